Background: an optimization exercise with open tools, aiming at small area, a short achievable clock period and few clock cycles per item. Do not read the settings as production practice.
Where RTL was checked, it was by simulation tests only, not by an equivalence proof against the original.
Order is by start time. A run may have started before the one above it ended, and the first run may already hold edits.
The series may have gaps, and a smaller design here may also do less where the tests do not look.
The RTL of runs 2 to 5 was laid out without a check of its function.

==> design.v <==
module checksum_engine (
    input  wire        clk,
    input  wire        rst,         
    input  wire        cmd_valid,
    output wire        cmd_ready,
    input  wire [31:0] cmd_data,
    output reg         rsp_valid,
    output reg  [7:0]  rsp_data
);
    localparam KEY_MAX = 16;
    localparam N       = 49;        
    localparam [5:0] STEP = 6'd27;  
    localparam [3:0] F_NONE     = 4'd0;
    localparam [3:0] F_ILLEGAL  = 4'd1;
    localparam [3:0] F_NOKEY    = 4'd2;
    localparam [3:0] F_KEYOVF   = 4'd3;
    localparam [3:0] F_GEOMETRY = 4'd4;
    localparam [3:0] F_MODRANGE = 4'd5;
    localparam [3:0] F_RASTER   = 4'd6;
    reg [31:0] q0, q1;
    reg        v0, v1;
    reg        rdy;
    assign cmd_ready = rdy;
    wire push = cmd_valid & rdy;
    wire pop;
    always @(posedge clk) begin
        if (rst) begin
            v0  <= 1'b0;
            v1  <= 1'b0;
            rdy <= 1'b1;
        end else begin
            if (pop) begin
                if (v1) begin
                    q0 <= q1;
                    v1 <= push;
                    rdy <= !push;
                    if (push) q1 <= cmd_data;
                end else begin
                    v0 <= push;
                    rdy <= 1'b1;
                    if (push) q0 <= cmd_data;
                end
            end else if (!v0) begin
                v0 <= push;
                rdy <= 1'b1;
                if (push) q0 <= cmd_data;
            end else if (!v1) begin
                v1 <= push;
                rdy <= !push;
                if (push) q1 <= cmd_data;
            end
        end
    end
    reg [15:0] crc;
    reg [8*KEY_MAX-1:0] key;
    reg [4:0]  klen;
    reg [3:0]  ph;
    reg [7:0]  size;
    reg [15:0] scale;
    reg [15:0] border;
    reg        run;
    reg        done;                
    reg [14:0] rxd, ryd;            
    reg [16:0] cx, cy;              
    reg [3:0]  flt;
    wire [31:0] c   = q0;
    wire [7:0]  op  = c[31:24];
    wire [23:0] arg = c[23:0];
    wire is_sys_stat  = (c == 32'h01000000);
    wire is_ce_init   = (c == 32'h10000000);
    wire is_ce_data   = (op == 8'h11) && (arg[23:8] == 16'h0);
    wire is_ce_out    = (op == 8'h12) && (arg[23:1] == 23'h0);
    wire is_xs_init   = (c == 32'h20000000);
    wire is_xs_key    = (op == 8'h21) && (arg[23:8] == 16'h0);
    wire is_xs_data   = (op == 8'h22) && (arg[23:8] == 16'h0);
    wire is_br_size   = (op == 8'h30) && (arg[23:8] == 16'h0);
    wire is_br_scale  = (op == 8'h31) && (arg[23:16] == 8'h0);
    wire is_br_border = (op == 8'h32) && (arg[23:16] == 8'h0);
    wire is_br_mod    = (op == 8'h33) && (arg[23:17] == 7'h0);
    wire is_br_start  = (c == 32'h34000000);
    wire is_br_pix    = (c == 32'h35000000);
    wire legal = is_sys_stat | is_ce_init | is_ce_data | is_ce_out |
                 is_xs_init | is_xs_key | is_xs_data |
                 is_br_size | is_br_scale | is_br_border | is_br_mod |
                 is_br_start | is_br_pix;
    wire [7:0] b  = c[7:0];
    wire       v  = c[16];
    wire [7:0] my = c[15:8];
    wire [7:0] mx = c[7:0];
    wire [15:0] table_val;
    crc16_table u_table (
        .idx (crc[7:0] ^ b),
        .val (table_val)
    );
    wire [15:0] crc_next = {8'h00, crc[15:8]} ^ table_val;
    wire        scale_bad  = scale[15] | (scale == 16'h0000);
    wire        border_bad = border[15];
    wire [16:0] side = {9'b0, size} + {border[15:0], 1'b0};
    wire [16:0] xend = {9'b0, size} + {1'b0, border} - 17'd1;   
    wire [16:0] nbd  = 17'd0 - {1'b0, border};                  
    wire [14:0] scm1 = scale[14:0] - 15'd1;
    reg  [1:0]  gst;        
    reg  [15:0] gacc;
    reg  [16:0] gm;         
    reg  [14:0] gs;         
    reg         govf;
    wire        gdone    = gst[1];
    wire        geom_bad = scale_bad | border_bad | govf;
    wire [16:0] gsum     = {1'b0, gacc} + {1'b0, gm[15:0]};
    reg [N*N-1:0] ring;             
    reg [5:0]     hrow;             
    reg [5:0]     swc;              
    wire [N-1:0]  r0 = ring[N-1:0];
    reg           wbv0, wbv1;       
    reg [5:0]     wbt0, wbt1;
    reg [N-1:0]   wbs0, wbs1;
    reg           rbv0, rbv1;       
    reg [5:0]     rbt0, rbt1;
    reg [N-1:0]   rb0, rb1;
    wire [N-1:0] dec;               
    genvar gi;
    generate
        for (gi = 0; gi < N; gi = gi + 1) begin : g_dec
            assign dec[gi] = (mx[5:0] == gi);
        end
    endgenerate
    wire fl0 = wbv0 && (wbt0 == hrow);
    wire fl1 = wbv1 && (wbt1 == hrow);
    wire at_head = (my[5:0] == hrow);
    wire hit0 = wbv0 && (wbt0 == my[5:0]);
    wire hit1 = wbv1 && (wbt1 == my[5:0]);
    wire free0 = !wbv0 || fl0;
    wire free1 = !wbv1 || fl1;
    wire in_x = !cx[16] && (cx[15:0] < N);
    wire in_y = !cy[16] && (cy[15:0] < N);
    wire rb_ok = cy[0] ? (rbv1 && rbt1 == cy[5:0]) : (rbv0 && rbt0 == cy[5:0]);
    wire [N-1:0] rbsel = cy[0] ? rb1 : rb0;
    wire pix_black = in_x && in_y && rbsel[cx[5:0]];
    wire pix_bad   = !run || done;
    wire x_last    = (rxd == 15'd0) && (cx == xend);
    wire y_last    = (ryd == 15'd0) && (cy == xend);
    wire mod_bad = (mx >= size) || (my >= size) || (mx >= N) || (my >= N);
    wire key_full = (klen == KEY_MAX);
    wire key_none = (klen == 5'd0);
    reg [3:0] fault;
    always @(*) begin
        fault = F_NONE;
        if (!legal)                       fault = F_ILLEGAL;
        else if (is_xs_data && key_none)  fault = F_NOKEY;
        else if (is_xs_key  && key_full)  fault = F_KEYOVF;
        else if (is_br_start && geom_bad) fault = F_GEOMETRY;
        else if (is_br_mod && mod_bad)    fault = F_MODRANGE;
        else if (is_br_pix && pix_bad)    fault = F_RASTER;
    end
    wire live = v0 && (flt == F_NONE);
    wire mod_wait = !mod_bad && !at_head && (!v || !(hit0 || hit1 || free0 || free1));
    wire pix_wait = !pix_bad && in_y && !rb_ok;
    wire stall = live && ((is_br_start && !gdone) ||
                          (is_br_mod && mod_wait) ||
                          (is_br_pix && pix_wait));
    assign pop = v0 && !stall && !rst;
    wire exec = pop && (flt == F_NONE);
    wire ok   = exec && (fault == F_NONE);
    wire clr_now  = rst || (ok && is_br_size);
    wire sweep    = clr_now || (swc != 6'd0);
    wire dir_set  = ok && is_br_mod && v && at_head;
    wire dir_clr  = ok && is_br_mod && !v;        
    wire buf_wr   = ok && is_br_mod && v && !at_head;
    wire [N-1:0] head_new =
        (((sweep ? {N{1'b0}} : r0) |
          (clr_now ? {N{1'b0}} : ((fl0 ? wbs0 : {N{1'b0}}) | (fl1 ? wbs1 : {N{1'b0}})))) |
         (dir_set ? dec : {N{1'b0}})) & ~(dir_clr ? dec : {N{1'b0}});
    reg       rsp_v_n;
    reg [7:0] rsp_d_n;
    always @(*) begin
        rsp_v_n = 1'b0;
        rsp_d_n = {4'h0, flt};
        if (pop && is_sys_stat) begin
            rsp_v_n = 1'b1;
        end else if (ok) begin
            if (is_ce_out) begin
                rsp_v_n = 1'b1;
                rsp_d_n = c[0] ? crc[7:0] : crc[15:8];
            end else if (is_xs_key) begin
                rsp_v_n = 1'b1;
                rsp_d_n = b;
            end else if (is_xs_data) begin
                rsp_v_n = 1'b1;
                rsp_d_n = b ^ key[8*ph +: 8];
            end else if (is_br_pix) begin
                rsp_v_n = 1'b1;
                rsp_d_n = {7'h00, pix_black};
            end
        end
    end
    always @(posedge clk) begin
        rsp_data <= rsp_d_n;
        if (rst) begin
            flt       <= F_NONE;
            rsp_valid <= 1'b0;
        end else begin
            rsp_valid <= rsp_v_n;
            if (exec && fault != F_NONE)
                flt <= fault;
        end
    end
    always @(posedge clk) begin
        if (rst)
            crc <= 16'h0000;
        else if (ok && is_ce_init)
            crc <= 16'h0000;
        else if (ok && is_ce_data)
            crc <= crc_next;
    end
    always @(posedge clk) begin
        if (rst) begin
            klen <= 5'd0;
            ph   <= 4'd0;
        end else if (ok) begin
            if (is_xs_init) begin
                klen <= 5'd0;
                ph   <= 4'd0;
            end else if (is_xs_key) begin
                klen <= klen + 5'd1;
            end else if (is_xs_data) begin
                if ({1'b0, ph} + 5'd1 == klen)
                    ph <= 4'd0;
                else
                    ph <= ph + 4'd1;
            end
        end
    end
    always @(posedge clk) begin
        if (ok && is_xs_key)
            key[8*klen[3:0] +: 8] <= b;
    end
    always @(posedge clk) begin
        if (rst) begin
            size   <= 8'd0;
            scale  <= 16'd4;
            border <= 16'd2;
            run    <= 1'b0;
            done   <= 1'b0;
        end else if (ok) begin
            if (is_br_size) begin
                size <= b;
                run  <= 1'b0;
            end else if (is_br_scale) begin
                scale <= c[15:0];
                run   <= 1'b0;
            end else if (is_br_border) begin
                border <= c[15:0];
                run    <= 1'b0;
            end else if (is_br_mod) begin
                run <= 1'b0;
            end else if (is_br_start) begin
                run  <= 1'b1;
                done <= (side == 17'd0);
            end else if (is_br_pix) begin
                if (x_last && y_last)
                    done <= 1'b1;
            end
        end
    end
    always @(posedge clk) begin
        if (ok && is_br_start) begin
            rxd <= scm1;
            ryd <= scm1;
            cx  <= nbd;
            cy  <= nbd;
        end else if (ok && is_br_pix) begin
            if (rxd == 15'd0) begin
                rxd <= scm1;
                if (cx == xend) begin
                    cx <= nbd;
                    if (ryd == 15'd0) begin
                        ryd <= scm1;
                        cy  <= cy + 17'd1;
                    end else begin
                        ryd <= ryd - 15'd1;
                    end
                end else begin
                    cx <= cx + 17'd1;
                end
            end else begin
                rxd <= rxd - 15'd1;
            end
        end
    end
    always @(posedge clk) begin
        if (rst || (ok && (is_br_size || is_br_scale || is_br_border))) begin
            gst <= 2'd0;
        end else if (gst == 2'd0) begin
            gacc <= 16'd0;
            gm   <= side;
            gs   <= scale[14:0];
            govf <= 1'b0;
            gst  <= 2'd1;
        end else if (gst == 2'd1) begin
            if (gs == 15'd0) begin
                gst <= 2'd2;
            end else begin
                if (gs[0]) begin
                    gacc <= gsum[15:0];
                    if (gsum[16] || gm[16])
                        govf <= 1'b1;
                end
                gm <= {gm[16] | gm[15], gm[14:0], 1'b0};
                gs <= {1'b0, gs[14:1]};
            end
        end
    end
    always @(posedge clk) begin
        ring <= {head_new, ring[N*N-1:N]};
    end
    always @(posedge clk) begin
        if (rst) begin
            hrow <= 6'd0;
            swc  <= 6'd48;
        end else begin
            hrow <= (hrow + STEP >= N) ? hrow + STEP - N : hrow + STEP;
            if (ok && is_br_size)
                swc <= 6'd48;
            else if (swc != 6'd0)
                swc <= swc - 6'd1;
        end
    end
    always @(posedge clk) begin
        if (clr_now) begin
            wbv0 <= 1'b0;
            wbv1 <= 1'b0;
        end else begin
            if (fl0) wbv0 <= 1'b0;
            if (fl1) wbv1 <= 1'b0;
            if (buf_wr) begin
                if (hit0) begin
                    wbs0 <= wbs0 | dec;
                end else if (hit1) begin
                    wbs1 <= wbs1 | dec;
                end else if (free0) begin
                    wbv0 <= 1'b1;
                    wbt0 <= my[5:0];
                    wbs0 <= dec;
                end else begin
                    wbv1 <= 1'b1;
                    wbt1 <= my[5:0];
                    wbs1 <= dec;
                end
            end
        end
    end
    wire [5:0] cyc  = cy[16] ? 6'd0 : cy[5:0];
    wire       want = (hrow == cyc) || (hrow == cyc + 6'd1);
    always @(posedge clk) begin
        if (rst || (ok && is_br_start)) begin
            rbv0 <= 1'b0;
            rbv1 <= 1'b0;
        end else if (want) begin
            if (hrow[0]) begin
                rbv1 <= 1'b1;
                rbt1 <= hrow;
                rb1  <= head_new;
            end else begin
                rbv0 <= 1'b1;
                rbt0 <= hrow;
                rb0  <= head_new;
            end
        end
    end
endmodule
module crc16_table (
    input  wire [7:0]  idx,
    output reg  [15:0] val
);
    integer i;
    reg [15:0] r;
    always @(*) begin
        r = {8'h00, idx};
        for (i = 0; i < 8; i = i + 1)
            r = r[0] ? ((r >> 1) ^ 16'hA001) : (r >> 1);
        val = r;
    end
endmodule
==> run.sh <==
#!/bin/bash
# synth_recipe.tcl (not shown) runs the flow's synth.tcl, then flattens the netlist and writes it again
# the make line also repeats each setting of config.mk as NAME=value (left out here)
make -C /OpenROAD-flow-scripts/flow DESIGN_CONFIG=/design/flow/config.mk WORK_HOME=/design/flow/orfs CLKGATE_MAP_FILE= SYNTH_SCRIPT=/design/flow/synth_recipe.tcl finish
==> config.mk <==
export PLATFORM = sky130hd
export DESIGN_NAME = checksum_engine
export DESIGN_NICKNAME = checksum_engine
export VERILOG_FILES = /design/flow/design.v
export SDC_FILE = /design/flow/constraint.sdc
export NUM_CORES = 4
export LEC_CHECK = 0
export CAP_MARGIN = 20
export CORE_MARGIN = 2
export CORE_UTILIZATION = 40
export SLEW_MARGIN = 20
==> constraint.sdc <==
create_clock -name core_clock -period 35.0 [get_ports {clk}]
set_input_delay 7.0000 -clock core_clock [delete_from_list [all_inputs] [get_ports {clk}]]
set_output_delay 7.0000 -clock core_clock [all_outputs]
set_load 0.01 [all_outputs]
==> results of run 1 <==
worst max path at each step:
stage | start | to | slack [ps] | depth (start not counted)
finish | rst | key[95] | 24510 | 9
global route | rst | key[5] | 24380 | 9
CTS | rst | key[104] | 24650 | 9
detailed placement | rst | key[17] | 23770 | 9
global placement | rst | key[104] | 23880 | 9
floorplan | rst | key[0] | 20450 | 7
metrics by stage:
step	cell area (um^2)	hold slack, ps
final	96050	280.7
after global routing	96040	286.1
after CTS	96010	273.5
after detailed placement	86450	312.1
after global placement	86430	309.6
after floorplan	82950	309.6
cells by family after synthesis:
family / after synthesis / share of synthesized area (%)
AOI/OAI and AO/OA: 695 / 5.994
DFF: 3024 / 79.29
buffers and inverters: 293 / 1.465
muxes: 221 / 3.801
xor gates and xnor gates: 224 / 2.431
adders and majority gates: 96 / 1.475
and+or+nand+nor: 941 / 5.546
cell usage after synthesis, drive strengths merged, types with 55 or more instances:
| cell type | instances | area [um^2] |
|---|---|---|
| nor2 | 303 | 1147 |
| mux2i | 99 | 991.0 |
| edfxtp | 523 | 15710 |
| ha | 93 | 1164 |
| mux4 | 70 | 1577 |
| dfxtp | 2501 | 50070 |
| o21ai | 101 | 505.5 |
| buf | 59 | 335.3 |
| a21oi | 191 | 955.9 |
| a21o | 112 | 840.8 |
| nor4 | 55 | 465.4 |
| xor2 | 76 | 665.6 |
| nand2 | 258 | 970.9 |
| clkbuf | 133 | 500.5 |
| nor3 | 72 | 365.3 |
| xnor2 | 144 | 1261 |
| inv | 100 | 375.4 |
cell type report:
cell class | instances | area share [%]
multi-input cells | 2177 | 16.77
repair buffers | 94 | 0.8650
flip-flops and latches | 3024 | 68.48
clock inverters | 88 | 0.9080
clock buffers | 411 | 9.053
inverters | 101 | 0.3947
diodes | 2 | 0.005211
well taps | 2704 | 3.523
routing by layer:
metal  up-vias  global-route usage, %  part of all wire, %
met4         0                  5.911                  3.7
li1      19480                      -                    -
met1     20210                  20.60                   46
met5         -                      0                    0
met2      1106                  22.25                   44
met3       360                  2.580                  5.5
worst max-delay path, stage by stage:
cell and delay (ps):
buf_2 210, inv_1 320, nand2_1 170, nor4_1 770, nand2_1 200, or3_1 590
nor2_4 130, buf_4 540, buf_4 950
sequential cells by signal, indices dropped and copies added (netlist names), 16 cells and up:
register  count
ring       2401
key         128
rb0          49
rb1          49
wbs0         49
wbs1         49
q0           32
q1           32
cx           17
cy           17
gm           17
border       16
crc          16
gacc         16
scale        16
==> out/results.txt, run 1 <==
Outcome -> complete, no violations
Drt initial violations -> 3368
Resize count post-CTS -> 0
Setup_tns -> 0 ps
Ys flop type -> dfxtp_1
GRT Total Usage -> 14.61%
Synth unique cells -> 95
DP Wirelength -> 95600 um
Die ar. -> 211000 um^2
Final nets -> 5820
Worst hold path class -> reg -> reg
Worst r2r dst -> key[87]
Post-route clock period utilization -> 29.97%
Row cnt -> 167
Post-route ant nets -> 0
Synth Register Bits -> 3024
Hold path depth -> 0
DP Worst Slack -> 23770 ps
Setup WS post-layout -> 24510 ps
Placed cells -> 8099
Reg clk slew, reported paths -> 60 ps
Die height -> 459.4 um
Avg Cell Area, Syn -> 15.10 um^2
Hold_buf cts -> 0
Largest net degree at the start of global routing -> 82
Clock latency (worst-skew pair) -> 900 ps
Crit-path max FO -> 81
Req. time, crit path -> 35460 ps
Via count -> 41150
Clock Sinks -> 3024
Hold Path End -> ring[1855]
Grt total ovfl -> 0
Ys async rst share -> 0%
Cts bufs inserted -> 291
Final core utilization -> 46.48%
Highest Clock Rate -> 95.33 MHz
Sequential share of the synthesized area -> 79.29%
Reg2Reg Launch Point -> q0[2]
Fin. max-slew vios -> 0
Final setup fails -> 0
RSZ-0062 raised after global routing -> no
Ratio of cells with drive above 1 in the final layout -> 11.87%
Clock Skew -> 78.34 ps
Initial antenna violation count -> 4
Cell depth of the worst flop-to-flop path -> 11
Core area -> 206700 um^2
Hold_sp -> ring[1904]
Min Tclk post-route -> 10490 ps
Commonest non-fill, non-tap cell in the layout -> dfxtp_1
Crit path arrival time -> 10950 ps
Area delta synth->final -> 15.78%
CP startpoint kind -> input pin
DRT Pass-1 Iters -> 8
Global-route wire length before repair -> 241700 um
Register area -> 65780 um^2
CTS H-tree depth -> 5
Max Cap Viol -> 0
Max-slew headroom -> 29.18%
DR WL/cell -> 18.03 um
Vias in the first global route -> 40840
Hold Vio Cnt, Final -> 0
Initial Util -> 40.14%
Die width -> 459.4 um
Post-CTS Repair Setup Buffers -> 0
Net Count, Synth -> 5625
Yosys warns -> 2
Final wirelength -> 155100 um
Vias/cell -> 4.785
Num ports -> 45
Fin cells -> 8601
Multi-input gate area -> 16100 um^2
CP endpoint kind -> flop
Reg-to-reg setup timing slack -> 29320 ps
Max Root-Sink Buffers -> 4
Residual DRC -> 0
Post-Synthesis Cells -> 5494
Cell area after synthesis -> 82950 um^2
Clock Tree Root -> clkbuf_16
Commonest cells after routing, fill and taps aside -> 2498 x dfxtp_1, 523 x edfxtp_1, 313 x clkbuf_16
Worst slew pin tran -> 1062 ps
Post-synth EDFFs -> 523
Fill cells -> 17810
TritonCTS clock tree -> done
GPL Wtd Cong -> 0.8448
Worst Path Class, Setup -> in -> reg
IO buf count -> 44
Testbench counts, summed over its fixed seeds: cycles 597,629, commands 595,965.
Power of run 1 is not shown: the default activity estimate is doubtful for this run.
==> run 2, diff against run 1 <==
--- a/design.v
+++ b/design.v
@@ -8,4 +8,10 @@
     output reg  [7:0]  rsp_data
 );
+    reg        rsp_v1;
+    reg  [7:0] rsp_d1;
+    always @(posedge clk) begin
+        rsp_valid <= rsp_v1 && !rst;
+        rsp_data  <= rsp_d1;
+    end
     localparam KEY_MAX = 16;
     localparam N       = 49;        
@@ -21,7 +27,14 @@
     reg        v0, v1;
     reg        rdy;
-    assign cmd_ready = rdy;
+    reg        rdy_o;               
+    assign cmd_ready = rdy_o;
     wire push = cmd_valid & rdy;
+    reg  rst_d;
+    wire rsti = rst_d;
+    always @(posedge clk) rst_d <= rst;
     wire pop;
+    wire v0_n = pop ? (v1 | push) : (v0 | push);
+    wire v1_n = pop ? (v1 & push) : (v1 | (v0 & push));
+    always @(posedge clk) rdy_o <= rst | !(v0_n & v1_n);
     always @(posedge clk) begin
         if (rst) begin
@@ -101,21 +114,16 @@
     wire [14:0] scm1 = scale[14:0] - 15'd1;
     reg  [1:0]  gst;        
-    reg  [15:0] gacc;
-    reg  [16:0] gm;         
-    reg  [14:0] gs;         
     reg         govf;
     wire        gdone    = gst[1];
     wire        geom_bad = scale_bad | border_bad | govf;
-    wire [16:0] gsum     = {1'b0, gacc} + {1'b0, gm[15:0]};
+    wire [16:0] gsum     = {1'b0, cy[15:0]} + {1'b0, cx[15:0]};
     reg [N*N-1:0] ring;             
     reg [5:0]     hrow;             
     reg [5:0]     swc;              
     wire [N-1:0]  r0 = ring[N-1:0];
-    reg           wbv0, wbv1;       
-    reg [5:0]     wbt0, wbt1;
-    reg [N-1:0]   wbs0, wbs1;
-    reg           rbv0, rbv1;       
-    reg [5:0]     rbt0, rbt1;
-    reg [N-1:0]   rb0, rb1;
+    reg           bv0, bv1;         
+    reg           bd0, bd1;         
+    reg [5:0]     bt0, bt1;
+    reg [N-1:0]   bb0, bb1;
     wire [N-1:0] dec;               
     genvar gi;
@@ -125,16 +133,33 @@
         end
     endgenerate
-    wire fl0 = wbv0 && (wbt0 == hrow);
-    wire fl1 = wbv1 && (wbt1 == hrow);
     wire at_head = (my[5:0] == hrow);
-    wire hit0 = wbv0 && (wbt0 == my[5:0]);
-    wire hit1 = wbv1 && (wbt1 == my[5:0]);
-    wire free0 = !wbv0 || fl0;
-    wire free1 = !wbv1 || fl1;
+    wire dt0  = bv0 && bd0;
+    wire dt1  = bv1 && bd1;
+    wire fl0  = dt0 && (bt0 == hrow);
+    wire fl1  = dt1 && (bt1 == hrow);
+    wire hit0 = dt0 && (bt0 == my[5:0]);
+    wire hit1 = dt1 && (bt1 == my[5:0]);
+    wire free0 = !dt0 || fl0;
+    wire free1 = !dt1 || fl1;
     wire in_x = !cx[16] && (cx[15:0] < N);
     wire in_y = !cy[16] && (cy[15:0] < N);
-    wire rb_ok = cy[0] ? (rbv1 && rbt1 == cy[5:0]) : (rbv0 && rbt0 == cy[5:0]);
-    wire [N-1:0] rbsel = cy[0] ? rb1 : rb0;
-    wire pix_black = in_x && in_y && rbsel[cx[5:0]];
+    wire m0 = bv0 && !bd0 && (bt0 == cy[5:0]);
+    wire m1 = bv1 && !bd1 && (bt1 == cy[5:0]);
+    wire rb_ok = m0 || m1;
+    wire [N-1:0] rbsel = m0 ? bb0 : bb1;
+    wire [N-1:0] xdec;
+    generate
+        for (gi = 0; gi < N; gi = gi + 1) begin : g_xdec
+            assign xdec[gi] = (cx[5:0] == gi);
+        end
+    endgenerate
+    wire pix_black = in_x && in_y && |(xdec & rbsel);
+    reg [7:0] key_rd;
+    integer ki;
+    always @(*) begin
+        key_rd = 8'h00;
+        for (ki = 0; ki < KEY_MAX; ki = ki + 1)
+            key_rd = key_rd | ({8{ph == ki}} & key[8*ki +: 8]);
+    end
     wire pix_bad   = !run || done;
     wire x_last    = (rxd == 15'd0) && (cx == xend);
@@ -159,8 +184,8 @@
                           (is_br_mod && mod_wait) ||
                           (is_br_pix && pix_wait));
-    assign pop = v0 && !stall && !rst;
+    assign pop = v0 && !stall;
     wire exec = pop && (flt == F_NONE);
     wire ok   = exec && (fault == F_NONE);
-    wire clr_now  = rst || (ok && is_br_size);
+    wire clr_now  = rsti || (ok && is_br_size);
     wire sweep    = clr_now || (swc != 6'd0);
     wire dir_set  = ok && is_br_mod && v && at_head;
@@ -169,5 +194,5 @@
     wire [N-1:0] head_new =
         (((sweep ? {N{1'b0}} : r0) |
-          (clr_now ? {N{1'b0}} : ((fl0 ? wbs0 : {N{1'b0}}) | (fl1 ? wbs1 : {N{1'b0}})))) |
+          (clr_now ? {N{1'b0}} : ((fl0 ? bb0 : {N{1'b0}}) | (fl1 ? bb1 : {N{1'b0}})))) |
          (dir_set ? dec : {N{1'b0}})) & ~(dir_clr ? dec : {N{1'b0}});
     reg       rsp_v_n;
@@ -187,5 +212,5 @@
             end else if (is_xs_data) begin
                 rsp_v_n = 1'b1;
-                rsp_d_n = b ^ key[8*ph +: 8];
+                rsp_d_n = b ^ key_rd;
             end else if (is_br_pix) begin
                 rsp_v_n = 1'b1;
@@ -195,16 +220,13 @@
     end
     always @(posedge clk) begin
-        rsp_data <= rsp_d_n;
-        if (rst) begin
-            flt       <= F_NONE;
-            rsp_valid <= 1'b0;
-        end else begin
-            rsp_valid <= rsp_v_n;
-            if (exec && fault != F_NONE)
-                flt <= fault;
-        end
+        rsp_d1 <= rsp_d_n;
+        rsp_v1 <= rsp_v_n && !rst;
+        if (rsti)
+            flt <= F_NONE;
+        else if (exec && fault != F_NONE)
+            flt <= fault;
     end
     always @(posedge clk) begin
-        if (rst)
+        if (rsti)
             crc <= 16'h0000;
         else if (ok && is_ce_init)
@@ -214,5 +236,5 @@
     end
     always @(posedge clk) begin
-        if (rst) begin
+        if (rsti) begin
             klen <= 5'd0;
             ph   <= 4'd0;
@@ -232,9 +254,10 @@
     end
     always @(posedge clk) begin
-        if (ok && is_xs_key)
-            key[8*klen[3:0] +: 8] <= b;
+        for (ki = 0; ki < KEY_MAX; ki = ki + 1)
+            if (ok && is_xs_key && klen[3:0] == ki)
+                key[8*ki +: 8] <= b;
     end
     always @(posedge clk) begin
-        if (rst) begin
+        if (rsti) begin
             size   <= 8'd0;
             scale  <= 16'd4;
@@ -263,4 +286,5 @@
         end
     end
+    wire gchange = ok && (is_br_size || is_br_scale || is_br_border);
     always @(posedge clk) begin
         if (ok && is_br_start) begin
@@ -286,27 +310,26 @@
                 rxd <= rxd - 15'd1;
             end
+        end else if (!gchange && gst == 2'd0) begin
+            rxd <= scale[14:0];
+            cx  <= side;
+            cy  <= 17'd0;
+        end else if (!gchange && gst == 2'd1 && rxd != 15'd0) begin
+            if (rxd[0])
+                cy <= gsum;
+            cx  <= {cx[16] | cx[15], cx[14:0], 1'b0};
+            rxd <= {1'b0, rxd[14:1]};
         end
     end
     always @(posedge clk) begin
-        if (rst || (ok && (is_br_size || is_br_scale || is_br_border))) begin
+        if (rsti || gchange) begin
             gst <= 2'd0;
         end else if (gst == 2'd0) begin
-            gacc <= 16'd0;
-            gm   <= side;
-            gs   <= scale[14:0];
             govf <= 1'b0;
             gst  <= 2'd1;
         end else if (gst == 2'd1) begin
-            if (gs == 15'd0) begin
+            if (rxd == 15'd0)
                 gst <= 2'd2;
-            end else begin
-                if (gs[0]) begin
-                    gacc <= gsum[15:0];
-                    if (gsum[16] || gm[16])
-                        govf <= 1'b1;
-                end
-                gm <= {gm[16] | gm[15], gm[14:0], 1'b0};
-                gs <= {1'b0, gs[14:1]};
-            end
+            else if (rxd[0] && (gsum[16] || cx[16]))
+                govf <= 1'b1;
         end
     end
@@ -315,5 +338,5 @@
     end
     always @(posedge clk) begin
-        if (rst) begin
+        if (rsti) begin
             hrow <= 6'd0;
             swc  <= 6'd48;
@@ -326,44 +349,53 @@
         end
     end
+    wire [5:0] cyc   = cy[16] ? 6'd0 : cy[5:0];
+    wire       want  = (hrow == cyc) || (hrow == cyc + 6'd1);
+    wire       alloc0 = buf_wr && !hit0 && !hit1 && free0;
+    wire       alloc1 = buf_wr && !hit0 && !hit1 && !free0;
+    wire       start  = ok && is_br_start;
+    wire       cap0   = want && !hrow[0] && !bd0;
+    wire       cap1   = want &&  hrow[0] && !bd1;
     always @(posedge clk) begin
         if (clr_now) begin
-            wbv0 <= 1'b0;
-            wbv1 <= 1'b0;
-        end else begin
-            if (fl0) wbv0 <= 1'b0;
-            if (fl1) wbv1 <= 1'b0;
-            if (buf_wr) begin
-                if (hit0) begin
-                    wbs0 <= wbs0 | dec;
-                end else if (hit1) begin
-                    wbs1 <= wbs1 | dec;
-                end else if (free0) begin
-                    wbv0 <= 1'b1;
-                    wbt0 <= my[5:0];
-                    wbs0 <= dec;
-                end else begin
-                    wbv1 <= 1'b1;
-                    wbt1 <= my[5:0];
-                    wbs1 <= dec;
-                end
-            end
+            bv0 <= 1'b0;
+            bd0 <= 1'b0;
+        end else if (alloc0) begin
+            bv0 <= 1'b1;
+            bd0 <= 1'b1;
+            bt0 <= my[5:0];
+            bb0 <= dec;
+        end else if (buf_wr && hit0) begin
+            bb0 <= bb0 | dec;
+        end else if (fl0) begin
+            bd0 <= 1'b0;
+            bb0 <= head_new;
+        end else if (start) begin
+            if (!bd0) bv0 <= 1'b0;
+        end else if (cap0) begin
+            bv0 <= 1'b1;
+            bt0 <= hrow;
+            bb0 <= head_new;
         end
     end
-    wire [5:0] cyc  = cy[16] ? 6'd0 : cy[5:0];
-    wire       want = (hrow == cyc) || (hrow == cyc + 6'd1);
     always @(posedge clk) begin
-        if (rst || (ok && is_br_start)) begin
-            rbv0 <= 1'b0;
-            rbv1 <= 1'b0;
-        end else if (want) begin
-            if (hrow[0]) begin
-                rbv1 <= 1'b1;
-                rbt1 <= hrow;
-                rb1  <= head_new;
-            end else begin
-                rbv0 <= 1'b1;
-                rbt0 <= hrow;
-                rb0  <= head_new;
-            end
+        if (clr_now) begin
+            bv1 <= 1'b0;
+            bd1 <= 1'b0;
+        end else if (alloc1) begin
+            bv1 <= 1'b1;
+            bd1 <= 1'b1;
+            bt1 <= my[5:0];
+            bb1 <= dec;
+        end else if (buf_wr && hit1) begin
+            bb1 <= bb1 | dec;
+        end else if (fl1) begin
+            bd1 <= 1'b0;
+            bb1 <= head_new;
+        end else if (start) begin
+            if (!bd1) bv1 <= 1'b0;
+        end else if (cap1) begin
+            bv1 <= 1'b1;
+            bt1 <= hrow;
+            bb1 <= head_new;
         end
     end
--- a/config.mk
+++ b/config.mk
@@ -8,4 +8,6 @@
 export CAP_MARGIN = 20
 export CORE_MARGIN = 2
-export CORE_UTILIZATION = 40
+export CORE_UTILIZATION = 55
+export CTS_BUF_LIST = sky130_fd_sc_hd__clkbuf_4 sky130_fd_sc_hd__clkbuf_8
+export CTS_CLUSTER_SIZE = 30
 export SLEW_MARGIN = 20
==> out/results.txt, run 2 <==
Outcome -> complete, no violations
Net Count, Synth -> 5863
Crit-path max FO -> 1
Hold Worst Slack -> 261.7 ps
Worst slew pin tran -> 1165 ps
Post-synth EDFFs -> 367
Setup_tns -> 0 ps
GRT Total Usage -> 21.38%
Die ar. -> 146600 um^2
Req. time, crit path -> 28000 ps
IO buf count -> 44
Ratio of cells with drive above 1 in the final layout -> 13.96%
Resize count post-CTS -> 0
Die height -> 382.8 um
Vias/cell -> 5.211
Min Tclk post-route -> 8886 ps
Post-CTS Repair Setup Buffers -> 0
Post-route clock period utilization -> 25.39%
Post-Synthesis Cells -> 5723
Reg-to-reg setup timing slack -> 28620 ps
Area delta synth->final -> 14.41%
Max reg flops -> 2401
Clock Skew -> 84.12 ps
Max-slew headroom -> 21.96%
Worst path max stage delay -> 530 ps
Cell family with most CP delay -> buffers and inverters
Vias in the first global route -> 42510
Cell depth of the worst flop-to-flop path -> 12
Clock Sinks -> 2879
Grt total ovfl -> 0
Hold Path End -> ring[1580]
GPL Wtd Cong -> 0.8946
Largest net degree at the start of global routing -> 65
DP Wirelength -> 93000 um
Num ports -> 45
Hold path depth -> 0
Die width -> 382.8 um
Max Cap Viol -> 0
Reg clk slew, reported paths -> 60 ps
RSZ-0062 raised after global routing -> no
Synth top area share -> 63.71%
Synth Register Bits -> 2879
Via count -> 42940
DR WL/cell -> 19.09 um
Hold_buf cts -> 0
Ys async rst share -> 0%
CTS H-tree depth -> 5
Top cells by count, synth -> 2512 x dfxtp_1, 411 x nor2_1, 367 x edfxtp_1
Biggest register -> ring
Most common cell in the netlist -> dfxtp_1
Commonest cells after routing, fill and taps aside -> 2511 x dfxtp_1, 525 x clkbuf_8, 408 x nor2_1
Main area contributors after synthesis -> dfxtp_1 64%, edfxtp_1 14%, nor2_1 2.0%
Worst path slowest cell -> clkdlybuf4s50_1
Row cnt -> 139
Final setup fails -> 0
Ys flop type -> dfxtp_1
DRT Pass-1 Iters -> 6
Sequential share of the synthesized area -> 77.67%
Hold_sp -> ring[1629]
Initial Util -> 55.21%
Reg2Reg Launch Point -> q0[0]
Hold Vio Cnt, Final -> 0
Final wirelength -> 157300 um
TritonCTS clock tree -> done
Post-route ant nets -> 0
Global-route wire length before repair -> 244500 um
Residual DRC -> 0
Cell Chain, Critical Path -> clkdlybuf4s50_1
Avg Cell Area, Syn -> 13.79 um^2
Worst hold path class -> reg -> reg
Worst Path Class, Setup -> reg -> out
Core area -> 143000 um^2
CP endpoint kind -> output pin
Synth unique cells -> 94
Yosys warns -> 2
Cts bufs inserted -> 420
Cell area after synthesis -> 78930 um^2
CP bufs+invs -> 1
Highest Clock Rate -> 112.5 MHz
Max Root-Sink Buffers -> 4
Crit path arrival time -> 1890 ps
Commonest non-fill, non-tap cell in the layout -> dfxtp_1
Worst r2r dst -> cy[3]
Initial antenna violation count -> 5
Fin. max-slew vios -> 0
Post-synth top area cell -> dfxtp_1
Final nets -> 6169
Clock latency (worst-skew pair) -> 1040 ps
Drt initial violations -> 3488
CP startpoint kind -> flop
Clock Tree Root -> clkbuf_8
[run 2: changes by cell type after synthesis, moves of 32 or more]
cell,delta
a22o_1,-37
o22ai_1,+45
o21ai_0,+47
a21o_1,-91
nor2_1,+110
and2_1,+35
nor3_1,+95
nand3_1,+32
edfxtp_1,-156
mux4_2,-63
o21a_1,+85
[run 2: worst max path at each step]
| stage | startpoint | end | depth (start not counted) |
|---|---|---|---|
| floorplan | cmd_valid | q1[0] | 3 |
| global placement | cmd_valid | q1[18] | 5 |
| detailed placement | cmd_valid | q1[19] | 5 |
| CTS | rsp_data[1] | rsp_data[1] | 1 |
| global route | rsp_data[3] | rsp_data[3] | 1 |
| finish | rsp_data[1] | rsp_data[1] | 1 |
[run 2: cell families after synthesis]
kind of cell	Yosys count	synth area share, %
XOR/XNOR	238	2.641
flip-flops	2879	77.67
multiplexers	106	1.492
buffers and inverters	316	1.639
AND/OR/NAND/NOR	1249	7.631
adder cells (fa/ha/maj)	106	1.706
AO/OA/AOI/OAI	829	7.217
[run 2: worst register-to-register path, cell delays in order, from the launching register on]
cell and delay, ps:
edfxtp_1 950, buf_4 510, inv_1 200, ha_1 330, nor2_1 80, a21oi_1 70
o31ai_1 270, a41oi_1 270, nor3_1 630, nand3_1 640, o21a_1 450, nand2_1 700
and3_1 910
[run 2: per-layer routing]
metal | routed length [um] | global-route usage [%] | vias to the layer above
met4 | 4577 | 8.756 | 0
met5 | 0 | 0 | -
li1 | - | - | 20470
met2 | 68290 | 31.45 | 1502
met3 | 11060 | 4.800 | 319
met1 | 73420 | 30.64 | 20650
[run 2: stage by stage]
stage	area [um^2]	std cells	utilization, %	worst slack [ps]
3_5_place_dp	81390	7510	56.93	25930
5_1_grt	90300	8239	63.17	26000
3_3_place_gp	81390	7510	56.93	25960
2_1_floorplan	78930	5723	-	23540
6_report	90310	8240	63.17	26110
4_1_cts	90290	8237	63.16	26000
[run 2: final cells by class]
cell class / count / area, um^2
antenna: 3 / 7.507
clock buffer: 658 / 8224
clock inverter: 69 / 676.9
fill: 11030 / 52650
inverter: 89 / 334.1
multi-input combinational: 2528 / 16430
sequential: 2879 / 61310
tap: 1903 / 2381
timing repair buffer: 111 / 943.4
Power of run 2 is not shown: the default activity estimate is doubtful for this run.
==> run 3, diff against run 2 <==
--- a/design.v
+++ b/design.v
@@ -74,6 +74,7 @@
     reg        run;
     reg        done;                
-    reg [14:0] rxd, ryd;            
-    reg [16:0] cx, cy;              
+    reg [14:0] rx, ry;
+    reg [15:0] cx, cy;
+    reg        xr, yr;
     reg [3:0]  flt;
     wire [31:0] c   = q0;
@@ -110,12 +111,12 @@
     wire        border_bad = border[15];
     wire [16:0] side = {9'b0, size} + {border[15:0], 1'b0};
-    wire [16:0] xend = {9'b0, size} + {1'b0, border} - 17'd1;   
-    wire [16:0] nbd  = 17'd0 - {1'b0, border};                  
-    wire [14:0] scm1 = scale[14:0] - 15'd1;
+    wire        bd_zero = (border == 16'd0);
+    wire        sz_zero = (size == 8'd0);
+    wire [15:0] col0    = bd_zero ? 16'd0 : ~border;    
     reg  [1:0]  gst;        
     reg         govf;
     wire        gdone    = gst[1];
     wire        geom_bad = scale_bad | border_bad | govf;
-    wire [16:0] gsum     = {1'b0, cy[15:0]} + {1'b0, cx[15:0]};
+    wire [16:0] gsum     = {1'b0, cy} + {1'b0, cx};
     reg [N*N-1:0] ring;             
     reg [5:0]     hrow;             
@@ -142,6 +143,6 @@
     wire free0 = !dt0 || fl0;
     wire free1 = !dt1 || fl1;
-    wire in_x = !cx[16] && (cx[15:0] < N);
-    wire in_y = !cy[16] && (cy[15:0] < N);
+    wire in_x = !cx[15] && (cx < N);
+    wire in_y = !cy[15] && (cy < N);
     wire m0 = bv0 && !bd0 && (bt0 == cy[5:0]);
     wire m1 = bv1 && !bd1 && (bt1 == cy[5:0]);
@@ -163,6 +164,14 @@
     end
     wire pix_bad   = !run || done;
-    wire x_last    = (rxd == 15'd0) && (cx == xend);
-    wire y_last    = (ryd == 15'd0) && (cy == xend);
+    wire [15:0] cx_inc = cx + 16'd1;
+    wire [15:0] cy_inc = cy + 16'd1;
+    wire x_bend = cx[15] && (cx == 16'hFFFE);               
+    wire y_bend = cy[15] && (cy == 16'hFFFE);
+    wire x_send = !cx[15] && (cx_inc == {8'h00, size});     
+    wire y_send = !cy[15] && (cy_inc == {8'h00, size});
+    wire x_end  = (x_bend && xr) || (x_send && bd_zero);    
+    wire y_end  = (y_bend && yr) || (y_send && bd_zero);
+    wire rx_one = (rx == 15'd1);
+    wire ry_one = (ry == 15'd1);
     wire mod_bad = (mx >= size) || (my >= size) || (mx >= N) || (my >= N);
     wire key_full = (klen == KEY_MAX);
@@ -279,7 +288,7 @@
             end else if (is_br_start) begin
                 run  <= 1'b1;
-                done <= (side == 17'd0);
+                done <= sz_zero && bd_zero;
             end else if (is_br_pix) begin
-                if (x_last && y_last)
+                if (rx_one && x_end && ry_one && y_end)
                     done <= 1'b1;
             end
@@ -289,34 +298,61 @@
     always @(posedge clk) begin
         if (ok && is_br_start) begin
-            rxd <= scm1;
-            ryd <= scm1;
-            cx  <= nbd;
-            cy  <= nbd;
+            rx <= scale[14:0];
+            ry <= scale[14:0];
+            cx <= col0;
+            cy <= col0;
+            xr <= 1'b0;
+            yr <= 1'b0;
         end else if (ok && is_br_pix) begin
-            if (rxd == 15'd0) begin
-                rxd <= scm1;
-                if (cx == xend) begin
-                    cx <= nbd;
-                    if (ryd == 15'd0) begin
-                        ryd <= scm1;
-                        cy  <= cy + 17'd1;
+            if (rx_one) begin
+                rx <= scale[14:0];
+                if (x_end) begin
+                    cx <= col0;
+                    xr <= 1'b0;
+                    if (ry_one) begin
+                        ry <= scale[14:0];
+                        if (y_bend || y_send) begin
+                            if (!cy[15] && !bd_zero) begin
+                                cy <= ~border;
+                                yr <= 1'b1;
+                            end else if (cy[15] && !yr && !sz_zero) begin
+                                cy <= 16'd0;
+                            end else begin
+                                cy <= ~border;
+                                yr <= 1'b1;
+                            end
+                        end else begin
+                            cy <= cy_inc;
+                        end
                     end else begin
-                        ryd <= ryd - 15'd1;
+                        ry <= ry - 15'd1;
+                    end
+                end else if (x_bend || x_send) begin
+                    if (!cx[15] && !bd_zero) begin
+                        cx <= ~border;
+                        xr <= 1'b1;
+                    end else if (cx[15] && !xr && !sz_zero) begin
+                        cx <= 16'd0;
+                    end else begin
+                        cx <= ~border;
+                        xr <= 1'b1;
                     end
                 end else begin
-                    cx <= cx + 17'd1;
+                    cx <= cx_inc;
                 end
             end else begin
-                rxd <= rxd - 15'd1;
+                rx <= rx - 15'd1;
             end
         end else if (!gchange && gst == 2'd0) begin
-            rxd <= scale[14:0];
-            cx  <= side;
-            cy  <= 17'd0;
-        end else if (!gchange && gst == 2'd1 && rxd != 15'd0) begin
-            if (rxd[0])
-                cy <= gsum;
-            cx  <= {cx[16] | cx[15], cx[14:0], 1'b0};
-            rxd <= {1'b0, rxd[14:1]};
+            rx <= scale[14:0];
+            cx <= side[15:0];
+            xr <= side[16];
+            cy <= 16'd0;
+        end else if (!gchange && gst == 2'd1 && rx != 15'd0) begin
+            if (rx[0])
+                cy <= gsum[15:0];
+            cx <= {cx[14:0], 1'b0};
+            xr <= xr | cx[15];
+            rx <= {1'b0, rx[14:1]};
         end
     end
@@ -328,7 +364,7 @@
             gst  <= 2'd1;
         end else if (gst == 2'd1) begin
-            if (rxd == 15'd0)
+            if (rx == 15'd0)
                 gst <= 2'd2;
-            else if (rxd[0] && (gsum[16] || cx[16]))
+            else if (rx[0] && (gsum[16] || xr))
                 govf <= 1'b1;
         end
@@ -349,5 +385,5 @@
         end
     end
-    wire [5:0] cyc   = cy[16] ? 6'd0 : cy[5:0];
+    wire [5:0] cyc   = cy[15] ? 6'd0 : cy[5:0];
     wire       want  = (hrow == cyc) || (hrow == cyc + 6'd1);
     wire       alloc0 = buf_wr && !hit0 && !hit1 && free0;
==> flow/run.sh (new file) <==
#!/bin/bash
# Own flow: the standard layout (standard.sh), with the port buffers that
# global placement inserts made sky130_fd_sc_hd__buf_4 instead of the default
# pick (a slow delay buffer). Each ORFS step keeps its own log under
# orfs/logs/; the make output is kept in standard.log.
set -euo pipefail
export BUFFER_PORTS_ARGS="-buffer_cell sky130_fd_sc_hd__buf_4"
bash standard.sh > standard.log 2>&1
==> standard.sh (new file) <==
#!/bin/bash
# synth_recipe.tcl (not shown) runs the flow's synth.tcl, then flattens the netlist and writes it again
# the make line also repeats each setting of config.mk as NAME=value (left out here)
make -C /OpenROAD-flow-scripts/flow DESIGN_CONFIG=/design/flow/config.mk WORK_HOME=/design/flow/orfs CLKGATE_MAP_FILE= SYNTH_SCRIPT=/design/flow/synth_recipe.tcl "${@:-finish}"
--- a/config.mk
+++ b/config.mk
@@ -8,6 +8,4 @@
 export CAP_MARGIN = 20
 export CORE_MARGIN = 2
-export CORE_UTILIZATION = 55
-export CTS_BUF_LIST = sky130_fd_sc_hd__clkbuf_4 sky130_fd_sc_hd__clkbuf_8
-export CTS_CLUSTER_SIZE = 30
+export CORE_UTILIZATION = 40
 export SLEW_MARGIN = 20
removed: run.sh
==> out/results.txt, run 3 <==
Residual DRC -> 0
Fin. max-slew vios -> 0
Max Cap Viol -> 0
Worst slew pin tran -> 1160 ps
Synth Register Bits -> 2879
Req. time, crit path -> 28000 ps
Fill cells -> 16440
Post-CTS Repair Setup Buffers -> 0
Most common cell in the netlist -> dfxtp_1
Sequential share of the synthesized area -> 79.85%
Grt total ovfl -> 0
Post-synth EDFFs -> 365
Vias in the first global route -> 39450
Clock latency (worst-skew pair) -> 900 ps
Net Count, Synth -> 5387
Crit path arrival time -> 1350 ps
DRT Pass-1 Iters -> 9
Setup_tns -> 0 ps
Worst hold path class -> reg -> reg
Cell Chain, Critical Path -> buf_4
Top cells by count, synth -> 2514 x dfxtp_1, 365 x edfxtp_1, 268 x nand2_1
Clock Skew -> 75.77 ps
Xor and xnor fraction of the mapped netlist area -> 2.077%
TritonCTS clock tree -> done
Min Tclk post-route -> 8354 ps
Final wirelength -> 149200 um
Crit-path max FO -> 1
Synth top area share -> 65.57%
Highest Clock Rate -> 119.7 MHz
Initial Util -> 40.32%
CP bufs+invs -> 1
GRT Total Usage -> 15.02%
Max Root-Sink Buffers -> 4
Worst path max stage delay -> 340 ps
DR WL/cell -> 18.29 um
Die width -> 442.1 um
Max reg flops -> 2401
Clock Sinks -> 2879
Worst path slowest cell -> dfxtp_1
Compound-gate portion of the synthesized area -> 8.374%
Final nets -> 5551
Max-slew headroom -> 22.29%
RSZ-0062 raised after global routing -> no
Ratio of cells with drive above 1 in the final layout -> 11.59%
Die height -> 442.1 um
Clock Tree Root -> clkbuf_16
Largest net degree at the start of global routing -> 65
IO buf count -> 44
GPL Wtd Cong -> 0.9097
CTS H-tree depth -> 5
Outcome -> complete, no violations
Commonest non-fill, non-tap cell in the layout -> dfxtp_1
Main area contributors after synthesis -> dfxtp_1 66%, edfxtp_1 14%, o21ai_0 1.5%
Post-route clock period utilization -> 23.87%
Yosys warns -> 2
Area delta synth->final -> 15.79%
Drt initial violations -> 3793
Die ar. -> 195400 um^2
Hold Vio Cnt, Final -> 0
Ys async rst share -> 0%
Row cnt -> 160
Initial antenna violation count -> 6
Post-synth top area cell -> dfxtp_1
Commonest cells after routing, fill and taps aside -> 2513 x dfxtp_1, 365 x edfxtp_1, 291 x clkbuf_16
Post-route ant nets -> 0
Ys flop type -> dfxtp_1
Main combinational cell family by area after synthesis -> compound AO/OA/AOI/OAI gates
DP Wirelength -> 88150 um
Simple-gate share of the synthesized area -> 5.581%
Hold_buf cts -> 0
Area share of fa/ha/maj cells after synthesis -> 1.144%
Resize count post-CTS -> 0
Cts bufs inserted -> 283
Num ports -> 45
Cell family with most CP delay -> flip-flops
CP startpoint kind -> flop
Via count -> 39700
Reg clk slew, reported paths -> 60 ps
Synth unique cells -> 95
Mux share of post-synthesis cell area -> 1.428%
Biggest register -> ring
Vias/cell -> 4.867
CP endpoint kind -> output pin
Core area -> 190400 um^2
Cell area after synthesis -> 76760 um^2
Post-Synthesis Cells -> 5283
Avg Cell Area, Syn -> 14.53 um^2
Final setup fails -> 0
Global-route wire length before repair -> 230900 um
Worst Path Class, Setup -> reg -> out
## run 3: cell types whose count changed in the layout (fill, tap and decap cells not counted), moves of 80 or more
cell and change:
o21ai_0 +80, nor3_1 -99, clkbuf_4 -133, a2bb2oi_1 +96, clkbuf_8 -479, clkbuf_16 +291
nor2_1 -162, o21a_1 -87
## run 3: cells by family (layout without fill, tap and decap cells)
logic type	count (synthesis)	count (layout)
compound gates	879	879
xor+xnor	182	182
fa+ha+maj	69	69
buf+inv	278	639
flops	2879	2879
mux	103	103
other cells	0	2
simple gates	893	893
## run 3: worst reg2reg max path, stage by stage (launching register included)
cell       delay (ps)
edfxtp_1          390
buf_4             230
buf_4             260
nor4_1            660
nand4_1           290
nor4b_1           860
nand2_1           190
o2111ai_2         240
or3_1             430
nor2b_2           120
nand3b_1          440
buf_4             620
nand2_1           180
o31a_4            660
## run 3: routing by layer
layer | GRT usage (%) | routed length, um | vias to the layer above
met1 | 21.13 | 68920 | 19090
met4 | 6.998 | 6291 | 0
met3 | 4.140 | 12360 | 429
met5 | 0 | 0 | -
met2 | 21.38 | 61660 | 1434
li1 | - | - | 18750
## run 3: cell type report
class                   instances  area [um^2]  share of cell area [%]
repair buffers                103        780.7                  0.8785
multi-input cells            2126        14400                   16.20
inverters                      54        202.7                  0.2281
well taps                    2511         3142                   3.535
flip-flops and latches       2879        61290                   68.96
clock inverters                92        935.9                   1.053
clock buffers                 390         8115                   9.131
diodes                          2        5.005                0.005631
## run 3: metrics by stage
stage | util, % | hold WS [ps] | setup slack [ps] | std cells | area, um^2
floorplan | - | 309.6 | 23880 | 5283 | 76760
global placement | 41.91 | 309.6 | 26060 | 7671 | 79780
detailed placement | 41.92 | 312.1 | 26060 | 7673 | 79810
CTS | 46.67 | 275.4 | 26570 | 8155 | 88860
global route | 46.68 | 280.8 | 26580 | 8156 | 88870
finish | 46.68 | 276.0 | 26650 | 8157 | 88870
## run 3: worst paths after layout
path,from,to,slack (ps),cells past startpoint
setup / recovery,rdy_o,cmd_ready,26650,1
hold / removal,ring[1816],ring[1767],280,0
setup reg to reg,q0[2],bb1[28],28970,13
hold reg to reg,ring[1816],ring[1767],280,0
Power of run 3 is not shown: the default activity estimate is doubtful for this run.
==> run 4, diff against run 3 <==
--- a/config.mk
+++ b/config.mk
@@ -9,3 +9,5 @@
 export CORE_MARGIN = 2
 export CORE_UTILIZATION = 40
+export CTS_CLUSTER_DIAMETER = 100
+export CTS_CLUSTER_SIZE = 30
 export SLEW_MARGIN = 20
==> out/results.txt, run 4 <==
Worst slew pin tran -> 1164 ps
Fin. max-slew vios -> 0
GRT Total Usage -> 14.44%
DP Wirelength -> 88150 um
Highest Clock Rate -> 121.1 MHz
Final setup fails -> 0
Row cnt -> 160
Most common cell in the netlist -> dfxtp_1
CP endpoint -> cmd_ready
GPL Wtd Cong -> 0.9097
Max-slew headroom -> 22.03%
Cell family with most CP delay -> flip-flops
Post-route clock period utilization -> 23.59%
Post-synth EDFFs -> 365
Area delta synth->final -> 7.925%
Reg clk slew, reported paths -> 120 ps
Synth top area share -> 65.57%
Initial Util -> 40.32%
Critical path depth -> 1
Die ar. -> 195400 um^2
Max Root-Sink Buffers -> 3
Req. time, crit path -> 28000 ps
CP bufs+invs -> 1
Global-route wire length before repair -> 222300 um
Clock latency (worst-skew pair) -> 800 ps
IO buf count -> 44
Via count -> 38380
Worst hold path class -> reg -> reg
Post-Synthesis Cells -> 5283
Cell area after synthesis -> 76760 um^2
Cts bufs inserted -> 109
Reg-to-reg setup timing slack -> 29000 ps
Top cells by count, synth -> 2514 x dfxtp_1, 365 x edfxtp_1, 268 x nand2_1
Post-route ant nets -> 0
Worst path slowest cell -> dfxtp_1
Setup_tns -> 0 ps
Ys flop type -> dfxtp_1
DR WL/cell -> 18.46 um
Cell Chain, Critical Path -> buf_4
Die width -> 442.1 um
Ys async rst share -> 0%
Drt initial violations -> 3700
Vias in the first global route -> 37280
Num ports -> 45
Grt total ovfl -> 0
Largest net degree at the start of global routing -> 65
Hold_buf cts -> 0
Cell depth of the worst flop-to-flop path -> 13
CP startpoint -> rdy_o
Commonest cells after routing, fill and taps aside -> 2513 x dfxtp_1, 365 x edfxtp_1, 265 x nand2_1
Post-synth top area cell -> dfxtp_1
Main area contributors after synthesis -> dfxtp_1 66%, edfxtp_1 14%, o21ai_0 1.5%
Vias/cell -> 4.908
TritonCTS clock tree -> done
Residual DRC -> 0
Clock Tree Root -> clkbuf_16
Core area -> 190400 um^2
Synth Register Bits -> 2879
Initial antenna violation count -> 5
Sequential share of the synthesized area -> 79.85%
Reg2Reg Launch Point -> q0[2]
Final wirelength -> 144300 um
Yosys warns -> 2
Min Tclk post-route -> 8256 ps
DRT Pass-1 Iters -> 10
Synth unique cells -> 95
Avg Cell Area, Syn -> 14.53 um^2
Resize count post-CTS -> 0
CP startpoint kind -> flop
Hold Vio Cnt, Final -> 0
Worst Path Class, Setup -> reg -> out
Crit path arrival time -> 1260 ps
Outcome -> complete, no violations
Net Count, Synth -> 5387
Commonest non-fill, non-tap cell in the layout -> dfxtp_1
Biggest register -> ring
CTS H-tree depth -> 3
CP endpoint kind -> output pin
Crit-path max FO -> 1
RSZ-0062 raised after global routing -> no
Ratio of cells with drive above 1 in the final layout -> 6.596%
Clock Sinks -> 2879
Die height -> 442.1 um
Worst path max stage delay -> 350 ps
Final nets -> 5377
Worst r2r dst -> bb1[25]
Max reg flops -> 2401
Clock Skew -> 63.63 ps
Post-CTS Repair Setup Buffers -> 0
Max Cap Viol -> 0
Hold path depth -> 0
==> run 4: worst min path at each step <==
stage,start,to
5_1_grt,ring[205],ring[156]
6_report,ring[205],ring[156]
3_5_place_dp,ring[1458],ring[1409]
4_1_cts,ring[58],ring[9]
2_1_floorplan,ring[49],ring[0]
3_3_place_gp,ring[1591],ring[1542]
==> run 4: kinds of logic after synthesis <==
| kind of cell | Yosys count | synth area share, % |
|---|---|---|
| muxes | 103 | 1.428 |
| adders and majority gates | 69 | 1.144 |
| xor gates and xnor gates | 182 | 2.077 |
| buffers and inverters | 278 | 1.547 |
| DFF | 2879 | 79.85 |
| AOI/OAI and AO/OA | 879 | 8.374 |
| and+or+nand+nor | 893 | 5.581 |
==> run 4: layer usage <==
layer	global-route usage [%]	vias up	wire length, um
met5	0	-	9
met4	5.547	2	5405
met3	3.080	309	10500
met2	20.99	1257	59740
met1	20.98	18610	68660
li1	-	18200	-
==> run 4: final cells by class <==
cell class	instances	area, um^2
fill	16970	107500
sequential	2879	61290
clock buffer	129	2813
inverter	54	202.7
timing repair buffer	103	780.7
tap	2511	3142
clock inverter	15	205.2
multi-input combinational	2126	14400
antenna	2	5.005
==> run 4: metrics by stage <==
stage,util (%),instance area (um^2),setup WS [ps],std cells,hold slack [ps]
2_1_floorplan,-,76760,23880,5283,309.6
6_report,43.51,82840,26740,7819,278.4
3_3_place_gp,41.91,79780,26060,7671,309.6
5_1_grt,43.51,82840,26670,7818,291.4
3_5_place_dp,41.92,79810,26060,7673,312.1
4_1_cts,43.51,82830,26660,7817,282.3
Power of run 4 is not shown: the default activity estimate is doubtful for this run.
==> run 5, diff against run 4 <==
--- a/config.mk
+++ b/config.mk
@@ -9,5 +9,5 @@
 export CORE_MARGIN = 2
 export CORE_UTILIZATION = 40
-export CTS_CLUSTER_DIAMETER = 100
-export CTS_CLUSTER_SIZE = 30
+export CTS_CLUSTER_DIAMETER = 70
+export CTS_CLUSTER_SIZE = 20
 export SLEW_MARGIN = 20
==> out/results.txt, run 5 <==
Xor and xnor fraction of the mapped netlist area -> 2.077%
Outcome -> complete, no violations
Residual DRC -> 0
Post-route clock period utilization -> 23.72%
Cell area after synthesis -> 76760 um^2
Hold_sp -> ring[1911]
Critical path depth -> 1
Fin cells -> 7907
Max reg flops -> 2401
Clock Skew -> 80.82 ps
Main combinational cell family by area after synthesis -> compound AO/OA/AOI/OAI gates
Ys flop type -> dfxtp_1
RSZ-0062 raised after global routing -> no
Ratio of cells with drive above 1 in the final layout -> 8.159%
Compound-gate portion of the synthesized area -> 8.374%
Mux share of post-synthesis cell area -> 1.428%
Synth top area share -> 65.57%
Commonest cells after routing, fill and taps aside -> 2513 x dfxtp_1, 365 x edfxtp_1, 265 x nand2_1
Post-synth EDFFs -> 365
CP endpoint kind -> output pin
Worst path max stage delay -> 340 ps
Core area -> 190400 um^2
Largest net degree at the start of global routing -> 65
Biggest register -> ring
Reg-to-reg setup timing slack -> 28960 ps
Avg Cell Area, Syn -> 14.53 um^2
Hold Vio Cnt, Final -> 0
Simple-gate share of the synthesized area -> 5.581%
Grt total ovfl -> 0
Post-synth top area cell -> dfxtp_1
CP startpoint kind -> flop
Highest Clock Rate -> 120.5 MHz
Post-route ant nets -> 0
Resize count post-CTS -> 0
Vias in the first global route -> 38270
Area delta synth->final -> 10.66%
DRT Pass-1 Iters -> 9
Max-slew headroom -> 22.27%
Row cnt -> 160
CTS H-tree depth -> 4
Max Cap Viol -> 0
Commonest non-fill, non-tap cell in the layout -> dfxtp_1
Net Count, Synth -> 5387
Synth Register Bits -> 2879
Worst hold path class -> reg -> reg
Worst slew pin tran -> 1161 ps
Placed cells -> 7673
Initial Util -> 40.32%
IO buf count -> 44
GRT Total Usage -> 14.73%
Reg2Reg Launch Point -> q0[2]
Sequential share of the synthesized area -> 79.85%
DP Wirelength -> 88150 um
Area share of fa/ha/maj cells after synthesis -> 1.144%
Cell family with most CP delay -> flip-flops
Clock Tree Root -> clkbuf_16
CP bufs+invs -> 1
Num ports -> 45
DR WL/cell -> 18.49 um
Die height -> 442.1 um
Ys async rst share -> 0%
Worst Path Class, Setup -> reg -> out
Post-Synthesis Cells -> 5283
Hold_buf cts -> 0
Reg clk slew, reported paths -> 80 ps
Hold Worst Slack -> 289.2 ps
Crit path arrival time -> 1300 ps
Setup_tns -> 0 ps
Met2 usage -> 21.16%
Main area contributors after synthesis -> dfxtp_1 66%, edfxtp_1 14%, o21ai_0 1.5%
CP startpoint -> rdy_o
Final setup fails -> 0
Hold path depth -> 0
Cell depth of the worst flop-to-flop path -> 13
Clock Sinks -> 2879
Initial antenna violation count -> 5
Cts bufs inserted -> 172
Hold Path End -> ring[1862]
Final wirelength -> 146200 um
Via count -> 38700
Req. time, crit path -> 28000 ps
Cell Chain, Critical Path -> buf_4
Final nets -> 5440
Crit-path max FO -> 1
Worst r2r dst -> bb1[34]
Drt initial violations -> 3854
TritonCTS clock tree -> done
Synth unique cells -> 95
Met3 Resource Use GR -> 3.705%
Max Root-Sink Buffers -> 3
Post-CTS Repair Setup Buffers -> 0
Vias/cell -> 4.894
Most common cell in the netlist -> dfxtp_1
Min Tclk post-route -> 8301 ps
DP Worst Slack -> 26060 ps
Setup WS post-layout -> 26700 ps
Top cells by count, synth -> 2514 x dfxtp_1, 365 x edfxtp_1, 268 x nand2_1
Yosys warns -> 2
GR peak layer -> met2
Clock latency (worst-skew pair) -> 850 ps
Global-route wire length before repair -> 226200 um
Met1 usage -> 21.06%
Die ar. -> 195400 um^2
Worst path slowest cell -> dfxtp_1
Fin. max-slew vios -> 0
Die width -> 442.1 um
GPL Wtd Cong -> 0.9097
[run 5: cell counts after synthesis]
No cell type changed its count.
[run 5: layout make-up]
| class | instances | area, um^2 |
|---|---|---|
| timing repair buffer | 103 | 780.7 |
| tap | 2511 | 3142 |
| clock inverter | 37 | 646.9 |
| clock buffer | 194 | 4469 |
| multi-input combinational | 2126 | 14400 |
| inverter | 54 | 202.7 |
| antenna | 3 | 7.507 |
| fill | 16780 | 105400 |
| sequential | 2879 | 61290 |
[run 5: cells by family (layout without fill, tap and decap cells)]
group | Yosys count | in the layout
xor gates and xnor gates | 182 | 182
DFF | 2879 | 2879
AOI/OAI and AO/OA | 879 | 879
and+or+nand+nor | 893 | 893
other | 0 | 3
muxes | 103 | 103
adders and majority gates | 69 | 69
buffers and inverters | 278 | 388
[run 5: worst max-delay path by stage]
stage / to / slack, ps
floorplan: q1[0] / 23880
global placement: q1[22] / 26060
detailed placement: q1[22] / 26060
CTS: cmd_ready / 26610
global route: cmd_ready / 26630
finish: cmd_ready / 26700
[run 5: layer usage]
metal | wire, um | vias up
met5 | 0 | -
met4 | 5493 | 0
met3 | 11270 | 317
met2 | 60820 | 1315
met1 | 68640 | 18710
li1 | - | 18360
[run 5: through the flow]
step | utilization (%) | cell area, um^2
final | 44.62 | 84940
after floorplan | - | 76760
after global placement | 41.91 | 79780
after CTS | 44.61 | 84930
after detailed placement | 41.92 | 79810
after global routing | 44.61 | 84940
Power of run 5 is not shown: the default activity estimate is doubtful for this run.
==> run 6, diff against run 5 <==
--- a/design.v
+++ b/design.v
@@ -24,5 +24,10 @@
     localparam [3:0] F_MODRANGE = 4'd5;
     localparam [3:0] F_RASTER   = 4'd6;
-    reg [31:0] q0, q1;
+    wire [27:0] in_e = {cmd_data[31:24],
+                        cmd_data[23:17] == 7'h0,
+                        cmd_data[15:8] == 8'h0,
+                        cmd_data[7:1] == 7'h0,
+                        cmd_data[16:0]};
+    reg [27:0] q0, q1;
     reg        v0, v1;
     reg        rdy;
@@ -48,18 +53,18 @@
                     v1 <= push;
                     rdy <= !push;
-                    if (push) q1 <= cmd_data;
+                    if (push) q1 <= in_e;
                 end else begin
                     v0 <= push;
                     rdy <= 1'b1;
-                    if (push) q0 <= cmd_data;
+                    if (push) q0 <= in_e;
                 end
             end else if (!v0) begin
                 v0 <= push;
                 rdy <= 1'b1;
-                if (push) q0 <= cmd_data;
+                if (push) q0 <= in_e;
             end else if (!v1) begin
                 v1 <= push;
                 rdy <= !push;
-                if (push) q1 <= cmd_data;
+                if (push) q1 <= in_e;
             end
         end
@@ -78,20 +83,24 @@
     reg        xr, yr;
     reg [3:0]  flt;
-    wire [31:0] c   = q0;
-    wire [7:0]  op  = c[31:24];
-    wire [23:0] arg = c[23:0];
-    wire is_sys_stat  = (c == 32'h01000000);
-    wire is_ce_init   = (c == 32'h10000000);
-    wire is_ce_data   = (op == 8'h11) && (arg[23:8] == 16'h0);
-    wire is_ce_out    = (op == 8'h12) && (arg[23:1] == 23'h0);
-    wire is_xs_init   = (c == 32'h20000000);
-    wire is_xs_key    = (op == 8'h21) && (arg[23:8] == 16'h0);
-    wire is_xs_data   = (op == 8'h22) && (arg[23:8] == 16'h0);
-    wire is_br_size   = (op == 8'h30) && (arg[23:8] == 16'h0);
-    wire is_br_scale  = (op == 8'h31) && (arg[23:16] == 8'h0);
-    wire is_br_border = (op == 8'h32) && (arg[23:16] == 8'h0);
-    wire is_br_mod    = (op == 8'h33) && (arg[23:17] == 7'h0);
-    wire is_br_start  = (c == 32'h34000000);
-    wire is_br_pix    = (c == 32'h35000000);
+    wire [16:0] c   = q0[16:0];
+    wire [7:0]  op  = q0[27:20];
+    wire        z17 = q0[19];                  
+    wire        z16 = z17 && !c[16];           
+    wire        z8  = z16 && q0[18];           
+    wire        z1  = z8 && q0[17];            
+    wire        z0  = z1 && !c[0];             
+    wire is_sys_stat  = (op == 8'h01) && z0;
+    wire is_ce_init   = (op == 8'h10) && z0;
+    wire is_ce_data   = (op == 8'h11) && z8;
+    wire is_ce_out    = (op == 8'h12) && z1;
+    wire is_xs_init   = (op == 8'h20) && z0;
+    wire is_xs_key    = (op == 8'h21) && z8;
+    wire is_xs_data   = (op == 8'h22) && z8;
+    wire is_br_size   = (op == 8'h30) && z8;
+    wire is_br_scale  = (op == 8'h31) && z16;
+    wire is_br_border = (op == 8'h32) && z16;
+    wire is_br_mod    = (op == 8'h33) && z17;
+    wire is_br_start  = (op == 8'h34) && z0;
+    wire is_br_pix    = (op == 8'h35) && z0;
     wire legal = is_sys_stat | is_ce_init | is_ce_data | is_ce_out |
                  is_xs_init | is_xs_key | is_xs_data |
==> out/results.txt, run 6 <==
Resize count post-CTS -> 0
Cell area after synthesis -> 76080 um^2
Worst Path Class, Setup -> reg -> out
Area delta synth->final -> 11.11%
Core area -> 189600 um^2
Drt initial violations -> 4151
Clock Sinks -> 2871
Simple-gate share of the synthesized area -> 5.950%
CTS H-tree depth -> 4
Highest Clock Rate -> 120.8 MHz
Vias/cell -> 4.940
Worst slew pin tran -> 1177 ps
Final setup fails -> 0
Xor and xnor fraction of the mapped netlist area -> 2.179%
Via count -> 39210
IO buf count -> 44
Mux share of post-synthesis cell area -> 1.506%
Yosys warns -> 2
DP Wirelength -> 88110 um
Post-Synthesis Cells -> 5295
Num ports -> 45
Initial Util -> 40.13%
Initial antenna violation count -> 2
Final wirelength -> 144900 um
DRT Pass-1 Iters -> 8
Main combinational cell family by area after synthesis -> compound AO/OA/AOI/OAI gates
CP startpoint kind -> flop
Final nets -> 5464
RSZ-0062 raised after global routing -> no
Setup_tns -> 0 ps
Post-route clock period utilization -> 23.65%
Max Root-Sink Buffers -> 3
Synth top area share -> 66.15%
DR WL/cell -> 18.25 um
Max Cap Viol -> 0
Crit-path max FO -> 1
GPL Wtd Cong -> 0.9229
Vias in the first global route -> 37690
CP bufs+invs -> 1
Die height -> 440.1 um
Hold_buf cts -> 0
Global-route wire length before repair -> 223900 um
Crit path arrival time -> 1280 ps
Reg clk slew, reported paths -> 80 ps
Post-synth EDFFs -> 357
Synth Register Bits -> 2871
CP endpoint kind -> output pin
Worst path slowest cell -> dfxtp_1
Synth unique cells -> 90
Biggest register -> ring
Commonest non-fill, non-tap cell in the layout -> dfxtp_1
Post-route ant nets -> 0
Fin. max-slew vios -> 0
Cell Chain, Critical Path -> buf_4
Largest net degree at the start of global routing -> 60
Clock latency (worst-skew pair) -> 840 ps
Most common cell in the netlist -> dfxtp_1
Commonest cells after routing, fill and taps aside -> 2512 x dfxtp_1, 357 x edfxtp_1, 275 x nor2_1
TritonCTS clock tree -> done
Compound-gate portion of the synthesized area -> 7.221%
Net Count, Synth -> 5399
Outcome -> complete, no violations
Top cells by count, synth -> 2514 x dfxtp_1, 357 x edfxtp_1, 279 x nor2_1
Cell family with most CP delay -> flip-flops
Area share of fa/ha/maj cells after synthesis -> 1.168%
GRT Total Usage -> 14.77%
Ys flop type -> dfxtp_1
Die width -> 440.1 um
Residual DRC -> 0
Main area contributors after synthesis -> dfxtp_1 66%, edfxtp_1 14%, nor2_1 1.4%
Grt total ovfl -> 0
Ys async rst share -> 0%
Ratio of cells with drive above 1 in the final layout -> 7.467%
Max-slew headroom -> 21.54%
Row cnt -> 160
Req. time, crit path -> 28000 ps
Clock Tree Root -> clkbuf_16
Clock Skew -> 51.27 ps
Fill cells -> 16700
Hold Vio Cnt, Final -> 0
Avg Cell Area, Syn -> 14.37 um^2
Post-synth top area cell -> dfxtp_1
Die ar. -> 193700 um^2
Worst hold path class -> reg -> reg
Min Tclk post-route -> 8277 ps
Worst path max stage delay -> 310 ps
Cts bufs inserted -> 177
Post-CTS Repair Setup Buffers -> 0
Max reg flops -> 2401
Sequential share of the synthesized area -> 80.24%
-- run 6: layout make-up --
class	count	area [um^2]	area share, %
Antenna cell	2	5.005	0.005921
Inverter	116	435.4	0.5151
Clock buffer	198	4558	5.392
Multi-Input combinational cell	2090	13870	16.41
Clock inverter	45	691.9	0.8185
Timing Repair Buffer	104	780.7	0.9236
Sequential cell	2871	61050	72.22
Tap cell	2511	3142	3.717
-- run 6: path summary, 6_finish.rpt --
| kind | start | end | slack (ps) | depth (start not counted) |
|---|---|---|---|---|
| worst max-delay path | rsp_data[4] | rsp_data[4] | 26720 | 1 |
| worst max register to register | q0[0] | bb1[15] | 28530 | 15 |
| worst min-delay path | ring[1329] | ring[1280] | 310 | 0 |
| worst min register to register | ring[1329] | ring[1280] | 310 | 0 |
-- run 6: per-stage QoR --
stage | area [um^2] | util, % | std cells | hold WS (ps) | setup slack (ps)
final | 84530 | 44.59 | 7937 | 307.6 | 26720
after global routing | 84530 | 44.59 | 7935 | 298.2 | 26640
after CTS | 84510 | 44.58 | 7934 | 298.7 | 26650
after detailed placement | 79260 | 41.81 | 7691 | 312.1 | 26500
after global placement | 79250 | 41.80 | 7691 | 309.7 | 26510
after floorplan | 76080 | - | 5295 | 309.6 | 24090
-- run 6: kinds of logic (layout without fill, tap and decap cells) --
logic type | Yosys count | in the layout
mux | 108 | 108
fa+ha+maj | 70 | 70
buf+inv | 334 | 463
other cells | 0 | 2
flops | 2871 | 2871
xor+xnor | 183 | 183
compound gates | 796 | 796
simple gates | 933 | 933
-- run 6: layer usage --
metal	share of wire, %	wire [um]	GRT usage [%]
met5	0	0	0
met4	3.6	5271	6.142
met3	7.0	10130	2.792
met2	43	62510	22.09
met1	46	66950	20.98
Testbench counts for the RTL of run 6, summed over its fixed seeds: cycles 597,645, commands 595,965.
Power of run 6 is not shown: the default activity estimate is doubtful for this run.
==> run 7, diff against run 6 <==
--- a/config.mk
+++ b/config.mk
@@ -8,6 +8,6 @@
 export CAP_MARGIN = 20
 export CORE_MARGIN = 2
-export CORE_UTILIZATION = 40
+export CORE_UTILIZATION = 55
 export CTS_CLUSTER_DIAMETER = 70
-export CTS_CLUSTER_SIZE = 20
+export CTS_CLUSTER_SIZE = 25
 export SLEW_MARGIN = 20
==> out/results.txt, run 7 <==
Placed cells -> 6971
Num ports -> 45
Crit path arrival time -> 8920 ps
Fin cells -> 7183
Main area contributors after synthesis -> dfxtp_1 66%, edfxtp_1 14%, nor2_1 1.4%
DP Wirelength -> 85670 um
Hold Vio Cnt, Final -> 0
Worst hold path class -> reg -> reg
DRT Pass-1 Iters -> 7
Vias in the first global route -> 37380
GRT Total Usage -> 20.18%
Clock Tree Root -> clkbuf_16
DR WL/cell -> 19.98 um
Synth unique cells -> 90
Post-synth EDFFs -> 357
Max-slew headroom -> 20.16%
Area delta synth->final -> 8.892%
Post-CTS Repair Setup Buffers -> 0
Row cnt -> 136
Hold_buf cts -> 0
Clock Skew -> 53.23 ps
Die height -> 375.9 um
Clock Sinks -> 2871
Min Tclk post-route -> 8470 ps
Final wirelength -> 143500 um
Initial Util -> 55.40%
Worst path slowest cell -> nor4b_2
CP endpoint kind -> flop
Fill cells -> 10710
Largest net degree at the start of global routing -> 60
Core area -> 137300 um^2
Biggest register -> ring
Grt total ovfl -> 0
Cell area after synthesis -> 76080 um^2
Yosys warns -> 2
Worst Path Class, Setup -> in -> reg
Cell Chain, Critical Path -> buf_4 > nand2_2 > nor4b_2 > buf_4
Commonest cells after routing, fill and taps aside -> 2512 x dfxtp_1, 357 x edfxtp_1, 275 x nor2_1
Initial antenna violation count -> 4
Drt initial violations -> 3800
Clock latency (worst-skew pair) -> 800 ps
Residual DRC -> 0
Cell family with most CP delay -> simple AND/OR/NAND/NOR gates
Sequential share of the synthesized area -> 80.24%
Ys flop type -> dfxtp_1
Die width -> 375.9 um
Final Cell Area -> 82850 um^2
Most frequent CP cell -> buf_4
Ratio of cells with drive above 1 in the final layout -> 6.795%
Reg clk slew, reported paths -> 90 ps
Fin. max-slew vios -> 0
Vias/cell -> 5.410
Outcome -> complete, no violations
IO buf count -> 44
Highest Clock Rate -> 118.1 MHz
CP startpoint kind -> input pin
Post-route clock period utilization -> 24.20%
Setup_tns -> 0 ps
Commonest non-fill, non-tap cell in the layout -> dfxtp_1
CTS H-tree depth -> 4
Max Cap Viol -> 0
Worst slew pin tran -> 1192 ps
Post-Synthesis Cells -> 5295
Synth top area share -> 66.15%
Resize count post-CTS -> 0
CP bufs+invs -> 2
Net Count, Synth -> 5399
Post-route ant nets -> 0
RSZ-0062 raised after global routing -> no
Final nets -> 5431
Ys async rst share -> 0%
Global-route wire length before repair -> 221400 um
Crit-path max FO -> 34
Synth Register Bits -> 2871
Max Root-Sink Buffers -> 3
Avg Cell Area, Syn -> 14.37 um^2
Via count -> 38860
Max reg flops -> 2401
Worst path max stage delay -> 760 ps
Top cells by count, synth -> 2514 x dfxtp_1, 357 x edfxtp_1, 279 x nor2_1
GPL Wtd Cong -> 0.8999
Most common cell in the netlist -> dfxtp_1
Post-synth top area cell -> dfxtp_1
Die ar. -> 141300 um^2
Cts bufs inserted -> 148
Final setup fails -> 0
DP Area -> 78380 um^2
TritonCTS clock tree -> done
Req. time, crit path -> 35450 ps
run 7: cell counts after synthesis:
No cell type changed its count.
run 7: cells by family (layout without fill, tap and decap cells):
kind of cell             count (synthesis)  count (layout)  share of synthesized area [%]
XOR/XNOR                               183             183                          2.179
flip-flops                            2871            2871                          80.24
adder cells (fa/ha/maj)                 70              70                          1.168
other                                    0               3                              0
AND/OR/NAND/NOR                        933             933                          5.950
multiplexers                           108             108                          1.506
AO/OA/AOI/OAI                          796             796                          7.221
buffers and inverters                  334             425                          1.735
run 7: through the flow:
stage	setup WS [ps]	hold slack (ps)	util [%]
2_1_floorplan	24090	309.6	-
3_3_place_gp	25770	309.8	57.05
3_5_place_dp	25700	312.1	57.08
4_1_cts	26550	289.5	60.32
5_1_grt	26450	288.6	60.33
6_report	26530	298.9	60.33
run 7: worst paths after layout:
kind,from,endpoint,slack (ps),depth (start not counted)
min,ring[2390],ring[2341],300,0
min reg2reg,ring[2390],ring[2341],300,0
max reg2reg,q0[0],bb1[3],28730,15
max,cmd_valid,q1[3],26530,4
run 7: worst reg2reg max path, delay by kind of cell (launching register included):
kind / cells / cell delay (ps)
buffers and inverters: 5 / 1940
adders and majority gates: 1 / 350
AOI/OAI and AO/OA: 3 / 740
DFF: 1 / 360
and+or+nand+nor: 6 / 2460
run 7: layout make-up:
| cell class | count | area (um^2) | area share, % |
|---|---|---|---|
| flip-flops and latches | 2871 | 61050 | 73.69 |
| repair buffers | 100 | 775.7 | 0.9364 |
| clock buffers | 167 | 3839 | 4.633 |
| diodes | 3 | 7.507 | 0.009062 |
| clock inverters | 42 | 610.6 | 0.7370 |
| inverters | 116 | 435.4 | 0.5256 |
| well taps | 1794 | 2245 | 2.709 |
| multi-input cells | 2090 | 13880 | 16.76 |
run 7: metal layers:
metal | vias to the layer above | share of wire, % | global-route usage [%]
met5 | - | 0.016 | 0
li1 | 18350 | - | -
met3 | 375 | 7.6 | 4.167
met2 | 1429 | 42 | 29.84
met4 | 4 | 4.2 | 8.638
met1 | 18700 | 46 | 28.92
Power of run 7 is not shown: the default activity estimate is doubtful for this run.
==> run 8, diff against run 7 <==
--- a/config.mk
+++ b/config.mk
@@ -8,5 +8,5 @@
 export CAP_MARGIN = 20
 export CORE_MARGIN = 2
-export CORE_UTILIZATION = 55
+export CORE_UTILIZATION = 40
 export CTS_CLUSTER_DIAMETER = 70
 export CTS_CLUSTER_SIZE = 25
==> out/results.txt, run 8 <==
Max Cap Viol -> 0
Commonest cells after routing, fill and taps aside -> 2512 x dfxtp_1, 357 x edfxtp_1, 275 x nor2_1
DRT Pass-1 Iters -> 9
Highest Clock Rate -> 121.0 MHz
Post-synth EDFFs -> 357
Row cnt -> 160
Most common cell in the netlist -> dfxtp_1
Post-Synthesis Cells -> 5295
Yosys warns -> 2
Grt total ovfl -> 0
Num ports -> 45
Fin cells -> 7912
Compound-gate portion of the synthesized area -> 7.221%
Vias/cell -> 4.947
Req. time, crit path -> 28000 ps
Max Root-Sink Buffers -> 3
Post-route clock period utilization -> 23.62%
Global-route wire length before repair -> 223000 um
Post-CTS Repair Setup Buffers -> 0
Die ar. -> 193700 um^2
Final setup fails -> 0
Final nets -> 5438
Main combinational cell family by area after synthesis -> compound AO/OA/AOI/OAI gates
CTS H-tree depth -> 4
Post-synth top area cell -> dfxtp_1
Hold Vio Cnt, Final -> 0
Largest net degree at the start of global routing -> 60
Multi-input gate area -> 13870 um^2
Final wirelength -> 144700 um
Die height -> 440.1 um
Area share of fa/ha/maj cells after synthesis -> 1.168%
Core area -> 189600 um^2
CP endpoint kind -> output pin
Ys async rst share -> 0%
Via count -> 39140
Setup_tns -> 0 ps
Main area contributors after synthesis -> dfxtp_1 66%, edfxtp_1 14%, nor2_1 1.4%
Sequential share of the synthesized area -> 80.24%
Area delta synth->final -> 10.39%
Cell area after synthesis -> 76080 um^2
Hold_buf cts -> 0
Clock latency (worst-skew pair) -> 820 ps
Biggest register -> ring
CP bufs+invs -> 1
Residual DRC -> 0
Reg2Reg Launch Point -> q0[8]
CP startpoint -> rsp_data[4]
Min Tclk post-route -> 8265 ps
CP startpoint kind -> flop
Register area -> 61050 um^2
Hold_sp -> ring[78]
Outcome -> complete, no violations
Drt initial violations -> 4385
Cts bufs inserted -> 151
Xor and xnor fraction of the mapped netlist area -> 2.179%
Die width -> 440.1 um
Placed cells -> 7691
Worst hold path class -> reg -> reg
Ys flop type -> dfxtp_1
Net Count, Synth -> 5399
Fill cells -> 16720
Commonest non-fill, non-tap cell in the layout -> dfxtp_1
Vias in the first global route -> 37630
Max-slew headroom -> 20.74%
Top cells by count, synth -> 2514 x dfxtp_1, 357 x edfxtp_1, 279 x nor2_1
Cell Chain, Critical Path -> buf_4
Worst path slowest cell -> dfxtp_1
Resize count post-CTS -> 0
DP Wirelength -> 88110 um
Fin. max-slew vios -> 0
Worst path max stage delay -> 310 ps
Initial Util -> 40.13%
Simple-gate share of the synthesized area -> 5.950%
Clock Sinks -> 2871
GRT Total Usage -> 14.70%
DR WL/cell -> 18.29 um
Worst Path Class, Setup -> reg -> out
Avg Cell Area, Syn -> 14.37 um^2
Crit path arrival time -> 1270 ps
Ratio of cells with drive above 1 in the final layout -> 7.169%
Reg clk slew, reported paths -> 90 ps
Synth top area share -> 66.15%
TritonCTS clock tree -> done
Cell family with most CP delay -> flip-flops
Synth Register Bits -> 2871
Synth unique cells -> 90
RSZ-0062 raised after global routing -> no
Mux share of post-synthesis cell area -> 1.506%
Clock Skew -> 44.86 ps
IO buf count -> 44
Max reg flops -> 2401
Worst slew pin tran -> 1189 ps
Clock Tree Root -> clkbuf_16
Crit-path max FO -> 1
Post-route ant nets -> 0
GPL Wtd Cong -> 0.9229
Initial antenna violation count -> 3
-- run 8: cell counts after synthesis --
Identical to the previous run, type by type.
-- run 8: routing by layer --
layer  track usage [%]  vias to the layer above  wire length [um]
met5                 0                        -                19
met4             6.286                        2              5552
met3             2.722                      336             10010
met2             21.99                     1471             61930
met1             20.83                    18960             67160
li1                  -                    18370                 -
-- run 8: worst paths after layout --
check	to	slack, ps	cells after the start
hold / removal	ring[29]	300	0
hold reg to reg	ring[29]	300	0
setup reg to reg	bb1[14]	28600	14
setup / recovery	rsp_data[4]	26730	1
-- run 8: layout make-up --
| cell class | count | area share, % |
|---|---|---|
| antenna | 3 | 0.008939 |
| clock buffer | 164 | 4.647 |
| clock inverter | 53 | 0.9520 |
| inverter | 116 | 0.5184 |
| multi-input combinational | 2090 | 16.51 |
| sequential | 2871 | 72.69 |
| tap | 2511 | 3.741 |
| timing repair buffer | 104 | 0.9296 |
-- run 8: logic make-up (layout without fill, tap and decap cells) --
kind of cell,after synthesis,count (layout)
DFF,2871,2871
and+or+nand+nor,933,933
AOI/OAI and AO/OA,796,796
buffers and inverters,334,437
xor gates and xnor gates,183,183
muxes,108,108
adders and majority gates,70,70
other,0,3
-- run 8: through the flow --
stage                     instance area [um^2]  utilization (%)  hold slack [ps]  setup slack (ps)
after detailed placement                 79260            41.81            312.1             26500
after floorplan                          76080                -            309.6             24090
after global routing                     83980            44.30            298.9             26650
final                                    83990            44.30            298.2             26730
after global placement                   79250            41.80            309.7             26510
after CTS                                83960            44.29            288.5             26660
Power of run 8 is not shown: the default activity estimate is doubtful for this run.
==> run 9, diff against run 8 <==
--- a/design.v
+++ b/design.v
@@ -48,26 +48,15 @@
             rdy <= 1'b1;
         end else begin
-            if (pop) begin
-                if (v1) begin
-                    q0 <= q1;
-                    v1 <= push;
-                    rdy <= !push;
-                    if (push) q1 <= in_e;
-                end else begin
-                    v0 <= push;
-                    rdy <= 1'b1;
-                    if (push) q0 <= in_e;
-                end
-            end else if (!v0) begin
-                v0 <= push;
-                rdy <= 1'b1;
-                if (push) q0 <= in_e;
-            end else if (!v1) begin
-                v1 <= push;
-                rdy <= !push;
-                if (push) q1 <= in_e;
-            end
+            v0  <= v0_n;
+            v1  <= v1_n;
+            rdy <= !(v0_n & v1_n);
         end
     end
+    always @(posedge clk) begin
+        if (pop || !v0)
+            q0 <= v1 ? q1 : in_e;
+        if (pop || !v1)
+            q1 <= in_e;
+    end
     reg [15:0] crc;
     reg [8*KEY_MAX-1:0] key;
==> out/results.txt, run 9 <==
Final wirelength -> 136900 um
Top cells by count, synth -> 2514 x dfxtp_1, 357 x edfxtp_1, 260 x nand2_1
Row cnt -> 160
Ys async rst share -> 0%
Synth unique cells -> 95
Sequential share of the synthesized area -> 80.28%
Clock latency (worst-skew pair) -> 810 ps
Clock Skew -> 39.17 ps
CTS H-tree depth -> 4
Drt initial violations -> 3584
Yosys warns -> 2
Die width -> 440.0 um
Vias/cell -> 4.824
Max Cap Viol -> 0
Worst slew pin tran -> 1141 ps
Max reg flops -> 2401
Vias in the first global route -> 36880
Req. time, crit path -> 28000 ps
Worst Path Class, Setup -> reg -> out
Post-route clock period utilization -> 23.58%
TritonCTS clock tree -> done
Setup_tns -> 0 ps
Most common cell in the netlist -> dfxtp_1
Highest Clock Rate -> 121.2 MHz
Largest net degree at the start of global routing -> 73
Crit-path max FO -> 1
Commonest non-fill, non-tap cell in the layout -> dfxtp_1
Post-synth top area cell -> dfxtp_1
Initial Util -> 40.11%
Post-route ant nets -> 0
Crit path arrival time -> 1250 ps
DP Wirelength -> 80630 um
CP endpoint kind -> output pin
Commonest cells after routing, fill and taps aside -> 2513 x dfxtp_1, 357 x edfxtp_1, 258 x nand2_1
Cell area after synthesis -> 76040 um^2
Fin cells -> 7803
GRT Total Usage -> 14.04%
Via count -> 37640
Area delta synth->final -> 9.914%
Post-CTS Repair Setup Buffers -> 0
Min Tclk post-route -> 8251 ps
Die ar. -> 193600 um^2
Main area contributors after synthesis -> dfxtp_1 66%, edfxtp_1 14%, nand2_1 1.3%
Core area -> 189600 um^2
Synth Register Bits -> 2871
Biggest register -> ring
Synth top area share -> 66.19%
Hold Vio Cnt, Final -> 0
Worst hold path class -> reg -> reg
Clock Tree Root -> clkbuf_16
IO buf count -> 44
DR WL/cell -> 17.55 um
Die height -> 440.0 um
Max Root-Sink Buffers -> 3
Outcome -> complete, no violations
Worst path max stage delay -> 310 ps
Final setup fails -> 0
Residual DRC -> 0
DRT Pass-1 Iters -> 7
Clock Sinks -> 2871
Final nets -> 5329
Max-slew headroom -> 23.91%
Post-Synthesis Cells -> 5196
Resize count post-CTS -> 0
Fin. max-slew vios -> 0
Cts bufs inserted -> 145
Ys flop type -> dfxtp_1
Placed cells -> 7590
Num ports -> 45
Net Count, Synth -> 5299
Initial antenna violation count -> 1
Cell Chain, Critical Path -> buf_4
RSZ-0062 raised after global routing -> no
Worst path slowest cell -> dfxtp_1
CP startpoint kind -> flop
Post-synth EDFFs -> 357
CP bufs+invs -> 1
Ratio of cells with drive above 1 in the final layout -> 7.489%
GPL Wtd Cong -> 0.8789
Hold_buf cts -> 0
Cell family with most CP delay -> flip-flops
Avg Cell Area, Syn -> 14.63 um^2
Grt total ovfl -> 0
Reg clk slew, reported paths -> 90 ps
Global-route wire length before repair -> 213500 um
==> run 9: path summary, 6_finish.rpt <==
check | start | to | depth (start not counted) | slack [ps]
setup reg to reg | q0[0] | bb1[21] | 13 | 28840
hold / removal | ring[485] | ring[436] | 0 | 320
setup / recovery | rsp_data[3] | rsp_data[3] | 1 | 26750
hold reg to reg | ring[485] | ring[436] | 0 | 320
==> run 9: cells by family after synthesis <==
family,Yosys count,synth area share (%)
and+or+nand+nor,892,5.698
DFF,2871,80.28
buffers and inverters,282,1.471
AOI/OAI and AO/OA,786,7.546
adders and majority gates,68,1.139
muxes,115,1.675
xor gates and xnor gates,182,2.188
==> run 9: metrics by stage <==
step	utilization [%]	hold WS [ps]	instance area (um^2)	setup WS, ps
final	44.09	315.7	83580	26750
after global placement	41.74	309.6	79140	26680
after global routing	44.08	317.8	83570	26660
after detailed placement	41.75	312.1	79150	26640
after CTS	44.07	314.9	83550	26670
after floorplan	-	309.6	76040	26980
==> run 9: cell type report <==
cell class                      count  area [um^2]
Clock inverter                     41        621.8
Multi-Input combinational cell   2043        14020
Fill cell                       16780       106000
Timing Repair Buffer               90        675.6
Sequential cell                  2871        61050
Antenna cell                        4        10.01
Tap cell                         2511         3142
Clock buffer                      168         3780
Inverter                           75        281.5
==> run 9: layer usage <==
metal,up-vias,GRT usage (%),wire length [um]
met5,-,0,0
met4,0,5.618,4521
met3,271,2.748,8605
met2,1133,20.49,57600
met1,18200,20.42,66220
li1,18040,-,-
Testbench counts for the RTL of run 9, summed over its fixed seeds: cycles 597,645, commands 595,965.
Power of run 9 is not shown: the default activity estimate is doubtful for this run.
==> run 10, diff against run 9 <==
--- a/config.mk
+++ b/config.mk
@@ -10,4 +10,4 @@
 export CORE_UTILIZATION = 40
 export CTS_CLUSTER_DIAMETER = 70
-export CTS_CLUSTER_SIZE = 25
+export CTS_CLUSTER_SIZE = 28
 export SLEW_MARGIN = 20
==> out/results.txt, run 10 <==
Post-synth top area cell -> dfxtp_1
Hold Path End -> ring[2351]
Final wirelength -> 136900 um
Worst slew pin tran -> 1187 ps
Clock Sinks -> 2871
Die width -> 440.0 um
Max Cap Viol -> 0
Clock Tree Root -> clkbuf_16
Reg2Reg Launch Point -> q0[0]
Residual DRC -> 0
TritonCTS clock tree -> done
Synth unique cells -> 95
CP startpoint kind -> flop
Crit path arrival time -> 1250 ps
Sequential share of the synthesized area -> 80.28%
Cell family with most CP delay -> flip-flops
DP Area -> 79150 um^2
Vias/cell -> 4.834
Worst path slowest cell -> dfxtp_1
Global-route wire length before repair -> 213200 um
CTS H-tree depth -> 4
Req. time, crit path -> 28000 ps
Clock latency (worst-skew pair) -> 810 ps
Vias in the first global route -> 36850
Hold_sp -> ring[2400]
Fin. max-slew vios -> 0
DR WL/cell -> 17.56 um
Avg Cell Area, Syn -> 14.63 um^2
Post-Synthesis Cells -> 5196
Commonest cells after routing, fill and taps aside -> 2513 x dfxtp_1, 357 x edfxtp_1, 258 x nand2_1
Reg-to-reg setup timing slack -> 28840 ps
Hold path depth -> 0
Main area contributors after synthesis -> dfxtp_1 66%, edfxtp_1 14%, nand2_1 1.3%
Row cnt -> 160
Setup_tns -> 0 ps
Min Tclk post-route -> 8245 ps
Via count -> 37690
Grt total ovfl -> 0
Ys async rst share -> 0%
Initial Util -> 40.11%
Cell area after synthesis -> 76040 um^2
IO buf count -> 44
Cts bufs inserted -> 137
Worst path max stage delay -> 310 ps
Max-slew headroom -> 20.88%
GPL Wtd Cong -> 0.8789
CP bufs+invs -> 1
DP Wirelength -> 80630 um
Cell depth of the worst flop-to-flop path -> 13
Post-route clock period utilization -> 23.56%
Die ar. -> 193600 um^2
Largest net degree at the start of global routing -> 73
Initial antenna violation count -> 1
Highest Clock Rate -> 121.3 MHz
Drt initial violations -> 3689
GRT Total Usage -> 13.99%
Fill cells -> 16770
Ys flop type -> dfxtp_1
Reg clk slew, reported paths -> 90 ps
Commonest non-fill, non-tap cell in the layout -> dfxtp_1
Worst r2r dst -> bb1[7]
Hold Vio Cnt, Final -> 0
Ratio of cells with drive above 1 in the final layout -> 7.442%
Post-CTS Repair Setup Buffers -> 0
Die height -> 440.0 um
Worst Path Class, Setup -> reg -> out
Most common cell in the netlist -> dfxtp_1
Yosys warns -> 2
Clock Skew -> 47.17 ps
Hold_buf cts -> 0
DRT Pass-1 Iters -> 8
Final setup fails -> 0
Post-synth EDFFs -> 357
Resize count post-CTS -> 0
CP endpoint kind -> output pin
Post-route ant nets -> 0
Crit-path max FO -> 1
Outcome -> complete, no violations
RSZ-0062 raised after global routing -> no
Core area -> 189600 um^2
Final nets -> 5321
Final Cell Area -> 83450 um^2
Top cells by count, synth -> 2514 x dfxtp_1, 357 x edfxtp_1, 260 x nand2_1
Net Count, Synth -> 5299
Worst hold path class -> reg -> reg
Max Root-Sink Buffers -> 3
Biggest register -> ring
Synth top area share -> 66.19%
Synth Register Bits -> 2871
Max reg flops -> 2401
Cell Chain, Critical Path -> buf_4
Area delta synth->final -> 9.746%
Num ports -> 45
[run 10: cell counts after synthesis]
Identical to the previous run, type by type.
[run 10: worst register-to-register path, delay by kind of cell (launching register included)]
kind / cells / cell delay, ps
adder cells (fa/ha/maj): 1 / 370
flip-flops: 1 / 330
AND/OR/NAND/NOR: 5 / 1350
AO/OA/AOI/OAI: 4 / 2080
buffers and inverters: 3 / 1640
[run 10: cells by family after synthesis]
| kind of cell | after synthesis | share of synthesized area [%] |
|---|---|---|
| xor gates and xnor gates | 182 | 2.188 |
| muxes | 115 | 1.675 |
| buffers and inverters | 282 | 1.471 |
| AOI/OAI and AO/OA | 786 | 7.546 |
| adders and majority gates | 68 | 1.139 |
| and+or+nand+nor | 892 | 5.698 |
| DFF | 2871 | 80.28 |
[run 10: final cells by class]
type / count / area [um^2] / share of cell area [%]
diodes: 4 / 10.01 / 0.01199
clock buffers: 155 / 3570 / 4.277
clock inverters: 47 / 704.4 / 0.8441
inverters: 75 / 281.5 / 0.3373
multi-input cells: 2043 / 14020 / 16.80
flip-flops and latches: 2871 / 61050 / 73.16
well taps: 2511 / 3142 / 3.765
repair buffers: 90 / 675.6 / 0.8096
[run 10: metal layers]
metal	share of wire, %	GRT usage (%)	wire (um)
met2	42	20.39	57640
met3	6.1	2.685	8309
met5	0	0	0
met4	3.4	5.673	4709
met1	48	20.38	66230
[run 10: metrics by stage]
stage	hold WS [ps]	setup slack (ps)	util (%)	instances
2_1_floorplan	309.6	26980	-	5196
3_3_place_gp	309.6	26680	41.74	7590
3_5_place_dp	312.1	26640	41.75	7590
4_1_cts	290.7	26680	44.00	7792
5_1_grt	296.9	26670	44.02	7793
6_report	300.5	26750	44.02	7796
[run 10: worst max path at each step]
stage | slack [ps] | start | end | cells after the start
floorplan | 26980 | cmd_data[4] | q0[17] | 3
global placement | 26680 | cmd_data[19] | q0[19] | 4
detailed placement | 26640 | cmd_data[19] | q0[19] | 4
CTS | 26680 | rsp_data[3] | rsp_data[3] | 1
global route | 26670 | rsp_data[6] | rsp_data[6] | 1
finish | 26750 | rsp_data[3] | rsp_data[3] | 1
Power of run 10 is not shown: the default activity estimate is doubtful for this run.

what the ideal ports hide:
The flow's constraints put no driver on any port. The routed layouts listed below were extracted and timed again, unchanged, in two steps. Step 1 (the two cells are an assumption about what drives the block):
set clk [get_ports {clk}]
set_driving_cell -lib_cell sky130_fd_sc_hd__clkbuf_16 $clk
set_driving_cell -lib_cell sky130_fd_sc_hd__buf_2 [delete_from_list [all_inputs] $clk]
Step 2 times the ports against the registers' clock, not the clock port: input delays grow and output delays shrink by t, the midpoint of the rising clock arrivals with the driver on. Slacks: ideal ports / drivers / drivers and shift; pairs: ideal ports / drivers.
run | shift t [ns] | setup WS [ns] | hold WS [ns] | worst setup path after step 2 | worst data-port slew with drivers (ns)
run 1 | 0.942 | 24.510 / 24.572 / 23.630 | 0.281 / 0.281 / 0.281 | input to register | 0.06
run 2 | 1.080 | 26.115 / 26.038 / 25.881 | 0.262 / 0.262 / 0.262 | input to register | 0.05
run 3 | 0.945 | 26.646 / 26.562 / 26.459 | 0.276 / 0.276 / 0.276 | input to register | 0.05
run 4 | 0.855 | 26.744 / 26.657 / 26.443 | 0.278 / 0.278 / 0.278 | input to register | 0.05
run 5 | 0.898 | 26.699 / 26.615 / 26.469 | 0.289 / 0.289 / 0.289 | input to register | 0.05
run 6 | 0.896 | 26.723 / 26.638 / 26.480 | 0.308 / 0.308 / 0.308 | input to register | 0.05
run 7 | 0.853 | 26.530 / 26.585 / 25.732 | 0.299 / 0.299 / 0.299 | input to register | 0.05
run 8 | 0.879 | 26.735 / 26.654 / 26.487 | 0.298 / 0.298 / 0.298 | input to register | 0.05
run 9 | 0.875 | 26.749 / 26.663 / 26.675 | 0.316 / 0.316 / 0.316 | input to register | 0.05
run 10 | 0.867 | 26.755 / 26.672 / 26.653 | 0.301 / 0.301 / 0.301 | input to register | 0.05
After both steps setup and hold are still met in every run listed. For run 1, which loses most, drivers alone change the setup slack by +0.062 ns; drivers and shift together by -0.880 ns.
